Background: an optimization exercise with open tools, aiming at small area. Do not read the settings as production practice.
Function was checked by simulation only, so behaviour that the tests miss may differ from the original.
Order is by start time. A run may have started before the one above it ended, and the first run may already hold edits.
Some runs may be left out. An edit can pass the tests and still lose a function that they never use.
Power and IR drop assume default switching activity.

[flow/design.v]
module crc8_step (
    input  wire [7:0] crc_in,
    input  wire [7:0] data,
    output wire [7:0] crc_out
);
    reg [7:0] c;
    integer i;
    always @* begin
        c = crc_in;
        for (i = 7; i >= 0; i = i - 1) begin
            if (c[7] ^ data[i])
                c = {c[6:0], 1'b0} ^ 8'h31;
            else
                c = {c[6:0], 1'b0};
        end
    end
    assign crc_out = c;
endmodule
module frame_receiver #(
    parameter [7:0] P_PRE0 = 8'hAA,
    parameter [7:0] P_PRE1 = 8'h55,
    parameter [7:0] P_SEQ  = 8'h05,
    parameter [7:0] P_ADDR = 8'h10,
    parameter integer P_CAP = 256
) (
    input  wire       clk,
    input  wire       rst,
    input  wire       rearm,
    input  wire       rx_valid,
    input  wire [7:0] rx_data,
    output wire       rx_ready,
    input  wire [7:0] pl_idx,
    output wire [2:0] state,
    output wire [5:0] flags,
    output wire [7:0] len,
    output wire [7:0] opcode,
    output wire [7:0] pl_data
);
    localparam [2:0] S_PRE   = 3'd0,
                     S_LEN   = 3'd1,
                     S_SEQ   = 3'd2,
                     S_ADDR  = 3'd3,
                     S_ACC   = 3'd4,
                     S_DONE  = 3'd5,
                     S_FAULT = 3'd6;
    localparam F_PRE = 0, F_LEN = 1, F_SEQ = 2, F_ADDR = 3, F_CRC = 4, F_OVER = 5;
    reg [2:0] rx_state;
    reg [8:0] rx_count;
    reg [7:0] rx_len;
    reg [7:0] rx_crc;
    reg [5:0] rx_flags;
    reg [7:0] buffer [0:P_CAP-1];
    wire receiving = (rx_state == S_PRE) || (rx_state == S_LEN) ||
                     (rx_state == S_SEQ) || (rx_state == S_ADDR) ||
                     (rx_state == S_ACC);
    assign rx_ready = ~rst & receiving;
    wire accept = rx_valid & rx_ready;
    wire [7:0] crc_next;
    crc8_step u_crc (.crc_in(rx_crc), .data(rx_data), .crc_out(crc_next));
    wire oversize  = (rx_count >= P_CAP);
    wire last_byte = (rx_count + 9'd1) == ({1'b0, rx_len} + 9'd3);
    wire store = accept && !(rx_state == S_ACC && oversize);
    always @(posedge clk) begin
        if (store)
            buffer[rx_count[7:0]] <= rx_data;
    end
    always @(posedge clk) begin
        if (rst || rearm) begin
            rx_state <= S_PRE;
            rx_count <= 9'd0;
            rx_len   <= 8'd0;
            rx_crc   <= 8'd0;
            rx_flags <= 6'd0;
        end else if (accept) begin
            case (rx_state)
                S_PRE: begin
                    rx_count <= rx_count + 9'd1;
                    rx_crc   <= crc_next;
                    if (rx_count != 9'd0) begin
                        if (buffer[0] == P_PRE0 && rx_data == P_PRE1) begin
                            rx_state <= S_LEN;
                        end else begin
                            rx_state        <= S_FAULT;
                            rx_flags[F_PRE] <= 1'b1;
                        end
                    end
                end
                S_LEN: begin
                    rx_count <= rx_count + 9'd1;
                    rx_crc   <= crc_next;
                    rx_len   <= rx_data;
                    if (rx_data >= 8'd4 && rx_data <= 8'd253) begin
                        rx_state <= S_SEQ;
                    end else begin
                        rx_state        <= S_FAULT;
                        rx_flags[F_LEN] <= 1'b1;
                    end
                end
                S_SEQ: begin
                    rx_count <= rx_count + 9'd1;
                    rx_crc   <= crc_next;
                    if (rx_data == P_SEQ) begin
                        rx_state <= S_ADDR;
                    end else begin
                        rx_state        <= S_FAULT;
                        rx_flags[F_SEQ] <= 1'b1;
                    end
                end
                S_ADDR: begin
                    rx_count <= rx_count + 9'd1;
                    rx_crc   <= crc_next;
                    if (rx_data == P_ADDR) begin
                        rx_state <= S_ACC;
                    end else begin
                        rx_state         <= S_FAULT;
                        rx_flags[F_ADDR] <= 1'b1;
                    end
                end
                S_ACC: begin
                    if (oversize) begin
                        rx_state         <= S_FAULT;
                        rx_flags[F_OVER] <= 1'b1;
                    end else if (last_byte) begin
                        rx_count <= rx_count + 9'd1;
                        if (rx_data == rx_crc) begin
                            rx_state <= S_DONE;
                        end else begin
                            rx_state        <= S_FAULT;
                            rx_flags[F_CRC] <= 1'b1;
                        end
                    end else begin
                        rx_count <= rx_count + 9'd1;
                        rx_crc   <= crc_next;
                    end
                end
                default: ;
            endcase
        end
    end
    wire [7:0] rd_addr = pl_idx + 8'd6;
    assign state   = rx_state;
    assign flags   = rx_flags;
    assign len     = rx_len;
    assign opcode  = buffer[5];
    assign pl_data = buffer[rd_addr];
endmodule
module dispatcher #(
    parameter [7:0] P_OPC_GCODE = 8'h01
) (
    input  wire       clk,
    input  wire       rst,
    input  wire       fr_complete,
    input  wire       fr_faulted,
    input  wire [5:0] fr_flags,
    input  wire [7:0] fr_opcode,
    input  wire       gc_done,
    input  wire [2:0] gc_flags,
    output wire       rearm,
    output reg        gc_start,
    output reg        res_valid,
    output reg  [1:0] res_code,
    output reg  [9:0] res_flags
);
    localparam IDLE = 1'b0, WAIT = 1'b1;
    localparam [1:0] R_SUCCESS = 2'd0,
                     R_BADPKG  = 2'd1,
                     R_UNKNOWN = 2'd2,
                     R_BADCMD  = 2'd3;
    reg dp_state;
    wire is_gcode = (fr_opcode == P_OPC_GCODE);
    assign rearm = ~rst & (((dp_state == IDLE) && (fr_faulted || (fr_complete && !is_gcode))) ||
                           ((dp_state == WAIT) && gc_done));
    always @(posedge clk) begin
        if (rst) begin
            dp_state  <= IDLE;
            gc_start  <= 1'b0;
            res_valid <= 1'b0;
            res_code  <= R_SUCCESS;
            res_flags <= 10'd0;
        end else begin
            gc_start  <= 1'b0;
            res_valid <= 1'b0;
            if (dp_state == IDLE) begin
                if (fr_faulted) begin
                    res_code  <= R_BADPKG;
                    res_flags <= {4'b0000, fr_flags};
                    res_valid <= 1'b1;
                end else if (fr_complete) begin
                    if (is_gcode) begin
                        gc_start <= 1'b1;
                        dp_state <= WAIT;
                    end else begin
                        res_code  <= R_UNKNOWN;
                        res_flags <= 10'h040;
                        res_valid <= 1'b1;
                    end
                end
            end else if (gc_done) begin
                res_code  <= (gc_flags != 3'b000) ? R_BADCMD : R_SUCCESS;
                res_flags <= {gc_flags, 7'b0000000};
                res_valid <= 1'b1;
                dp_state  <= IDLE;
            end
        end
    end
endmodule
module frame_frontend (
    input  wire       clk,
    input  wire       rst,
    input  wire       rx_valid,
    input  wire [7:0] rx_data,
    output wire       rx_ready,
    output wire [2:0] fr_state,
    output wire       fr_complete,
    output wire       fr_faulted,
    output wire [5:0] fr_flags,
    output wire [7:0] fr_opcode,
    output wire [7:0] fr_len,
    output wire [7:0] pl_len,
    input  wire [7:0] pl_idx,
    output wire [7:0] pl_data,
    output wire       gc_start,
    input  wire       gc_done,
    input  wire [2:0] gc_flags,
    output wire       res_valid,
    output wire [1:0] res_code,
    output wire [9:0] res_flags
);
    localparam [7:0] P_PRE0      = 8'hAA;
    localparam [7:0] P_PRE1      = 8'h55;
    localparam [7:0] P_SEQ       = 8'h05;
    localparam [7:0] P_ADDR      = 8'h10;
    localparam [7:0] P_OPC_GCODE = 8'h01;
    localparam integer P_CAP     = 256;
    wire rearm;
    frame_receiver #(
        .P_PRE0(P_PRE0), .P_PRE1(P_PRE1), .P_SEQ(P_SEQ), .P_ADDR(P_ADDR), .P_CAP(P_CAP)
    ) u_rx (
        .clk(clk), .rst(rst), .rearm(rearm),
        .rx_valid(rx_valid), .rx_data(rx_data), .rx_ready(rx_ready),
        .pl_idx(pl_idx),
        .state(fr_state), .flags(fr_flags), .len(fr_len),
        .opcode(fr_opcode), .pl_data(pl_data)
    );
    assign fr_complete = (fr_state == 3'd5);
    assign fr_faulted  = (fr_state == 3'd6);
    assign pl_len      = fr_len - 8'd4;
    dispatcher #(.P_OPC_GCODE(P_OPC_GCODE)) u_dp (
        .clk(clk), .rst(rst),
        .fr_complete(fr_complete), .fr_faulted(fr_faulted),
        .fr_flags(fr_flags), .fr_opcode(fr_opcode),
        .gc_done(gc_done), .gc_flags(gc_flags),
        .rearm(rearm),
        .gc_start(gc_start), .res_valid(res_valid),
        .res_code(res_code), .res_flags(res_flags)
    );
endmodule
[flow/run.sh]
#!/bin/bash
# synth_recipe.tcl (not shown) runs the flow's synth.tcl, then flattens the netlist and writes it again
# the make line also repeats each setting of config.mk as NAME=value (left out here)
make -C /OpenROAD-flow-scripts/flow DESIGN_CONFIG=/design/flow/config.mk WORK_HOME=/design/flow/orfs CLKGATE_MAP_FILE= SYNTH_SCRIPT=/design/flow/synth_recipe.tcl finish
[flow/config.mk]
export PLATFORM = sky130hd
export DESIGN_NAME = frame_frontend
export DESIGN_NICKNAME = frame_frontend
export VERILOG_FILES = /design/flow/design.v
export SDC_FILE = /design/flow/constraint.sdc
export NUM_CORES = 4
export LEC_CHECK = 0
export CAP_MARGIN = 20
export CORE_MARGIN = 2
export CORE_UTILIZATION = 30
export PLACE_DENSITY = 0.55
export SLEW_MARGIN = 20
[flow/constraint.sdc]
create_clock -name core_clock -period 10.0 [get_ports {clk}]
set_input_delay 2.0000 -clock core_clock [delete_from_list [all_inputs] [get_ports {clk}]]
set_output_delay 2.0000 -clock core_clock [all_outputs]
set_load 0.01 [all_outputs]
==> summary.txt, run 1 <==
* Outcome: timing/DRC/antenna clean
* Root buffer cell: clkbuf_16
* Worst-path cell chain: buf_8 > inv_1 > ha_4 > nand2_1 > o221ai_1 > o22ai_1 > a211oi_1 > a211oi_1 > nor4_2 > clkdlybuf4s50_1
* Critical Path AT at 6.81 ns
* R2R Path Start: u_rx.rx_state[2]
* Die area at 280,200 um2
* Initial antenna violation count at 19
* Seq. cell area at 62,480 um2
* Drt drc at 0
* Synth Area per Inst at 20.71 um2
* Number of vias per cell at 5.140
* TritonCTS buffer count at 204
* Gr ovfl total at 0
* Clock Pin Slew Worst Setup and Hold Paths at 0.06 ns
* Worst setup SP type: input port
* Share of post-route cells with drive strength above 1 at 22.54%
* DRT Pass-1 Iters at 5
* CP Launch Point: pl_idx[1]
* Top post-synthesis cells by area: edfxtp_1 74%, mux4_2 15%, nor2_1 1.4%
* Die width at 529.4 um
* Power Dens Cells at 196.0 nW/um2
* TNS Setup at 0 ns
* Fmax at 0.1135 GHz
* Most used cell along the critical path: a211oi_1
* Leak Pwr at 28.68 nW
* P&R area growth vs syn at 14.13%
* Top cell type by total area after synthesis: edfxtp_1
* FILL cells at 25,492
* Period utilisation layout at 88.14%
* Largest net degree at the start of global routing at 165
* Total power at 0.01852 W
* Slowest cell on the critical path: ha_4
* Crit-path max FO at 64
* Clock Sinks at 2,097
* RSZ-0062 raised after global routing: false
* Vias in the first global route at 40,743
* Warnings from Yosys at 3
* Fin. max-slew vios at 0
* Ys flop type: edfxtp_1
* Min-delay src: u_dp.res_flags[9]
* Min-Delay Path Class: register to register
* Area occupied by multi-input gates at 18,980 um2
* # rows at 192
* GRT Util Overall at 15.94%
* Post-CTS setup buffer count at 0
* Max IR drop VDD at 0.1728 mV
* CTS tree: built
* Max Cap Viol at 0
* Routed len/inst at 28.35 um
* Starting Density at 30.21%
* Hold-fix buffers, CTS at 0
* Setup CP Type: input port to output pin
* Netlist Area Pre-Place at 82,810 um2
* Vias at 41,139
* First-pass GRT wire length at 319,100 um
* Clock Skew at 0.05078 ns
* Clock latency on the worst-skew pair at 0.86 ns
* WL final at 226,900 um
* Crit path capture type: output pin
* Synthesized net count at 4,030
* EDFF count, synth at 2,048
* CTS H-tree lvls at 4
* Worst slew pin tran at 1.207 ns
* Post-CTS sizing at 0
* Post-synth top area share at 74.27%
* Crit path time final at 8.814 ns
* Yosys cell types at 72
* Placer Congestion at 0.8638
* Post-synthesis sequential area ratio at 75.45%
* DR iter-0 viols at 5,039
* Ys async rst share at 0%
* Slew HR at 19.22%
* Crit path largest cell delay at 1.00 ns
* Die height at 529.4 um
* Required time of the critical path at 8.00 ns
* Hpwl dp at 143,200 um
* Nets at 4,177
* Num ports at 81
* Synth top cells by count: 2,048 x edfxtp_1, 545 x mux4_2, 301 x nor2_1
* Detail Route Antenna Nets at 0
* Count leader, synth: edfxtp_1
* Final Setup Violations at 0
* Seq cells post-synth at 2,097
* Clock buffer depth at 3
* PortBufs at 80
* Fin. Hold Viols at 0
* Core box area at 274,100 um2
* Cells after Synth at 3,999
[final timing paths]
check                           slack (ns)  cells past startpoint                  to
worst min-delay path                  0.46                      2   u_dp.res_flags[9]
worst max-delay path                  1.19                     10          pl_data[5]
worst min register to register        0.46                      2   u_dp.res_flags[9]
worst max register to register        5.61                      6  u_rx.buffer[93][0]
[layer usage]
layer	track usage, %	share of wire, %
met1	23.36	44
met2	24.19	46
met3	3.220	8.4
met4	3.842	2.1
met5	0	0.029
[sequential cells by signal, summed over array words and instances, names as in the netlist]
name and cells:
u_rx.buffer 2048, u_dp.res_flags 10, u_rx.rx_count 9, u_rx.rx_crc 8
u_rx.rx_len 8, u_rx.rx_flags 6, u_rx.rx_state 3, u_dp.res_code 2
u_dp.dp_state 1, u_dp.gc_start 1, u_dp.res_valid 1
[cells by family after synthesis]
group           share of synthesized area [%]
compound gates                          1.910
xor+xnor                               0.7660
fa+ha+maj                              0.1209
buf+inv                                 1.745
flops                                   75.45
mux                                     16.30
simple gates                            3.711
[layout by cell type (no fill, tap or decap), types with 32 or more instances in the layout]
master,instances
buf_4,79
a21oi_1,35
nand2_1,237
clkbuf_16,206
xnor2_1,32
edfxtp_1,2048
clkinv_1,46
nor2_1,298
clkbuf_1,45
clkdlybuf4s50_1,70
mux4_2,545
nand3_1,63
mux2i_1,101
dfxtp_1,49
[area by class of cell]
class                      count  area share [%]
timing repair buffer         177           1.908
inverter                      12         0.04766
clock inverter               118           1.266
antenna                        5         0.01324
multi-input combinational   1654           20.08
clock buffer                 255           5.692
sequential                  2097           66.11
tap                         3686           4.880
[where the power goes]
group	switching (W)	internal (W)
Combinational	0.000777	0.000437
Clock	0.00338	0.00427
Sequential	0.0000105	0.00965
Total	0.00417	0.0144
[critical path: cells and delay by family]
kind,cells,cell delay [ns]
and+or+nand+nor,2,1.23
buffers and inverters,3,1.29
adders and majority gates,1,1.00
AOI/OAI and AO/OA,4,1.18
[through the flow]
step	setup slack, ns	area (um2)	hold WS, ns	std cells	utilization, %
3_3_place_gp	1.293	87880	0.4433	7624	32.06
2_1_floorplan	3.373	82810	0.4463	3999	-
5_1_grt	1.152	94500	0.4862	8001	34.48
4_1_cts	1.294	94460	0.4607	7998	34.46
3_5_place_dp	1.298	87890	0.4521	7625	32.06
6_report	1.186	94510	0.4560	8004	34.48
==> run 2: changes to the inputs <==
==> flow/design.v (replaced) <==
module crc8_step (
    input  wire [7:0] crc_in,
    input  wire [7:0] data,
    output wire [7:0] crc_out
);
    reg [7:0] c;
    integer i;
    always @* begin
        c = crc_in;
        for (i = 7; i >= 0; i = i - 1) begin
            if (c[7] ^ data[i])
                c = {c[6:0], 1'b0} ^ 8'h31;
            else
                c = {c[6:0], 1'b0};
        end
    end
    assign crc_out = c;
endmodule
module frame_receiver #(
    parameter [7:0] P_PRE0 = 8'hAA,
    parameter [7:0] P_PRE1 = 8'h55,
    parameter [7:0] P_SEQ  = 8'h05,
    parameter [7:0] P_ADDR = 8'h10
) (
    input  wire       clk,
    input  wire       rst,
    input  wire       rearm,
    input  wire       rx_valid,
    input  wire [7:0] rx_data,
    output wire       rx_ready,
    input  wire [7:0] pl_idx,
    output wire [2:0] state,
    output wire [4:0] flags,
    output wire [7:0] len,
    output wire [7:0] pl_len,
    output reg  [7:0] opcode,
    output wire [7:0] pl_data
);
    localparam [2:0] S_PRE   = 3'd0,
                     S_LEN   = 3'd1,
                     S_SEQ   = 3'd2,
                     S_ADDR  = 3'd3,
                     S_ACC   = 3'd4,
                     S_DONE  = 3'd5,
                     S_FAULT = 3'd6;
    localparam F_PRE = 0, F_LEN = 1, F_SEQ = 2, F_ADDR = 3, F_CRC = 4;
    localparam integer NPL = 249;   
    reg [2:0] rx_state;
    reg       got0;       
    reg [7:0] cnt;        
    reg [7:0] rx_len;
    reg [7:0] rx_crc;
    reg [4:0] rx_flags;
    reg [8*NPL-1:0] sr;   
    assign rx_ready = ~rst & ~rx_state[2] | ~rst & (rx_state == S_ACC);
    wire accept = rx_valid & rx_ready;
    wire [7:0] crc_next;
    crc8_step u_crc (.crc_in(rx_crc), .data(rx_data), .crc_out(crc_next));
    function [7:0] crc1;
        input [7:0] b;
        integer i;
        begin
            crc1 = 8'h00;
            for (i = 7; i >= 0; i = i - 1)
                crc1 = (crc1[7] ^ b[i]) ? ({crc1[6:0], 1'b0} ^ 8'h31) : {crc1[6:0], 1'b0};
        end
    endfunction
    localparam [7:0] CRC_PRE0 = crc1(P_PRE0);
    assign pl_len = rx_len - 8'd4;
    wire is_op     = &cnt;
    wire last_byte = (cnt == pl_len);
    wire in_acc    = (rx_state == S_ACC);
    wire shift     = accept & in_acc & ~last_byte;
    always @(posedge clk) begin
        if (shift)
            sr <= {sr[8*NPL-9:0], rx_data};
    end
    always @(posedge clk) begin
        if (accept & in_acc & is_op)
            opcode <= rx_data;
    end
    always @(posedge clk) begin
        if (rst || rearm) begin
            rx_state <= S_PRE;
            got0     <= 1'b0;
            cnt      <= 8'hFF;
            rx_len   <= 8'd0;
            rx_crc   <= 8'd0;
            rx_flags <= 5'd0;
        end else if (accept) begin
            if (!(in_acc && last_byte))
                rx_crc <= crc_next;
            case (rx_state)
                S_PRE: begin
                    got0 <= 1'b1;
                    if (got0) begin
                        if (rx_crc == CRC_PRE0 && rx_data == P_PRE1) begin
                            rx_state <= S_LEN;
                        end else begin
                            rx_state        <= S_FAULT;
                            rx_flags[F_PRE] <= 1'b1;
                        end
                    end
                end
                S_LEN: begin
                    rx_len <= rx_data;
                    if (rx_data >= 8'd4 && rx_data <= 8'd253) begin
                        rx_state <= S_SEQ;
                    end else begin
                        rx_state        <= S_FAULT;
                        rx_flags[F_LEN] <= 1'b1;
                    end
                end
                S_SEQ: begin
                    if (rx_data == P_SEQ) begin
                        rx_state <= S_ADDR;
                    end else begin
                        rx_state        <= S_FAULT;
                        rx_flags[F_SEQ] <= 1'b1;
                    end
                end
                S_ADDR: begin
                    if (rx_data == P_ADDR) begin
                        rx_state <= S_ACC;
                    end else begin
                        rx_state         <= S_FAULT;
                        rx_flags[F_ADDR] <= 1'b1;
                    end
                end
                S_ACC: begin
                    cnt <= cnt + 8'd1;
                    if (last_byte) begin
                        if (rx_data == rx_crc) begin
                            rx_state <= S_DONE;
                        end else begin
                            rx_state        <= S_FAULT;
                            rx_flags[F_CRC] <= 1'b1;
                        end
                    end
                end
                default: ;
            endcase
        end
    end
    wire [7:0] rd_pos = pl_len + ~pl_idx;
    assign state   = rx_state;
    assign flags   = rx_flags;
    assign len     = rx_len;
    wire [NPL-1:0] rd_sel;
    rd_decode u_dec (.pos(rd_pos), .sel(rd_sel));
    genvar b, m;
    generate
        for (b = 0; b < 8; b = b + 1) begin : g_bit
            wire [NPL/3-1:0] grp_n;
            for (m = 0; m < NPL/3; m = m + 1) begin : g_grp
                rd_aoi3 u_aoi (
                    .d0(sr[8*(3*m)   + b]), .s0(rd_sel[3*m]),
                    .d1(sr[8*(3*m+1) + b]), .s1(rd_sel[3*m+1]),
                    .d2(sr[8*(3*m+2) + b]), .s2(rd_sel[3*m+2]),
                    .y_n(grp_n[m]));
            end
            rd_or_n #(.N(NPL/3)) u_or (.a_n(grp_n), .y(pl_data[b]));
        end
    endgenerate
endmodule
module rd_decode #(
    parameter integer N = 249
) (
    input  wire [7:0]   pos,
    output wire [N-1:0] sel
);
    wire [15:0] hi_n, lo_n;
    rd_pre4 u_hi (.a(pos[7:4]), .y_n(hi_n));
    rd_pre4 u_lo (.a(pos[3:0]), .y_n(lo_n));
    genvar k;
    generate
        for (k = 0; k < N; k = k + 1) begin : g_sel
            rd_nor2 u_sel (.a(hi_n[k / 16]), .b(lo_n[k % 16]), .y(sel[k]));
        end
    endgenerate
endmodule
module rd_pre4 (
    input  wire [3:0]  a,
    output wire [15:0] y_n
);
    genvar k;
    generate
        for (k = 0; k < 16; k = k + 1) begin : g_k
            assign y_n[k] = ~(a == k);
        end
    endgenerate
endmodule
module rd_nor2 (
    input  wire a, b,
    output wire y
);
    assign y = ~(a | b);
endmodule
module rd_aoi3 (
    input  wire d0, s0, d1, s1, d2, s2,
    output wire y_n
);
    assign y_n = ~((d0 & s0) | (d1 & s1) | (d2 & s2));
endmodule
module rd_or_n #(
    parameter integer N = 83
) (
    input  wire [N-1:0] a_n,
    output wire         y
);
    assign y = ~&a_n;
endmodule
module dispatcher #(
    parameter [7:0] P_OPC_GCODE = 8'h01
) (
    input  wire       clk,
    input  wire       rst,
    input  wire       fr_complete,
    input  wire       fr_faulted,
    input  wire [4:0] fr_flags,
    input  wire [7:0] fr_opcode,
    input  wire       gc_done,
    input  wire [2:0] gc_flags,
    output wire       rearm,
    output reg        gc_start,
    output reg        res_valid,
    output reg  [1:0] res_code,
    output wire [9:0] res_flags
);
    reg       waiting;
    reg [2:0] rf_gc;
    reg       rf_unk;
    reg [4:0] rf_fr;
    wire is_gcode = (fr_opcode == P_OPC_GCODE);
    wire r_fault  = ~waiting & fr_faulted;
    wire r_unk    = ~waiting & fr_complete & ~is_gcode;
    wire r_gc     = waiting & gc_done;
    assign rearm = ~rst & (r_fault | r_unk | r_gc);
    always @(posedge clk) begin
        if (rst) begin
            waiting   <= 1'b0;
            gc_start  <= 1'b0;
            res_valid <= 1'b0;
            res_code  <= 2'd0;
            rf_gc     <= 3'd0;
            rf_unk    <= 1'b0;
            rf_fr     <= 5'd0;
        end else begin
            gc_start  <= ~waiting & fr_complete & is_gcode;
            res_valid <= r_fault | r_unk | r_gc;
            if (~waiting & fr_complete & is_gcode)
                waiting <= 1'b1;
            else if (r_gc)
                waiting <= 1'b0;
            if (r_fault | r_unk | r_gc) begin
                res_code[0] <= r_fault | (r_gc & (gc_flags != 3'b000));
                res_code[1] <= r_unk   | (r_gc & (gc_flags != 3'b000));
                rf_gc       <= r_gc ? gc_flags : 3'd0;
                rf_unk      <= r_unk;
                rf_fr       <= r_fault ? fr_flags : 5'd0;
            end
        end
    end
    assign res_flags = {rf_gc, rf_unk, 1'b0, rf_fr};
endmodule
module frame_frontend (
    input  wire       clk,
    input  wire       rst,
    input  wire       rx_valid,
    input  wire [7:0] rx_data,
    output wire       rx_ready,
    output wire [2:0] fr_state,
    output wire       fr_complete,
    output wire       fr_faulted,
    output wire [5:0] fr_flags,
    output wire [7:0] fr_opcode,
    output wire [7:0] fr_len,
    output wire [7:0] pl_len,
    input  wire [7:0] pl_idx,
    output wire [7:0] pl_data,
    output wire       gc_start,
    input  wire       gc_done,
    input  wire [2:0] gc_flags,
    output wire       res_valid,
    output wire [1:0] res_code,
    output wire [9:0] res_flags
);
    localparam [7:0] P_PRE0      = 8'hAA;
    localparam [7:0] P_PRE1      = 8'h55;
    localparam [7:0] P_SEQ       = 8'h05;
    localparam [7:0] P_ADDR      = 8'h10;
    localparam [7:0] P_OPC_GCODE = 8'h01;
    wire rearm;
    wire [4:0] flags;
    frame_receiver #(
        .P_PRE0(P_PRE0), .P_PRE1(P_PRE1), .P_SEQ(P_SEQ), .P_ADDR(P_ADDR)
    ) u_rx (
        .clk(clk), .rst(rst), .rearm(rearm),
        .rx_valid(rx_valid), .rx_data(rx_data), .rx_ready(rx_ready),
        .pl_idx(pl_idx),
        .state(fr_state), .flags(flags), .len(fr_len), .pl_len(pl_len),
        .opcode(fr_opcode), .pl_data(pl_data)
    );
    assign fr_flags    = {1'b0, flags};
    assign fr_complete = (fr_state == 3'd5);
    assign fr_faulted  = (fr_state == 3'd6);
    dispatcher #(.P_OPC_GCODE(P_OPC_GCODE)) u_dp (
        .clk(clk), .rst(rst),
        .fr_complete(fr_complete), .fr_faulted(fr_faulted),
        .fr_flags(flags), .fr_opcode(fr_opcode),
        .gc_done(gc_done), .gc_flags(gc_flags),
        .rearm(rearm),
        .gc_start(gc_start), .res_valid(res_valid),
        .res_code(res_code), .res_flags(res_flags)
    );
endmodule
==> flow/flow/run.sh (new file) <==
#!/bin/bash
# Standard layout, with two changes picked through environment variables
# that ORFS reads: a clock tree of small clock buffers in small clusters,
# without dummy loads, and buf_2 as the port buffer.
set -euo pipefail
export CTS_ARGS="-sink_clustering_enable -repair_clock_nets -dont_use_dummy_load -buf_list sky130_fd_sc_hd__clkbuf_4 -sink_clustering_size 8 -sink_clustering_max_diameter 50"
export BUFFER_PORTS_ARGS="-buffer_cell sky130_fd_sc_hd__buf_2"
bash standard.sh > standard.log 2>&1
==> flow/standard.sh (new file) <==
#!/bin/bash
# synth_recipe.tcl (not shown) runs the flow's synth.tcl, then flattens the netlist and writes it again
# the make line also repeats each setting of config.mk as NAME=value (left out here)
make -C /OpenROAD-flow-scripts/flow DESIGN_CONFIG=/design/flow/config.mk WORK_HOME=/design/flow/orfs CLKGATE_MAP_FILE= SYNTH_SCRIPT=/design/flow/synth_recipe.tcl "${@:-finish}"
--- a/flow/config.mk
+++ b/flow/config.mk
@@ -7,6 +7,8 @@
 export LEC_CHECK = 0
 export CAP_MARGIN = 20
 export CORE_MARGIN = 2
-export CORE_UTILIZATION = 30
-export PLACE_DENSITY = 0.55
+export CORE_UTILIZATION = 60
+export PLACE_DENSITY = 0.7
 export SLEW_MARGIN = 20
+export SYNTH_HIERARCHICAL = 1
+export SYNTH_MINIMUM_KEEP_SIZE = 0
removed: flow/run.sh
==> summary.txt, run 2 <==
* CTS H-tree lvls at 5 (+1)
* Crit path time final at 9.853 ns (+1.040 ns)
* Seq. cell area at 61,000 um2 (-2.4%)
* Period utilisation layout at 98.53% (+10 points)
* Max Cap Viol at 0 (unchanged)
* Core box area at 120,000 um2 (-56%)
* TritonCTS buffer count at 307 (+50%)
* Critical Path AT at 7.85 ns (+1.04 ns)
* Largest net degree at the start of global routing at 198 (+20%)
* DP Cell Count at 5,324 (-30%)
* CTS tree: built
* Crit path largest cell delay at 0.96 ns (-0.04 ns)
* Post-synth top area share at 82.76% (+8.5 points)
* Clock buffer depth at 4 (+1)
* Clock latency on the worst-skew pair at 1.30 ns (+0.44 ns)
* Worst slew pin tran at 1.184 ns (-0.02297 ns)
* Fin. max-slew vios at 0 (unchanged)
* Die area at 123,700 um2 (-56%)
* GRT Util Overall at 29.60% (+14 points)
* Leak Pwr at 24.01 nW (-16%)
* Top post-synthesis cells by area: edfxtp_1 83%, a222oi_1 9.2%, nand4_1 1.4%
* Count leader, synth: edfxtp_1
* PortBufs at 78 (-2.5%)
* Gr ovfl total at 0 (unchanged)
* Num ports at 81 (unchanged)
* Area occupied by multi-input gates at 11,510 um2 (-39%)
* Top cell type by total area after synthesis: edfxtp_1
* Seq cells post-synth at 2,047 (-2.4%)
* Detail Route Antenna Nets at 0 (unchanged)
* Synth top cells by count: 2,000 x edfxtp_1, 664 x a222oi_1, 276 x nor2_1
* Ys flop type: edfxtp_1
* Crit path capture type: output pin
* # rows at 127 (-34%)
* Slew HR at 21.05% (+1.8 points)
* Fmax at 0.1015 GHz (-11%)
* Clock Skew at 0.06757 ns (+0.01679 ns)
* Cells after Synth at 3,522 (-12%)
* Crit-path max FO at 16 (-75%)
* Total power at 0.01403 W (-24%)
* RSZ-0062 raised after global routing: true
* Hpwl dp at 122,600 um (-14%)
* Warnings from Yosys at 9 (+6)
* Power Dens Cells at 178.8 nW/um2 (-8.8%)
* Commonest non-fill, non-tap cell in the layout: edfxtp_1
* Setup CP Type: input port to output pin
* Required time of the critical path at 8.00 ns (about the same)
* Starting Density at 60.49% (+30 points)
* Root buffer cell: clkbuf_4
* Final instance area at 78,460 um2 (-17%)
* Outcome: timing/DRC/antenna clean
* Min-Delay Path Class: register to register
* Number of vias per cell at 7.497 (+46%)
* Dpl ws at -0.01875 ns (-1.317 ns)
* Placer Congestion at 0.9414 (+9.0%)
* Die width at 351.8 um (-34%)
* Share of post-route cells with drive strength above 1 at 14.28% (-8.3 points)
* Min-delay src: u_rx.sr[683]
* Post-synthesis sequential area ratio at 84.06% (+8.6 points)
* Most used cell along the critical path: buf_4
* Netlist Area Pre-Place at 72,570 um2 (-12%)
* Post-CTS setup buffer count at 0 (unchanged)
* Ys async rst share at 0% (unchanged)
* Synth Area per Inst at 20.60 um2 (-0.50%)
* First-pass GRT wire length at 264,700 um (-17%)
* FILL cells at 7,994 (-69%)
* Drt drc at 0 (unchanged)
* DR iter-0 viols at 9,985 (+98%)
* Hold WS at 0.4047 ns (-0.05127 ns)
* R2R Path Start: u_rx.rx_len[2]
* Die height at 351.8 um (-34%)
* Post-Layout Cell Count at 5,643 (-29%)
* Worst setup SP type: input port
* Vias in the first global route at 39,553 (-2.9%)
* Most frequent cells in the layout: 2,000 x edfxtp_1, 664 x a222oi_1, 307 x clkbuf_4
* Yosys cell types at 66 (-8.3%)
* P&R area growth vs syn at 8.121%
* Final Setup Violations at 0 (unchanged)
* Slowest cell on the critical path: a222oi_1
* Clock Sinks at 2,047 (-2.4%)
* Nets at 4,054 (-2.9%)
* Vias at 42,305 (+2.8%)
* CP Launch Point: pl_idx[0]
* Synthesized net count at 3,555 (-12%)
* Setup WS post-layout at 0.1468 ns (-1.040 ns)
* Routed len/inst at 32.65 um (+15%)
* EDFF count, synth at 2,000 (-2.3%)
* WL final at 184,300 um (-19%)
* DRT Pass-1 Iters at 15 (+10)
* DP Area at 76,090 um2 (-13%)
* Clock Pin Slew Worst Setup and Hold Paths at 0.08 ns (+0.02 ns)
* Max IR drop VDD at 0.1280 mV (-26%)
* Worst-path cell chain: buf_2 > inv_1 > ha_1 > fa_1 > a21o_1 > a21oi_1 > o21bai_1 > a21oi_1 > xnor2_4 > nand4b_1 > buf_4 > nor2_1 > a222oi_1 > nand4_1 > or4_1 > nor4_1 > buf_4 > nand4_1 > buf_4 > buf_2
* Max reg flops at 1,992 (-2.7%)
* Fin. Hold Viols at 0 (unchanged)
* Initial antenna violation count at 3 (-16)
run 2: cell count changes in the layout (fill, tap and decap cells not counted), sizes merged, moves of 70 or more:
cell / previous run / this run
buf: 107 / 217
nand2: 240 / 28
mux4: 550 / 0
clkdlybuf4s50: 70 / 0
nand4: 16 / 175
clkinv: 87 / 0
mux2i: 101 / 11
a222oi: 0 / 664
run 2: power by group:
part	switching (W)	internal, W
Combinational	0.000338	0.000167
Clock	0.00263	0.00142
Sequential	0.0000684	0.00941
Total	0.00304	0.0110
run 2: final cells by class:
type                    count  area share [%]
inverters                  16         0.07654
multi-input cells        1432           14.66
repair buffers            217           1.971
well taps                1612           2.571
diodes                     12         0.03827
flip-flops and latches   2047           77.74
clock buffers             307           2.937
run 2: path summary, 6_finish.rpt:
path | cells past startpoint | endpoint | slack [ns]
worst max-delay path | 20 | pl_data[2] | 0.15
worst min-delay path | 0 | u_rx.sr[691] | 0.40
worst max register to register | 9 | u_rx.sr[683] | 5.48
worst min register to register | 0 | u_rx.sr[691] | 0.40
run 2: metrics by stage:
stage | TNS, ns | utilization, %
global placement | 0 | 63.40
floorplan | - | -
CTS | 0 | 65.35
global route | -0.1174 | 65.39
detailed placement | -0.03457 | 63.42
finish | 0 | 65.40
run 2: what timing repair did:
| action | 4_1_cts | 5_1_grt |
|---|---|---|
| endpoints found under the hold margin | 0 | 0 |
| endpoints found under the setup margin | 2 | 5 |
| hold buffers | 0 | 0 |
| resized for setup | 1 | 5 |
| pin swaps | 1 | 3 |
run 2: worst max-delay path: cells and delay by family:
kind                     cells  cell delay (ns)
buffers and inverters        6             0.91
AND/OR/NAND/NOR              6             2.13
adder cells (fa/ha/maj)      2             0.61
AO/OA/AOI/OAI                5             1.85
XOR/XNOR                     1             0.31
run 2: modules after synthesis (local to each module, per instance), a selection:
| module | cells | flip-flops and latches | times used | area, um2 |
|---|---|---|---|---|
| crc8_step | 22 | 0 | 1 | 237.7 |
| rd_pre4 | 20 | 0 | 2 | 186.4 |
| frame_frontend | 4 | 0 | 1 | 28.78 |
| rd_aoi3 | 1 | 0 | 664 | 10.01 |
| rd_nor2 | 1 | 0 | 249 | 3.754 |
run 2: kinds of logic after synthesis:
logic type / Yosys count / synth area share [%]
and+or+nand+nor: 633 / 4.819
xor gates and xnor gates: 53 / 0.7707
other: 2 / 0.01035
buffers and inverters: 43 / 0.2948
muxes: 11 / 0.1569
AOI/OAI and AO/OA: 723 / 9.710
adders and majority gates: 10 / 0.1828
DFF: 2047 / 84.06
run 2: layer usage:
metal | global-route usage, % | wire length, um
met1 | 43.51 | 69660
met2 | 42.51 | 81150
met3 | 8.660 | 26710
met4 | 11.09 | 6736
met5 | 0 | 0
==> run 3: changes to the inputs <==
==> flow/run.sh (new file) <==
#!/bin/bash
# synth_recipe.tcl (not shown) runs the flow's synth.tcl, then flattens the netlist and writes it again
# the make line also repeats each setting of config.mk as NAME=value (left out here)
make -C /OpenROAD-flow-scripts/flow DESIGN_CONFIG=/design/flow/config.mk WORK_HOME=/design/flow/orfs CLKGATE_MAP_FILE= SYNTH_SCRIPT=/design/flow/synth_recipe.tcl finish
--- a/flow/config.mk
+++ b/flow/config.mk
@@ -8,6 +8,9 @@
 export CAP_MARGIN = 20
 export CORE_MARGIN = 2
 export CORE_UTILIZATION = 60
+export CTS_BUF_LIST = sky130_fd_sc_hd__clkbuf_4
+export CTS_CLUSTER_DIAMETER = 50
+export CTS_CLUSTER_SIZE = 8
 export PLACE_DENSITY = 0.7
 export SLEW_MARGIN = 20
 export SYNTH_HIERARCHICAL = 1
removed: flow/flow/run.sh
removed: flow/standard.sh
==> summary.txt, run 3 <==
* Clock Pin Slew Worst Setup and Hold Paths at 0.09 ns (about the same)
* Die width at 351.8 um (unchanged)
* Leak Pwr at 24.15 nW (+0.56%)
* Nets at 4,049 (-0.12%)
* Synthesized net count at 3,555 (unchanged)
* Commonest non-fill, non-tap cell in the layout: edfxtp_1
* Min-Delay Path Class: register to register
* GRT Util Overall at 29.21% (-0.39 points)
* Placer Congestion at 0.9735 (+3.4%)
* Critical Path AT at 7.82 ns (-0.03 ns)
* Final Setup Violations at 0 (unchanged)
* Netlist Area Pre-Place at 72,570 um2 (unchanged)
* Clock buffer depth at 4 (unchanged)
* Clock Skew at 0.06982 ns (+0.002251 ns)
* Num ports at 81 (unchanged)
* Vias at 41,923 (-0.90%)
* Share of post-route cells with drive strength above 1 at 12.97% (-1.3 points)
* P&R area growth vs syn at 9.109%
* Ys async rst share at 0% (unchanged)
* Max Cap Viol at 0 (unchanged)
* DRT Pass-1 Iters at 14 (-1)
* Post-synth top area share at 82.76% (unchanged)
* Vias in the first global route at 38,820 (-1.9%)
* Yosys cell types at 66 (unchanged)
* Period utilisation layout at 98.24% (-0.30 points)
* Starting Density at 60.49% (unchanged)
* Worst setup SP type: input port
* Die area at 123,700 um2 (unchanged)
* Initial antenna violation count at 7 (+4)
* Final instance area at 79,180 um2 (+0.91%)
* Outcome: timing/DRC/antenna clean
* Final Util at 66.00% (+0.60 points)
* Gr ovfl total at 0 (unchanged)
* First-pass GRT wire length at 260,900 um (-1.4%)
* Number of vias per cell at 7.393 (-1.4%)
* Crit path time final at 9.824 ns (-0.02964 ns)
* Most frequent cells in the layout: 2,000 x edfxtp_1, 664 x a222oi_1, 331 x clkbuf_4
* Detail Route Antenna Nets at 0 (unchanged)
* Hpwl dp at 121,500 um (-0.95%)
* Crit path largest cell delay at 0.78 ns (-0.18 ns)
* Core box area at 120,000 um2 (unchanged)
* # rows at 127 (unchanged)
* Power Dens Cells at 180.7 nW/um2 (+1.0%)
* Routed len/inst at 32.24 um (-1.3%)
* NetSw at 0.003087 W (+1.6%)
* Max IR drop VDD at 0.1325 mV (+3.5%)
* Cells after Synth at 3,522 (unchanged)
* Hold-fix buffers, CTS at 0 (unchanged)
* WL final at 182,800 um (-0.76%)
* Top cell type by total area after synthesis: edfxtp_1
* Drt drc at 0 (unchanged)
* Count leader, synth: edfxtp_1
* Clock power frac at 30.1% (+1.2 points)
* Die height at 351.8 um (unchanged)
* DR iter-0 viols at 10,049 (+0.64%)
* Clock Sinks at 2,047 (unchanged)
* Setup CP Type: input port to output pin
* CTS H-tree lvls at 5 (unchanged)
* Max reg flops at 1,992 (unchanged)
* Clock latency on the worst-skew pair at 1.28 ns (-0.02 ns)
* Ys flop type: edfxtp_1
* Warnings from Yosys at 9 (unchanged)
* Synth top cells by count: 2,000 x edfxtp_1, 664 x a222oi_1, 276 x nor2_1
* EDFF count, synth at 2,000 (unchanged)
* DP Area at 76,430 um2 (+0.45%)
* Slew HR at 26.57% (+5.5 points)
* TritonCTS buffer count at 307 (unchanged)
* RSZ-0062 raised after global routing: false
* CTS tree: built
* Required time of the critical path at 8.00 ns (about the same)
* Seq cells post-synth at 2,047 (unchanged)
* Fmax at 0.1018 GHz (+0.30%)
* Worst slew pin tran at 1.102 ns (-0.08279 ns)
* Synth Area per Inst at 20.60 um2 (unchanged)
* Reg power frac at 66.2% (-1.3 points)
* Worst-path cell chain: clkdlybuf4s50_1 > inv_1 > ha_1 > fa_1 > a21o_1 > a21oi_2 > o21bai_1 > a21oi_2 > xnor2_4 > or4b_1 > nor2_1 > a222oi_1 > nand4_1 > nor4_1 > nand4_1 > clkdlybuf4s50_1
* Largest net degree at the start of global routing at 205 (+3.5%)
* Top post-synthesis cells by area: edfxtp_1 83%, a222oi_1 9.2%, nand4_1 1.4%
* Pint at 0.01122 W (+2.1%)
* Fin. max-slew vios at 0 (unchanged)
* Fin. Hold Viols at 0 (unchanged)
* Switching part of the total at 21.57% (-0.087 points)
* Slowest cell on the critical path: or4b_1
* Post-synthesis sequential area ratio at 84.06% (unchanged)
* Comb pwr share at 3.6% (about the same)
* Crit path capture type: output pin
* Root buffer cell: clkbuf_4
* PortBufs at 78 (unchanged)
* Hold WS at 0.4061 ns (+0.001397 ns)
* Crit-path max FO at 16 (unchanged)
-- run 3: cell count changes in the layout (fill, tap and decap cells not counted), moves of 3 or more --
cell,change
buf_2,-78
bufinv_16,+4
buf_12,+4
inv_2,+3
clkdlybuf4s50_1,+77
buf_4,-9
clkbuf_4,+24
-- run 3: logic make-up (layout without fill, tap and decap cells) --
logic type	after synthesis	count (layout)	synth area share, %
other cells	2	12	0.01035
simple gates	633	633	4.819
mux	11	11	0.1569
compound gates	723	723	9.710
xor+xnor	53	53	0.7707
buf+inv	43	570	0.2948
fa+ha+maj	10	10	0.1828
flops	2047	2047	84.06
-- run 3: metrics by stage --
stage | worst slack (ns) | TNS (ns) | power, W | std cells
final | 0.1764 | 0 | 0.01431 | 5671
after global routing | 0.01599 | 0 | 0.01476 | 5668
after CTS | -0.02791 | -0.02791 | 0.01438 | 5658
after floorplan | -39.78 | - | 0.01008 | 3522
after detailed placement | -0.1416 | -0.2047 | 0.01017 | 5316
after global placement | -0.1455 | -0.2041 | 0.01016 | 5316
-- run 3: metal layers --
metal | track usage, % | vias up | share of wire, % | wire length, um
met2 | 40.72 | 3571 | 43 | 78390
met1 | 44.73 | 20726 | 38 | 70270
li1 | - | 17130 | - | -
met5 | 0 | - | 0.030 | 55
met4 | 12.59 | 8 | 4.4 | 8047
met3 | 6.730 | 488 | 14 | 26090
-- run 3: power groups by stage --
stage	Sequential, W	Combinational (W)	Clock (W)
final	0.00947	0.000520	0.00431
after global routing	0.00948	0.000544	0.00473
after CTS	0.00947	0.000502	0.00441
after detailed placement	0.00967	0.000501	0
after global placement	0.00966	0.000494	0
after floorplan	0.00983	0.000253	0
-- run 3: worst max-delay path, delay by kind of cell --
kind | cells | cell delay (ns)
adders and majority gates | 2 | 0.64
and+or+nand+nor | 5 | 2.42
AOI/OAI and AO/OA | 5 | 1.33
buffers and inverters | 3 | 1.08
xor gates and xnor gates | 1 | 0.30
-- run 3: path summary, 6_finish.rpt --
| kind | slack, ns | cells after the start | from | endpoint |
|---|---|---|---|---|
| worst max-delay path | 0.18 | 16 | pl_idx[0] | pl_data[5] |
| worst min-delay path | 0.41 | 0 | u_rx.sr[1929] | u_rx.sr[1937] |
| worst max register to register | 5.81 | 10 | u_rx.rx_len[2] | u_rx.sr[1146] |
| worst min register to register | 0.41 | 0 | u_rx.sr[1929] | u_rx.sr[1937] |
-- run 3: what timing repair did --
item	in CTS	in global routing
resized for setup	2	7
pin swaps	1	5
setup buffers	0	3
setup endpoints to repair	2	8
-- run 3: final cells by class --
type	instances	area, um2
tap	1612	2017
sequential	2047	61000
timing repair buffer	212	1952
inverter	16	60.06
fill	7938	40790
antenna	10	25.02
clock inverter	11	151.4
clock buffer	331	2485
multi-input combinational	1432	11490
-- run 3: Yosys stat by module, one instance, submodules excluded, excerpt --
module	flip-flops and latches	copies in the design
crc8_step	0	1
frame_frontend	0	1
rd_aoi3	0	664
rd_nor2	0	249
rd_pre4	0	2
==> run 4: changes to the inputs <==
--- a/flow/design.v
+++ b/flow/design.v
@@ -51,7 +51,6 @@
     reg [7:0] rx_len;
     reg [7:0] rx_crc;
     reg [4:0] rx_flags;
-    reg [8*NPL-1:0] sr;   
     assign rx_ready = ~rst & ~rx_state[2] | ~rst & (rx_state == S_ACC);
     wire accept = rx_valid & rx_ready;
     wire [7:0] crc_next;
@@ -71,10 +70,23 @@
     wire last_byte = (cnt == pl_len);
     wire in_acc    = (rx_state == S_ACC);
     wire shift     = accept & in_acc & ~last_byte;
-    always @(posedge clk) begin
-        if (shift)
-            sr <= {sr[8*NPL-9:0], rx_data};
-    end
+    wire shift_n   = ~shift;
+    wire [NPL-1:0] rd_sel;
+    genvar b;
+    generate
+        for (b = 0; b < 8; b = b + 1) begin : g_col
+            reg  [NPL-1:0] col;
+            wire [NPL-1:0] col_nxt;
+            sr_hold #(.N(NPL)) u_hold (
+                .q(col), .d({col[NPL-2:0], rx_data[b]}),
+                .en(shift), .en_n(shift_n), .y(col_nxt));
+            always @(posedge clk)
+                col <= col_nxt;
+            wire [NPL/3-1:0] grp_n;
+            rd_leaves #(.NPL(NPL)) u_leaves (.d(col), .sel(rd_sel), .y_n(grp_n));
+            rd_or_tree u_or (.a_n(grp_n), .y(pl_data[b]));
+        end
+    endgenerate
     always @(posedge clk) begin
         if (accept & in_acc & is_op)
             opcode <= rx_data;
@@ -146,22 +158,7 @@
     assign state   = rx_state;
     assign flags   = rx_flags;
     assign len     = rx_len;
-    wire [NPL-1:0] rd_sel;
     rd_decode u_dec (.pos(rd_pos), .sel(rd_sel));
-    genvar b, m;
-    generate
-        for (b = 0; b < 8; b = b + 1) begin : g_bit
-            wire [NPL/3-1:0] grp_n;
-            for (m = 0; m < NPL/3; m = m + 1) begin : g_grp
-                rd_aoi3 u_aoi (
-                    .d0(sr[8*(3*m)   + b]), .s0(rd_sel[3*m]),
-                    .d1(sr[8*(3*m+1) + b]), .s1(rd_sel[3*m+1]),
-                    .d2(sr[8*(3*m+2) + b]), .s2(rd_sel[3*m+2]),
-                    .y_n(grp_n[m]));
-            end
-            rd_or_n #(.N(NPL/3)) u_or (.a_n(grp_n), .y(pl_data[b]));
-        end
-    endgenerate
 endmodule
 module rd_decode #(
     parameter integer N = 249
@@ -196,19 +193,107 @@
 );
     assign y = ~(a | b);
 endmodule
-module rd_aoi3 (
-    input  wire d0, s0, d1, s1, d2, s2,
-    output wire y_n
+module rd_leaves #(
+    parameter integer NPL = 249
+) (
+    input  wire [NPL-1:0]   d,
+    input  wire [NPL-1:0]   sel,
+    output wire [NPL/3-1:0] y_n
 );
-    assign y_n = ~((d0 & s0) | (d1 & s1) | (d2 & s2));
+    wire [NPL-1:0] t = d & sel;
+    genvar m;
+    generate
+        for (m = 0; m < NPL / 3; m = m + 1) begin : g_m
+            assign y_n[m] = ~|t[3*m +: 3];
+        end
+    endgenerate
 endmodule
-module rd_or_n #(
-    parameter integer N = 83
+module rd_or_tree (
+    input  wire [82:0] a_n,
+    output wire        y
+);
+    wire l0_0;
+    g_nand4 u_l0_0 (.a(a_n[0]), .b(a_n[1]), .c(a_n[2]), .d(a_n[3]), .y(l0_0));
+    wire l0_1;
+    g_nand4 u_l0_1 (.a(a_n[4]), .b(a_n[5]), .c(a_n[6]), .d(a_n[7]), .y(l0_1));
+    wire l0_2;
+    g_nand4 u_l0_2 (.a(a_n[8]), .b(a_n[9]), .c(a_n[10]), .d(a_n[11]), .y(l0_2));
+    wire l0_3;
+    g_nand4 u_l0_3 (.a(a_n[12]), .b(a_n[13]), .c(a_n[14]), .d(a_n[15]), .y(l0_3));
+    wire l0_4;
+    g_nand4 u_l0_4 (.a(a_n[16]), .b(a_n[17]), .c(a_n[18]), .d(a_n[19]), .y(l0_4));
+    wire l0_5;
+    g_nand4 u_l0_5 (.a(a_n[20]), .b(a_n[21]), .c(a_n[22]), .d(a_n[23]), .y(l0_5));
+    wire l0_6;
+    g_nand4 u_l0_6 (.a(a_n[24]), .b(a_n[25]), .c(a_n[26]), .d(a_n[27]), .y(l0_6));
+    wire l0_7;
+    g_nand4 u_l0_7 (.a(a_n[28]), .b(a_n[29]), .c(a_n[30]), .d(a_n[31]), .y(l0_7));
+    wire l0_8;
+    g_nand4 u_l0_8 (.a(a_n[32]), .b(a_n[33]), .c(a_n[34]), .d(a_n[35]), .y(l0_8));
+    wire l0_9;
+    g_nand4 u_l0_9 (.a(a_n[36]), .b(a_n[37]), .c(a_n[38]), .d(a_n[39]), .y(l0_9));
+    wire l0_10;
+    g_nand4 u_l0_10 (.a(a_n[40]), .b(a_n[41]), .c(a_n[42]), .d(a_n[43]), .y(l0_10));
+    wire l0_11;
+    g_nand4 u_l0_11 (.a(a_n[44]), .b(a_n[45]), .c(a_n[46]), .d(a_n[47]), .y(l0_11));
+    wire l0_12;
+    g_nand4 u_l0_12 (.a(a_n[48]), .b(a_n[49]), .c(a_n[50]), .d(a_n[51]), .y(l0_12));
+    wire l0_13;
+    g_nand4 u_l0_13 (.a(a_n[52]), .b(a_n[53]), .c(a_n[54]), .d(a_n[55]), .y(l0_13));
+    wire l0_14;
+    g_nand4 u_l0_14 (.a(a_n[56]), .b(a_n[57]), .c(a_n[58]), .d(a_n[59]), .y(l0_14));
+    wire l0_15;
+    g_nand4 u_l0_15 (.a(a_n[60]), .b(a_n[61]), .c(a_n[62]), .d(a_n[63]), .y(l0_15));
+    wire l0_16;
+    g_nand4 u_l0_16 (.a(a_n[64]), .b(a_n[65]), .c(a_n[66]), .d(a_n[67]), .y(l0_16));
+    wire l0_17;
+    g_nand4 u_l0_17 (.a(a_n[68]), .b(a_n[69]), .c(a_n[70]), .d(a_n[71]), .y(l0_17));
+    wire l0_18;
+    g_nand4 u_l0_18 (.a(a_n[72]), .b(a_n[73]), .c(a_n[74]), .d(a_n[75]), .y(l0_18));
+    wire l0_19;
+    g_nand4 u_l0_19 (.a(a_n[76]), .b(a_n[77]), .c(a_n[78]), .d(a_n[79]), .y(l0_19));
+    wire l0_20;
+    g_nand3 u_l0_20 (.a(a_n[80]), .b(a_n[81]), .c(a_n[82]), .y(l0_20));
+    wire l1_0;
+    g_nor4 u_l1_0 (.a(l0_0), .b(l0_1), .c(l0_2), .d(l0_3), .y(l1_0));
+    wire l1_1;
+    g_nor4 u_l1_1 (.a(l0_4), .b(l0_5), .c(l0_6), .d(l0_7), .y(l1_1));
+    wire l1_2;
+    g_nor4 u_l1_2 (.a(l0_8), .b(l0_9), .c(l0_10), .d(l0_11), .y(l1_2));
+    wire l1_3;
+    g_nor3 u_l1_3 (.a(l0_12), .b(l0_13), .c(l0_14), .y(l1_3));
+    wire l1_4;
+    g_nor3 u_l1_4 (.a(l0_15), .b(l0_16), .c(l0_17), .y(l1_4));
+    wire l1_5;
+    g_nor3 u_l1_5 (.a(l0_18), .b(l0_19), .c(l0_20), .y(l1_5));
+    wire l2_0;
+    g_nand3 u_l2_0 (.a(l1_0), .b(l1_1), .c(l1_2), .y(l2_0));
+    wire l2_1;
+    g_nand3 u_l2_1 (.a(l1_3), .b(l1_4), .c(l1_5), .y(l2_1));
+    wire y_i;
+    g_or2 u_y_i (.a(l2_0), .b(l2_1), .y(y_i));
+    assign y = y_i;
+endmodule
+module g_nand4 (input wire a, b, c, d, output wire y); assign y = ~(a & b & c & d); endmodule
+module g_nand3 (input wire a, b, c, output wire y); assign y = ~(a & b & c); endmodule
+module g_nand2 (input wire a, b, output wire y); assign y = ~(a & b); endmodule
+module g_nor4 (input wire a, b, c, d, output wire y); assign y = ~(a | b | c | d); endmodule
+module g_nor3 (input wire a, b, c, output wire y); assign y = ~(a | b | c); endmodule
+module g_nor2 (input wire a, b, output wire y); assign y = ~(a | b); endmodule
+module g_or4 (input wire a, b, c, d, output wire y); assign y = a | b | c | d; endmodule
+module g_or3 (input wire a, b, c, output wire y); assign y = a | b | c; endmodule
+module g_or2 (input wire a, b, output wire y); assign y = a | b; endmodule
+module g_inv (input wire a, output wire y); assign y = ~a; endmodule
+module sr_hold #(
+    parameter integer N = 249
 ) (
-    input  wire [N-1:0] a_n,
-    output wire         y
+    input  wire [N-1:0] q,
+    input  wire [N-1:0] d,
+    input  wire         en,
+    input  wire         en_n,
+    output wire [N-1:0] y
 );
-    assign y = ~&a_n;
+    assign y = (q & {N{en_n}}) | (d & {N{en}});
 endmodule
 module dispatcher #(
     parameter [7:0] P_OPC_GCODE = 8'h01
==> flow/flow/run.sh (new file) <==
#!/bin/bash
# Standard layout, with two changes picked through environment variables
# that ORFS reads: a clock tree of small clock buffers in small clusters,
# without dummy loads, and buf_2 as the port buffer.
set -euo pipefail
export CTS_ARGS="-sink_clustering_enable -repair_clock_nets -dont_use_dummy_load -buf_list sky130_fd_sc_hd__clkbuf_4 -sink_clustering_size 8 -sink_clustering_max_diameter 50"
export BUFFER_PORTS_ARGS="-buffer_cell sky130_fd_sc_hd__buf_2"
bash standard.sh > standard.log 2>&1
==> flow/standard.sh (new file) <==
#!/bin/bash
# synth_recipe.tcl (not shown) runs the flow's synth.tcl, then flattens the netlist and writes it again
# the make line also repeats each setting of config.mk as NAME=value (left out here)
make -C /OpenROAD-flow-scripts/flow DESIGN_CONFIG=/design/flow/config.mk WORK_HOME=/design/flow/orfs CLKGATE_MAP_FILE= SYNTH_SCRIPT=/design/flow/synth_recipe.tcl "${@:-finish}"
==> flow/config.mk (replaced) <==
export PLATFORM = sky130hd
export DESIGN_NAME = frame_frontend
export DESIGN_NICKNAME = frame_frontend
export VERILOG_FILES = /design/flow/design.v
export SDC_FILE = /design/flow/constraint.sdc
export NUM_CORES = 4
export LEC_CHECK = 0
export CAP_MARGIN = 20
export CORE_MARGIN = 2
export CORE_UTILIZATION = 55
export PLACE_DENSITY = 0.65
export SLEW_MARGIN = 20
export SYNTH_HIERARCHICAL = 1
export SYNTH_MINIMUM_KEEP_SIZE = 0
removed: flow/run.sh
==> summary.txt, run 4 <==
* Outcome: timing/DRC/antenna clean
* Crit path time final at 9.806 ns (-0.01795 ns)
* CTS H-tree lvls at 5 (unchanged)
* Worst slew pin tran at 1.241 ns (+0.1395 ns)
* Fmax at 0.1020 GHz (+0.18%)
* # rows at 135 (+6.3%)
* Commonest non-fill, non-tap cell in the layout: dfxtp_1
* TritonCTS buffer count at 307 (unchanged)
* Reg2Reg Setup Slack at 4.51 ns (-1.30 ns)
* EDFF count, synth at 8 (-99.6%)
* Die area at 139,300 um2 (+13%)
* Crit-path max FO at 16 (unchanged)
* Starting Density at 55.36% (-5.1 points)
* Hpwl dp at 124,600 um (+2.6%)
* Setup WS post-layout at 0.1943 ns (+0.01795 ns)
* Nets at 6,000 (+48%)
* Ys async rst share at 0% (unchanged)
* Min-delay src: u_rx.g_col[2].col[8]
* Critical Path AT at 7.81 ns (about the same)
* P&R area growth vs syn at 1.486%
* Most frequent cells in the layout: 2,039 x dfxtp_1, 1,992 x a22o_1, 664 x a222oi_1
* Yosys cell types at 69 (+4.5%)
* Power Dens Cells at 166.7 nW/um2 (-7.8%)
* CP top delay family: simple AND/OR/NAND/NOR gates
* Setup CP Type: input port to output pin
* Leak Pwr at 27.76 nW (+15%)
* Top post-synthesis cells by area: dfxtp_1 54%, a22o_1 23%, a222oi_1 8.9%
* Seq cells post-synth at 2,047 (unchanged)
* Final Util at 56.19% (-9.8 points)
* CP Depth at 18 (+2)
* Worst setup SP type: input port
* Worst Reg-to-Reg Cells at 11 (+1)
* Clock latency on the worst-skew pair at 1.30 ns (+0.02 ns)
* Max IR drop VDD at 0.1347 mV (+1.6%)
* Max Cap Viol at 0 (unchanged)
* Slowest cell on the critical path: o41ai_1
* Drt drc at 0 (unchanged)
* CTS tree: built
* Share of post-route cells with drive strength above 1 at 9.338% (-3.6 points)
* Post-CTS setup buffer count at 0 (unchanged)
* Fin. max-slew vios at 0 (unchanged)
* Clock buffer depth at 4 (unchanged)
* Slew HR at 16.83% (-9.7 points)
* Initial antenna violation count at 6 (-1)
* Crit path largest cell delay at 0.70 ns (-0.08 ns)
* Fin. Hold Viols at 0 (unchanged)
* Post-CTS sizing at 0 (-2)
* DRT Pass-1 Iters at 14 (unchanged)
* Core box area at 135,500 um2 (+13%)
* Worst-path cell chain: buf_2 > inv_1 > ha_1 > a21o_1 > a21oi_1 > nor2b_1 > o21a_1 > o41ai_1 > xnor2_4 > buf_16 > nand4bb_1 > nor2_1 > a222oi_1 > nand4_1 > nor4_2 > nand3_1 > or2_1 > buf_2
* Die height at 373.3 um (+6.1%)
* DR iter-0 viols at 9,218 (-8.3%)
* Vias in the first global route at 50,479 (+30%)
* First-pass GRT wire length at 303,500 um (+16%)
* Synthesized net count at 6,012 (+69%)
* Post-synth top area share at 54.43% (-28 points)
* Largest net degree at the start of global routing at 267 (+30%)
* WL final at 197,100 um (+7.8%)
* Gr ovfl total at 0 (unchanged)
* Synth Area per Inst at 12.54 um2 (-39%)
* Ys flop type: dfxtp_1
* Max reg flops at 1,992 (unchanged)
* TNS Setup at 0 ns (unchanged)
* Placer Congestion at 0.8483 (-13%)
* Routed len/inst at 25.42 um (-21%)
* Clock Sinks at 2,047 (unchanged)
* Period utilisation layout at 98.06% (-0.18 points)
* RSZ-0062 raised after global routing: false
* Min-Delay Path Class: register to register
* Buf/Inv on CP at 4 (+1)
* Cells after Synth at 5,979 (+70%)
* Post-synthesis sequential area ratio at 54.75% (-29 points)
* Detail Route Antenna Nets at 0 (unchanged)
* Top cell type by total area after synthesis: dfxtp_1
* Hold WS at 0.4418 ns (+0.03571 ns)
* Required time of the critical path at 8.00 ns (about the same)
* Clock Skew at 0.09099 ns (+0.02117 ns)
* Dpl ws at 0.4420 ns (+0.5836 ns)
* Count leader, synth: dfxtp_1
* Final Setup Violations at 0 (unchanged)
* Hold endpoint: u_rx.g_col[2].col[9]
* PortBufs at 78 (unchanged)
* Netlist Area Pre-Place at 75,000 um2 (+3.4%)
* Number of vias per cell at 7.151 (-3.3%)
* Warnings from Yosys at 9 (unchanged)
* R2R Path Start: u_rx.rx_len[2]
* Synth top cells by count: 2,039 x dfxtp_1, 1,992 x a22o_1, 664 x a222oi_1
* Die width at 373.3 um (+6.1%)
* Clock Pin Slew Worst Setup and Hold Paths at 0.08 ns (about the same)
* Vias at 55,454 (+32%)
* Critical R2R Capture: u_rx.g_col[0].col[213]
* Worst Hold Path Cells at 1 (+1)
* GRT Util Overall at 26.83% (-2.4 points)
* Crit path capture type: output pin
* Root buffer cell: clkbuf_4
* Most used cell along the critical path: buf_2
* Num ports at 81 (unchanged)
* Hold-fix buffers, CTS at 0 (unchanged)
## run 4: report_power, final
group          total (W)  switching, W  internal (W)
sequential       0.00822     0.0000364       0.00818
clock            0.00407       0.00265       0.00142
combinational   0.000402      0.000271      0.000131
total             0.0127       0.00296       0.00973
## run 4: per-stage QoR
stage               power (W)  std cells  cell area (um2)
CTS                   0.01283       7744            76060
floorplan            0.008707       5979            75000
global placement     0.008782       7432            73570
global route          0.01319       7754            76110
detailed placement   0.008805       7437            73760
finish                0.01269       7755            76120
## run 4: layer usage
metal | up-vias | GRT usage, % | wire length (um)
li1 | 25131 | - | -
met1 | 27604 | 40.29 | 91480
met2 | 2305 | 38.64 | 84700
met3 | 410 | 4.736 | 15300
met4 | 4 | 9.083 | 5616
met5 | - | 0 | 27
## run 4: area by class of cell
| type | instances | area, um2 |
|---|---|---|
| fillers | 11678 | 59350 |
| well taps | 1781 | 2228 |
| flip-flops and latches | 2047 | 41060 |
| multi-input cells | 3441 | 29150 |
| diodes | 9 | 22.52 |
| inverters | 16 | 67.56 |
| repair buffers | 154 | 1279 |
| clock buffers | 307 | 2305 |
## run 4: logic make-up (layout without fill, tap and decap cells)
kind of cell    after synthesis  in the layout  synth area share, %
buf+inv                     491            477                6.536
flops                      2047           2047                54.75
mux                          11             11               0.1518
xor+xnor                     54             54               0.7457
compound gates             2716           2716                32.70
other cells                   2             11              0.01001
fa+ha+maj                    10             10               0.1768
simple gates                648            648                4.935
## run 4: modules after synthesis (local to each module, per instance), excerpt
module          cells  cell area, um2
crc8_step          22           237.7
g_nand4             1           6.256
g_nand3             1           5.005
frame_frontend      4           28.78
rd_pre4            20           186.4
g_nor3              1           10.01
g_or2               1           6.256
## run 4: worst reg2reg max path, stage by stage (launching register included)
cell and delay (ns):
dfxtp_1 0.46, inv_1 0.15, ha_1 0.24, xor2_1 0.34, xnor2_1 0.16, and4_1 0.27
and2_2 0.21, nand2b_4 0.59, buf_4 0.83, buf_4 0.88, buf_12 0.69, a22o_1 0.52
## run 4: worst max-delay path by stage
stage | from | to | slack [ns]
CTS | u_rx.rx_len[2] | pl_data[1] | 0.35
floorplan | pl_idx[0] | pl_data[0] | 2.62
global placement | pl_idx[1] | pl_data[7] | -0.007
detailed placement | pl_idx[1] | pl_data[1] | 0.44
finish | pl_idx[1] | pl_data[7] | 0.19
global route | u_rx.rx_len[2] | pl_data[0] | 0.09
==> run 5: changes to the inputs <==
--- a/flow/design.v
+++ b/flow/design.v
@@ -48,7 +48,7 @@
     reg [2:0] rx_state;
     reg       got0;       
     reg [7:0] cnt;        
-    reg [7:0] rx_len;
+    reg [7:0] rx_pll;     
     reg [7:0] rx_crc;
     reg [4:0] rx_flags;
     assign rx_ready = ~rst & ~rx_state[2] | ~rst & (rx_state == S_ACC);
@@ -65,7 +65,7 @@
         end
     endfunction
     localparam [7:0] CRC_PRE0 = crc1(P_PRE0);
-    assign pl_len = rx_len - 8'd4;
+    assign pl_len = rx_pll;
     wire is_op     = &cnt;
     wire last_byte = (cnt == pl_len);
     wire in_acc    = (rx_state == S_ACC);
@@ -96,7 +96,7 @@
             rx_state <= S_PRE;
             got0     <= 1'b0;
             cnt      <= 8'hFF;
-            rx_len   <= 8'd0;
+            rx_pll   <= 8'hFC;    
             rx_crc   <= 8'd0;
             rx_flags <= 5'd0;
         end else if (accept) begin
@@ -115,7 +115,7 @@
                     end
                 end
                 S_LEN: begin
-                    rx_len <= rx_data;
+                    rx_pll <= rx_data - 8'd4;
                     if (rx_data >= 8'd4 && rx_data <= 8'd253) begin
                         rx_state <= S_SEQ;
                     end else begin
@@ -157,7 +157,7 @@
     wire [7:0] rd_pos = pl_len + ~pl_idx;
     assign state   = rx_state;
     assign flags   = rx_flags;
-    assign len     = rx_len;
+    assign len     = rx_pll + 8'd4;
     rd_decode u_dec (.pos(rd_pos), .sel(rd_sel));
 endmodule
 module rd_decode #(
@@ -180,10 +180,17 @@
     input  wire [3:0]  a,
     output wire [15:0] y_n
 );
+    wire [3:0] a_n;
     genvar k;
     generate
+        for (k = 0; k < 4; k = k + 1) begin : g_inv
+            g_inv u_inv (.a(a[k]), .y(a_n[k]));
+        end
         for (k = 0; k < 16; k = k + 1) begin : g_k
-            assign y_n[k] = ~(a == k);
+            g_nand4 u_nand (
+                .a(k & 1 ? a[0] : a_n[0]), .b(k & 2 ? a[1] : a_n[1]),
+                .c(k & 4 ? a[2] : a_n[2]), .d(k & 8 ? a[3] : a_n[3]),
+                .y(y_n[k]));
         end
     endgenerate
 endmodule
@@ -212,67 +219,21 @@
     input  wire [82:0] a_n,
     output wire        y
 );
-    wire l0_0;
-    g_nand4 u_l0_0 (.a(a_n[0]), .b(a_n[1]), .c(a_n[2]), .d(a_n[3]), .y(l0_0));
-    wire l0_1;
-    g_nand4 u_l0_1 (.a(a_n[4]), .b(a_n[5]), .c(a_n[6]), .d(a_n[7]), .y(l0_1));
-    wire l0_2;
-    g_nand4 u_l0_2 (.a(a_n[8]), .b(a_n[9]), .c(a_n[10]), .d(a_n[11]), .y(l0_2));
-    wire l0_3;
-    g_nand4 u_l0_3 (.a(a_n[12]), .b(a_n[13]), .c(a_n[14]), .d(a_n[15]), .y(l0_3));
-    wire l0_4;
-    g_nand4 u_l0_4 (.a(a_n[16]), .b(a_n[17]), .c(a_n[18]), .d(a_n[19]), .y(l0_4));
-    wire l0_5;
-    g_nand4 u_l0_5 (.a(a_n[20]), .b(a_n[21]), .c(a_n[22]), .d(a_n[23]), .y(l0_5));
-    wire l0_6;
-    g_nand4 u_l0_6 (.a(a_n[24]), .b(a_n[25]), .c(a_n[26]), .d(a_n[27]), .y(l0_6));
-    wire l0_7;
-    g_nand4 u_l0_7 (.a(a_n[28]), .b(a_n[29]), .c(a_n[30]), .d(a_n[31]), .y(l0_7));
-    wire l0_8;
-    g_nand4 u_l0_8 (.a(a_n[32]), .b(a_n[33]), .c(a_n[34]), .d(a_n[35]), .y(l0_8));
-    wire l0_9;
-    g_nand4 u_l0_9 (.a(a_n[36]), .b(a_n[37]), .c(a_n[38]), .d(a_n[39]), .y(l0_9));
-    wire l0_10;
-    g_nand4 u_l0_10 (.a(a_n[40]), .b(a_n[41]), .c(a_n[42]), .d(a_n[43]), .y(l0_10));
-    wire l0_11;
-    g_nand4 u_l0_11 (.a(a_n[44]), .b(a_n[45]), .c(a_n[46]), .d(a_n[47]), .y(l0_11));
-    wire l0_12;
-    g_nand4 u_l0_12 (.a(a_n[48]), .b(a_n[49]), .c(a_n[50]), .d(a_n[51]), .y(l0_12));
-    wire l0_13;
-    g_nand4 u_l0_13 (.a(a_n[52]), .b(a_n[53]), .c(a_n[54]), .d(a_n[55]), .y(l0_13));
-    wire l0_14;
-    g_nand4 u_l0_14 (.a(a_n[56]), .b(a_n[57]), .c(a_n[58]), .d(a_n[59]), .y(l0_14));
-    wire l0_15;
-    g_nand4 u_l0_15 (.a(a_n[60]), .b(a_n[61]), .c(a_n[62]), .d(a_n[63]), .y(l0_15));
-    wire l0_16;
-    g_nand4 u_l0_16 (.a(a_n[64]), .b(a_n[65]), .c(a_n[66]), .d(a_n[67]), .y(l0_16));
-    wire l0_17;
-    g_nand4 u_l0_17 (.a(a_n[68]), .b(a_n[69]), .c(a_n[70]), .d(a_n[71]), .y(l0_17));
-    wire l0_18;
-    g_nand4 u_l0_18 (.a(a_n[72]), .b(a_n[73]), .c(a_n[74]), .d(a_n[75]), .y(l0_18));
-    wire l0_19;
-    g_nand4 u_l0_19 (.a(a_n[76]), .b(a_n[77]), .c(a_n[78]), .d(a_n[79]), .y(l0_19));
-    wire l0_20;
-    g_nand3 u_l0_20 (.a(a_n[80]), .b(a_n[81]), .c(a_n[82]), .y(l0_20));
-    wire l1_0;
-    g_nor4 u_l1_0 (.a(l0_0), .b(l0_1), .c(l0_2), .d(l0_3), .y(l1_0));
-    wire l1_1;
-    g_nor4 u_l1_1 (.a(l0_4), .b(l0_5), .c(l0_6), .d(l0_7), .y(l1_1));
-    wire l1_2;
-    g_nor4 u_l1_2 (.a(l0_8), .b(l0_9), .c(l0_10), .d(l0_11), .y(l1_2));
-    wire l1_3;
-    g_nor3 u_l1_3 (.a(l0_12), .b(l0_13), .c(l0_14), .y(l1_3));
-    wire l1_4;
-    g_nor3 u_l1_4 (.a(l0_15), .b(l0_16), .c(l0_17), .y(l1_4));
-    wire l1_5;
-    g_nor3 u_l1_5 (.a(l0_18), .b(l0_19), .c(l0_20), .y(l1_5));
-    wire l2_0;
-    g_nand3 u_l2_0 (.a(l1_0), .b(l1_1), .c(l1_2), .y(l2_0));
-    wire l2_1;
-    g_nand3 u_l2_1 (.a(l1_3), .b(l1_4), .c(l1_5), .y(l2_1));
-    wire y_i;
-    g_or2 u_y_i (.a(l2_0), .b(l2_1), .y(y_i));
-    assign y = y_i;
+    wire [20:0] part;
+    genvar k;
+    generate
+        for (k = 0; k < 20; k = k + 1) begin : g_k
+            g_nand4 u_nand (.a(a_n[4*k]), .b(a_n[4*k+1]), .c(a_n[4*k+2]), .d(a_n[4*k+3]), .y(part[k]));
+        end
+    endgenerate
+    g_nand3 u_last (.a(a_n[80]), .b(a_n[81]), .c(a_n[82]), .y(part[20]));
+    rd_or21 u_or (.a(part), .y(y));
+endmodule
+module rd_or21 (
+    input  wire [20:0] a,
+    output wire        y
+);
+    assign y = |a;
 endmodule
 module g_nand4 (input wire a, b, c, d, output wire y); assign y = ~(a & b & c & d); endmodule
 module g_nand3 (input wire a, b, c, output wire y); assign y = ~(a & b & c); endmodule
==> flow/flow/run.sh (replaced) <==
#!/bin/bash
# Standard layout, with two changes picked through environment variables
# that ORFS reads: a clock tree of small clock buffers in small clusters,
# without dummy loads, and buf_1 as the port buffer.
set -euo pipefail
export CTS_ARGS="-sink_clustering_enable -repair_clock_nets -dont_use_dummy_load -buf_list sky130_fd_sc_hd__clkbuf_4 -sink_clustering_size 10 -sink_clustering_max_diameter 45"
export BUFFER_PORTS_ARGS="-buffer_cell sky130_fd_sc_hd__buf_1"
bash standard.sh > standard.log 2>&1
--- a/flow/config.mk
+++ b/flow/config.mk
@@ -9,6 +9,7 @@
 export CORE_MARGIN = 2
 export CORE_UTILIZATION = 55
 export PLACE_DENSITY = 0.65
+export SETUP_SLACK_MARGIN = 0.3
 export SLEW_MARGIN = 20
 export SYNTH_HIERARCHICAL = 1
 export SYNTH_MINIMUM_KEEP_SIZE = 0
==> summary.txt, run 5 <==
* Netlist Area Pre-Place at 74,590 um2 (-0.55%)
* TNS Setup at 0 ns (unchanged)
* Largest family of logic cells by synthesized area: compound AO/OA/AOI/OAI gates
* Critical Path AT at 7.49 ns (-0.32 ns)
* Routed len/inst at 26.92 um (+5.9%)
* Yosys cell types at 64 (-7.2%)
* Slew HR at 25.27% (+8.4 points)
* Gr ovfl total at 0 (unchanged)
* Root buffer cell: clkbuf_4
* Largest net degree at the start of global routing at 233 (-13%)
* Fraction of the mapped netlist area in adder cells at 0.2281% (+0.051 points)
* RSZ-0062 raised after global routing: false
* Commonest non-fill, non-tap cell in the layout: dfxtp_1
* Xor/xnor cell area share of the yosys netlist at 0.7062% (-0.040 points)
* Share of post-route cells with drive strength above 1 at 6.424% (-2.9 points)
* Vias at 55,900 (+0.80%)
* Fin. Hold Viols at 0 (unchanged)
* DR iter-0 viols at 10,192 (+11%)
* Final Setup Violations at 0 (unchanged)
* Die width at 372.3 um (-0.27%)
* Crit path capture type: output pin
* Clock buffer depth at 3 (-1)
* Cells after Synth at 5,989 (+0.17%)
* PortBufs at 78 (unchanged)
* Number of vias per cell at 7.225 (+1.0%)
* Top post-synthesis cells by area: dfxtp_1 55%, a22o_1 23%, a222oi_1 8.9%
* Synth top cells by count: 2,039 x dfxtp_1, 1,992 x a22o_1, 664 x a222oi_1
* Count leader, synth: dfxtp_1
* Clock Pin Slew Worst Setup and Hold Paths at 0.10 ns (+0.02 ns)
* Drt drc at 0 (unchanged)
* Most frequent cells in the layout: 2,039 x dfxtp_1, 1,992 x a22o_1, 664 x a222oi_1
* Setup WS post-layout at 0.5113 ns (+0.3170 ns)
* WL final at 208,300 um (+5.7%)
* Dpl ws at 0.01728 ns (-0.4247 ns)
* Clock latency on the worst-skew pair at 1.28 ns (-0.02 ns)
* Worst Reg-to-Reg Cells at 8 (-3)
* Fin. max-slew vios at 0 (unchanged)
* Reg2Reg Setup Slack at 5.14 ns (+0.63 ns)
* Max IR drop VDD at 0.1415 mV (+5.1%)
* TritonCTS buffer count at 232 (-24%)
* Starting Density at 55.27% (-0.096 points)
* Detail Route Antenna Nets at 0 (unchanged)
* EDFF count, synth at 8 (unchanged)
* P&R area growth vs syn at 1.010%
* R2R Path Start: u_rx.rx_pll[6]
* Top cell type by total area after synthesis: dfxtp_1
* Total power at 0.01227 W (-3.3%)
* Min-Delay Path Class: register to register
* Ys async rst share at 0% (unchanged)
* Simple-Gate Fraction of Synth Area at 4.405% (-0.53 points)
* Hold-fix buffers, CTS at 0 (unchanged)
* Max Cap Viol at 0 (unchanged)
* First-pass GRT wire length at 312,300 um (+2.9%)
* Vias in the first global route at 49,636 (-1.7%)
* Leak Pwr at 27.26 nW (-1.8%)
* Post-synthesis sequential area ratio at 55.05% (+0.30 points)
* Critical R2R Capture: u_rx.g_col[5].col[37]
* # rows at 135 (unchanged)
* Hpwl dp at 133,600 um (+7.2%)
* DRT Pass-1 Iters at 15 (+1)
* Setup CP Type: input port to output pin
* Clock Sinks at 2,047 (unchanged)
* Mux share of post-synthesis cell area at 0.05871% (-0.093 points)
* Initial antenna violation count at 3 (-3)
* Compound-Gate Fraction of Synth Area at 32.97% (+0.27 points)
* Worst slew pin tran at 1.121 ns (-0.1200 ns)
* Seq cells post-synth at 2,047 (unchanged)
* Worst setup SP type: input port
* Post-synth top area share at 54.72% (+0.30 points)
* Crit path time final at 9.489 ns (-0.3170 ns)
* Period utilisation layout at 94.89% (-3.2 points)
* Clock Skew at 0.1300 ns (+0.03901 ns)
* Min-delay src: u_rx.g_col[0].col[226]
* Max reg flops at 1,992 (unchanged)
* Core box area at 135,000 um2 (-0.37%)
* Ys flop type: dfxtp_1
* Hold endpoint: u_rx.g_col[0].col[227]
* Synthesized net count at 6,025 (+0.22%)
* Crit-path max FO at 9 (-7)
* Num ports at 81 (unchanged)
* CTS tree: built
* Required time of the critical path at 8.00 ns (about the same)
* Die height at 372.3 um (-0.27%)
* CTS H-tree lvls at 4 (-1)
* Outcome: timing/DRC/antenna clean
* Die area at 138,600 um2 (-0.54%)
* Power Dens Cells at 162.9 nW/um2 (-2.3%)
* Worst Hold Path Cells at 1 (unchanged)
* Synth Area per Inst at 12.45 um2 (-0.71%)
* Fmax at 0.1054 GHz (+3.3%)
* Warnings from Yosys at 9 (unchanged)
* Nets at 5,984 (-0.27%)
* Placer Congestion at 0.9348 (+10%)
* GRT Util Overall at 28.65% (+1.8 points)
-- run 5: repair_timing --
action	CTS	global route
setup endpoints to repair	7	8
endpoints found under the hold margin	0	0
pin swaps	3	5
resized for setup	8	9
setup buffers	3	7
-- run 5: layout make-up --
class / instances / area (um2)
timing repair buffer: 193 / 1430
fill: 11524 / 59620
tap: 1781 / 2228
antenna: 10 / 25.02
clock buffer: 232 / 1742
multi-input combinational: 3445 / 28740
inverter: 29 / 116.4
sequential: 2047 / 41060
-- run 5: power by group --
group | internal (W) | switching, W
combinational | 0.000148 | 0.000286
clock | 0.00106 | 0.00256
sequential | 0.00819 | 0.0000391
-- run 5: worst max-delay path: stages --
cell and delay (ns):
buf_1 0.15, inv_1 0.07, ha_1 0.29, a21o_1 0.19
a21oi_1 0.25, xnor2_2 0.28, inv_1 0.27, nand4_1 0.69
buf_4 0.37, nor2_1 0.25, a222oi_1 0.41, nand4_1 0.37
nor4_2 0.61, nand4_1 0.44, or4_1 0.61, buf_1 0.19
-- run 5: cells by family (layout without fill, tap and decap cells) --
group	Yosys count	after routing
XOR/XNOR	55	55
AO/OA/AOI/OAI	2732	2732
other	2	12
adder cells (fa/ha/maj)	13	13
flip-flops	2047	2047
AND/OR/NAND/NOR	639	639
multiplexers	4	4
buffers and inverters	497	454
-- run 5: Yosys stat by module, one instance, submodules excluded, excerpt --
module	copies in the design	flops+latches	cells
crc8_step	1	0	22
rd_or21	8	0	7
frame_frontend	1	0	4
g_nand4	192	0	1
g_nand3	8	0	1
g_inv	8	0	1
rd_nor2	249	0	1
-- run 5: routing by layer --
metal	routed length (um)	global-route usage (%)	share of wire [%]	vias to the layer above
li1	-	-	-	25058
met1	92610	41.92	44	27739
met2	90660	41.72	44	2634
met3	16930	4.976	8.1	467
met4	8072	11.50	3.9	2
met5	9	0	0.0043	-
-- run 5: worst max path at each step --
stage,slack (ns),cells after the start,endpoint,from
CTS,0.31,20,pl_data[2],pl_idx[0]
finish,0.51,16,pl_data[2],pl_idx[1]
global placement,0.06,16,pl_data[0],pl_idx[1]
detailed placement,0.02,15,pl_data[2],pl_idx[1]
floorplan,2.35,14,pl_data[0],pl_idx[1]
global route,0.33,21,pl_data[1],pl_idx[0]
-- run 5: metrics by stage --
step	instances	hold slack [ns]	instance area [um2]	util, %
finish	7737	0.4275	75340	55.83
detailed placement	7485	0.4505	73320	54.33
floorplan	5989	0.4367	74590	-
global placement	7484	0.4464	73310	54.32
global route	7736	0.4523	75340	55.82
CTS	7720	0.4389	75170	55.70
==> run 6: changes to the inputs <==
--- a/flow/config.mk
+++ b/flow/config.mk
@@ -7,8 +7,8 @@
 export LEC_CHECK = 0
 export CAP_MARGIN = 20
 export CORE_MARGIN = 2
-export CORE_UTILIZATION = 55
-export PLACE_DENSITY = 0.65
+export CORE_UTILIZATION = 62
+export PLACE_DENSITY = 0.72
 export SETUP_SLACK_MARGIN = 0.3
 export SLEW_MARGIN = 20
 export SYNTH_HIERARCHICAL = 1
==> summary.txt, run 6 <==
* Outcome: timing/DRC/antenna clean
* Clock Skew at 0.1031 ns (-0.02693 ns)
* Reg power frac at 67.3% (+0.3 points)
* Clock latency on the worst-skew pair at 1.33 ns (+0.05 ns)
* Drt drc at 0 (unchanged)
* Initial antenna violation count at 4 (+1)
* Core box area at 119,700 um2 (-11%)
* Crit path time final at 9.637 ns (+0.1480 ns)
* TritonCTS buffer count at 227 (-2.2%)
* Crit path capture type: output pin
* Pint at 0.009373 W (-0.20%)
* GRT Util Overall at 30.99% (+2.3 points)
* Commonest non-fill, non-tap cell in the layout: dfxtp_1
* Post-synthesis sequential area ratio at 55.05% (unchanged)
* Synthesized net count at 6,025 (unchanged)
* Detail Route Antenna Nets at 0 (unchanged)
* Vias in the first global route at 50,306 (+1.3%)
* Worst setup SP type: input port
* Max IR drop VDD at 0.1476 mV (+4.3%)
* DR iter-0 viols at 10,610 (+4.1%)
* NetSw at 0.002850 W (-1.1%)
* RSZ-0062 raised after global routing: false
* Root buffer cell: clkbuf_4
* Dpl ws at 0.4141 ns (+0.3968 ns)
* Nets at 5,996 (+0.20%)
* Hold-fix buffers, CTS at 0 (unchanged)
* EDFF count, synth at 8 (unchanged)
* Reg2Reg Setup Slack at 5.77 ns (+0.63 ns)
* Fin. Hold Viols at 0 (unchanged)
* Comb pwr share at 3.5% (about the same)
* Setup WS post-layout at 0.3633 ns (-0.1480 ns)
* CTS tree: built
* DRT Pass-1 Iters at 14 (-1)
* Required time of the critical path at 8.00 ns (about the same)
* Starting Density at 62.34% (+7.1 points)
* Clock Sinks at 2,047 (unchanged)
* Fmax at 0.1038 GHz (-1.5%)
* Num ports at 81 (unchanged)
* Max Cap Viol at 0 (unchanged)
* Post-Layout Cell Count at 7,577 (-2.1%)
* Die width at 350.9 um (-5.8%)
* Cells after Synth at 5,989 (unchanged)
* Clock Pin Slew Worst Setup and Hold Paths at 0.11 ns (about the same)
* Top cell type by total area after synthesis: dfxtp_1
* Count leader, synth: dfxtp_1
* Seq cells post-synth at 2,047 (unchanged)
* Routed len/inst at 26.36 um (-2.1%)
* Post-synth top area share at 54.72% (unchanged)
* Hpwl dp at 127,200 um (-4.8%)
* Critical Path AT at 7.64 ns (+0.15 ns)
* Vias at 55,702 (-0.35%)
* P&R area growth vs syn at 0.7716%
* Largest net degree at the start of global routing at 266 (+14%)
* Clock power frac at 29.2% (-0.2 points)
* Period utilisation layout at 96.37% (+1.5 points)
* Clock buffer depth at 3 (unchanged)
* Gr ovfl total at 0 (unchanged)
* Crit-path max FO at 9 (unchanged)
* Top post-synthesis cells by area: dfxtp_1 55%, a22o_1 23%, a222oi_1 8.9%
* WL final at 199,800 um (-4.1%)
* Number of vias per cell at 7.351 (+1.7%)
* Ys flop type: dfxtp_1
* Ys async rst share at 0% (unchanged)
* FILL cells at 9,644 (-16%)
* # rows at 127 (-5.9%)
* Share of post-route cells with drive strength above 1 at 6.378% (-0.047 points)
* Final Setup Violations at 0 (unchanged)
* Setup CP Type: input port to output pin
* Most frequent cells in the layout: 2,039 x dfxtp_1, 1,992 x a22o_1, 664 x a222oi_1
* Warnings from Yosys at 9 (unchanged)
* Max reg flops at 1,992 (unchanged)
* Slew HR at 18.47% (-6.8 points)
* Switching part of the total at 23.32% (-0.15 points)
* Power Dens Cells at 162.6 nW/um2 (-0.17%)
* TNS Setup at 0 ns (unchanged)
* Netlist Area Pre-Place at 74,590 um2 (unchanged)
* Synth top cells by count: 2,039 x dfxtp_1, 1,992 x a22o_1, 664 x a222oi_1
* Worst slew pin tran at 1.219 ns (+0.09836 ns)
* PortBufs at 78 (unchanged)
* Leak Pwr at 27.33 nW (+0.23%)
* Min-Delay Path Class: register to register
* Die height at 350.9 um (-5.8%)
* DP Cell Count at 7,332 (-2.0%)
* Synth Area per Inst at 12.45 um2 (unchanged)
* Placer Congestion at 0.9615 (+2.9%)
* Fin. max-slew vios at 0 (unchanged)
* Yosys cell types at 64 (unchanged)
* CTS H-tree lvls at 4 (unchanged)
* First-pass GRT wire length at 303,700 um (-2.8%)
* Die area at 123,100 um2 (-11%)
==> run 6: cell type report <==
| class | instances | area (um2) | area share [%] |
|---|---|---|---|
| clock buffer | 227 | 1704 | 2.267 |
| inverter | 29 | 116.4 | 0.1548 |
| tap | 1612 | 2017 | 2.683 |
| sequential | 2047 | 41060 | 54.63 |
| timing repair buffer | 210 | 1600 | 2.129 |
| multi-input combinational | 3445 | 28650 | 38.12 |
| antenna | 7 | 17.52 | 0.02330 |
==> run 6: Yosys stat by module (local to each module, per instance), excerpt <==
module	cells	times used
g_inv	1	8
g_nand4	1	192
rd_nor2	1	249
rd_or21	7	8
g_nand3	1	8
frame_frontend	4	1
crc8_step	22	1
==> run 6: per-layer routing <==
layer	vias to the layer above	wire length, um	track usage, %
li1	25076	-	-
met2	2585	85030	44.12
met4	0	8017	13.28
met1	27599	88740	45.84
met5	-	0	0
met3	442	17960	5.663
==> run 6: final timing paths <==
check | startpoint | endpoint | cells past startpoint
max | pl_idx[1] | pl_data[2] | 17
min | u_rx.g_col[1].col[238] | u_rx.g_col[1].col[239] | 1
min reg2reg | u_rx.g_col[1].col[238] | u_rx.g_col[1].col[239] | 1
max reg2reg | u_rx.rx_pll[6] | u_rx.g_col[4].col[243] | 7
==> run 6: logic make-up (layout without fill, tap and decap cells) <==
group / after synthesis / in the layout / synth area share (%)
other: 2 / 9 / 0.01007
adder cells (fa/ha/maj): 13 / 13 / 0.2281
multiplexers: 4 / 4 / 0.05871
buffers and inverters: 497 / 466 / 6.579
AO/OA/AOI/OAI: 2732 / 2732 / 32.97
AND/OR/NAND/NOR: 639 / 639 / 4.405
XOR/XNOR: 55 / 55 / 0.7062
flip-flops: 2047 / 2047 / 55.05
==> run 6: metrics by stage <==
step	utilization (%)	total power (W)	hold WS (ns)	instance area, um2
CTS	62.67	0.01228	0.4558	74990
finish	62.82	0.01222	0.4505	75170
global placement	61.24	0.008823	0.4473	73280
global route	62.81	0.01264	0.4800	75160
floorplan	-	0.008749	0.4367	74590
detailed placement	61.25	0.008828	0.4527	73280
==> run 6: worst max-delay path, stage by stage <==
cell      delay, ns
buf_1          0.14
inv_1          0.06
ha_1           0.28
a21o_1         0.14
a21oi_1        0.11
xnor2_2        0.58
inv_1          0.29
nand4_1        0.91
nor2_1         0.42
a222oi_1       0.41
nand4_1        0.31
nor4_1         0.50
buf_4          0.24
nand4_1        0.33
buf_4          0.27
or4_1          0.45
buf_1          0.16
==> run 6: power groups by stage <==
stage / Combinational (W) / Sequential [W] / Clock (W)
finish: 0.000430 / 0.00823 / 0.00356
global route: 0.000460 / 0.00824 / 0.00394
CTS: 0.000414 / 0.00823 / 0.00364
detailed placement: 0.000412 / 0.00842 / 0
global placement: 0.000408 / 0.00842 / 0
floorplan: 0.000346 / 0.00840 / 0
==> run 6: timing repair <==
action | CTS | global route
setup endpoints to repair | 0 | 8
setup buffers | 0 | 11
resized for setup | 0 | 2
==> run 7: changes to the inputs <==
--- a/flow/config.mk
+++ b/flow/config.mk
@@ -7,8 +7,8 @@
 export LEC_CHECK = 0
 export CAP_MARGIN = 20
 export CORE_MARGIN = 2
-export CORE_UTILIZATION = 62
-export PLACE_DENSITY = 0.72
+export CORE_UTILIZATION = 55
+export PLACE_DENSITY = 0.8
 export SETUP_SLACK_MARGIN = 0.3
 export SLEW_MARGIN = 20
 export SYNTH_HIERARCHICAL = 1
==> summary.txt, run 7 <==
* Critical Path Sink: pl_data[6]
* WL final at 198,700 um (-0.51%)
* R2R Path Start: u_rx.rx_pll[6]
* Cells after Synth at 5,989 (unchanged)
* Pint at 0.009386 W (+0.14%)
* Power Dens Cells at 162.2 nW/um2 (-0.26%)
* Reg power frac at 67.3% (about the same)
* Crit-path max FO at 9 (unchanged)
* Clock Sinks at 2,047 (unchanged)
* Clock Skew at 0.1513 ns (+0.04824 ns)
* Min-Delay Path Class: register to register
* Clock power frac at 29.1% (about the same)
* Post-synth top area share at 54.72% (unchanged)
* Critical Path AT at 7.71 ns (+0.07 ns)
* Commonest non-fill, non-tap cell in the layout: dfxtp_1
* Initial antenna violation count at 5 (+1)
* Drt drc at 0 (unchanged)
* Worst slew pin tran at 1.218 ns (-0.001151 ns)
* Vias in the first global route at 50,958 (+1.3%)
* Die area at 138,600 um2 (+13%)
* DRT Pass-1 Iters at 13 (-1)
* Total power at 0.01223 W (about the same)
* Number of vias per cell at 7.317 (-0.47%)
* Top post-synthesis cells by area: dfxtp_1 55%, a22o_1 23%, a222oi_1 8.9%
* Final Setup Violations at 0 (unchanged)
* Warnings from Yosys at 9 (unchanged)
* Crit path largest cell delay at 0.76 ns (-0.15 ns)
* Share of post-route cells with drive strength above 1 at 6.298% (-0.080 points)
* Routed len/inst at 25.68 um (-2.6%)
* Placer Congestion at 0.9385 (-2.4%)
* Die height at 372.3 um (+6.1%)
* CP Launch Point: pl_idx[1]
* NetSw at 0.002842 W (-0.29%)
* DR iter-0 viols at 11,049 (+4.1%)
* Seq. cell area at 41,060 um2 (unchanged)
* Reg2Reg Setup Slack at 5.52 ns (-0.25 ns)
* Max Cap Viol at 0 (unchanged)
* Outcome: timing/DRC/antenna clean
* Crit path capture type: output pin
* Synth Area per Inst at 12.45 um2 (unchanged)
* Setup CP Type: input port to output pin
* Fin. max-slew vios at 0 (unchanged)
* Comb pwr share at 3.6% (about the same)
* Clock latency on the worst-skew pair at 1.25 ns (-0.08 ns)
* Nets at 5,992 (-0.067%)
* Core box area at 135,000 um2 (+13%)
* Max IR drop VDD at 0.1158 mV (-22%)
* First-pass GRT wire length at 301,700 um (-0.68%)
* EDFF count, synth at 8 (unchanged)
* Root buffer cell: clkbuf_4
* CP top delay family: simple AND/OR/NAND/NOR gates
* PortBufs at 78 (unchanged)
* CTS tree: built
* Area occupied by multi-input gates at 28,650 um2 (about the same)
* Most frequent cells in the layout: 2,039 x dfxtp_1, 1,992 x a22o_1, 664 x a222oi_1
* Ys flop type: dfxtp_1
* Critical R2R Capture: u_rx.g_col[7].col[62]
* TritonCTS buffer count at 229 (+0.88%)
* Post-synthesis sequential area ratio at 55.05% (unchanged)
* CP Depth at 16 (-1)
* Period utilisation layout at 97.08% (+0.72 points)
* Clock Pin Slew Worst Setup and Hold Paths at 0.11 ns (about the same)
* Buf/Inv on CP at 5 (-1)
* Synthesized net count at 6,025 (unchanged)
* Gr ovfl total at 0 (unchanged)
* Netlist Area Pre-Place at 74,590 um2 (unchanged)
* Fmax at 0.1030 GHz (-0.74%)
* Hpwl dp at 127,400 um (+0.17%)
* Ys async rst share at 0% (unchanged)
* P&R area growth vs syn at 1.077%
* Fin. Hold Viols at 0 (unchanged)
* # rows at 135 (+6.3%)
* Worst Reg-to-Reg Cells at 7 (unchanged)
* TNS Setup at 0 ns (unchanged)
* Min-delay src: u_rx.g_col[3].col[53]
* RSZ-0062 raised after global routing: false
* Slew HR at 18.55% (+0.077 points)
* Largest net degree at the start of global routing at 278 (+4.5%)
* Final Util at 55.86% (-7.0 points)
* Synth top cells by count: 2,039 x dfxtp_1, 1,992 x a22o_1, 664 x a222oi_1
* Die width at 372.3 um (+6.1%)
* Count leader, synth: dfxtp_1
* Slowest cell on the critical path: nand4_1
* Starting Density at 55.27% (-7.1 points)
* CTS H-tree lvls at 4 (unchanged)
* Hold WS at 0.4222 ns (-0.02826 ns)
* Seq cells post-synth at 2,047 (unchanged)
* Crit path time final at 9.708 ns (+0.07169 ns)
* Num ports at 81 (unchanged)
* FILL cells at 11,029 (+14%)
* Switching part of the total at 23.24% (-0.078 points)
* Leak Pwr at 27.31 nW (about the same)
* Worst-path cell chain: buf_1 > inv_1 > ha_1 > a21o_1 > a21oi_1 > xnor2_1 > inv_1 > nand4_1 > buf_4 > nor2_1 > a222oi_1 > nand3_1 > nor3_1 > nand4_1 > or4_1 > buf_1
* Vias at 56,623 (+1.7%)
* Top cell type by total area after synthesis: dfxtp_1
* Yosys cell types at 64 (unchanged)
* GRT Util Overall at 27.14% (-3.8 points)
* Clock buffer depth at 3 (unchanged)
* Worst setup SP type: input port
* Required time of the critical path at 8.00 ns (about the same)
* Max reg flops at 1,992 (unchanged)
* Detail Route Antenna Nets at 0 (unchanged)
-- run 7: what timing repair did --
action | in CTS | in global routing
gates resized for setup | 1 | 2
pin swaps | 1 | 5
endpoints found under the setup margin | 3 | 8
hold buffers | 0 | 0
setup buffers | 8 | 18
-- run 7: worst min-delay path by stage --
stage,slack (ns),end,depth (start not counted)
after floorplan,0.44,u_dp.rf_unk,2
after global placement,0.45,u_dp.rf_unk,2
after detailed placement,0.47,u_rx.g_col[7].col[248],1
after CTS,0.43,u_rx.g_col[6].col[28],1
after global routing,0.42,u_rx.g_col[6].col[28],1
final,0.42,u_rx.g_col[3].col[54],1
-- run 7: power by group through the flow --
stage          registers, W  clock network [W]  logic (W)
6_report            0.00823            0.00356   0.000441
2_1_floorplan       0.00840                  0   0.000346
3_5_place_dp        0.00841                  0   0.000407
4_1_cts             0.00823            0.00362   0.000414
3_3_place_gp        0.00841                  0   0.000398
5_1_grt             0.00823            0.00393   0.000468
-- run 7: routing by layer --
metal  track usage (%)  share of wire, %  vias up  wire length [um]
met3             5.461                10      484             19800
met5                 0            0.0065        -                13
li1                  -                 -    25067                 -
met4             12.48               4.3        2              8548
met1             38.61                42    27919             84230
met2             39.54                43     3151             86150
-- run 7: layout make-up --
class / instances / area share (%)
timing repair buffer: 204 / 2.133
clock buffer: 229 / 2.280
multi-input combinational: 3445 / 38.00
inverter: 29 / 0.1543
tap: 1781 / 2.956
antenna: 4 / 0.01328
sequential: 2047 / 54.46
-- run 7: worst reg2reg max path, delay by kind of cell, from the launching register on --
| family | cells | cell delay (ns) |
|---|---|---|
| AND/OR/NAND/NOR | 3 | 1.27 |
| flip-flops | 1 | 0.58 |
| buffers and inverters | 2 | 1.67 |
| XOR/XNOR | 1 | 0.17 |
| AO/OA/AOI/OAI | 1 | 0.61 |
-- run 7: stage by stage --
step / cell area, um2 / std cells / setup WS, ns
global placement: 73260 / 7477 / -0.03269
floorplan: 74590 / 5989 / 2.350
global route: 75390 / 7737 / 0.3057
finish: 75390 / 7739 / 0.2916
CTS: 75090 / 7715 / 0.3085
detailed placement: 73270 / 7478 / -0.03274
-- run 7: cell families (layout without fill, tap and decap cells) --
logic type | count (synthesis) | in the layout | share of synthesized area, %
mux | 4 | 4 | 0.05871
compound gates | 2732 | 2732 | 32.97
flops | 2047 | 2047 | 55.05
simple gates | 639 | 639 | 4.405
buf+inv | 497 | 462 | 6.579
fa+ha+maj | 13 | 13 | 0.2281
xor+xnor | 55 | 55 | 0.7062
other cells | 2 | 6 | 0.01007
-- run 7: per-module statistics from Yosys, one instance, submodules excluded, a selection --
module          cell area (um2)  flip-flops and latches  cells  times used
g_nand3                   5.005                       0      1           8
g_nand4                   6.256                       0      1         192
rd_or21                   45.04                       0      7           8
g_inv                     3.754                       0      1           8
rd_nor2                   3.754                       0      1         249
crc8_step                 237.7                       0     22           1
frame_frontend            28.78                       0      4           1
==> run 8: changes to the inputs <==
--- a/flow/config.mk
+++ b/flow/config.mk
@@ -8,7 +8,7 @@
 export CAP_MARGIN = 20
 export CORE_MARGIN = 2
 export CORE_UTILIZATION = 55
-export PLACE_DENSITY = 0.8
+export PLACE_DENSITY = 0.72
 export SETUP_SLACK_MARGIN = 0.3
 export SLEW_MARGIN = 20
 export SYNTH_HIERARCHICAL = 1
==> summary.txt, run 8 <==
* Netlist Area Pre-Place at 74,590 um2 (unchanged)
* WL final at 199,300 um (+0.26%)
* Routed len/inst at 25.76 um (+0.30%)
* Fin. Hold Viols at 0 (unchanged)
* First-pass GRT wire length at 302,000 um (+0.11%)
* Synth top cells by count: 2,039 x dfxtp_1, 1,992 x a22o_1, 664 x a222oi_1
* Drt drc at 0 (unchanged)
* Die width at 372.3 um (unchanged)
* CP top delay family: simple AND/OR/NAND/NOR gates
* Warnings from Yosys at 9 (unchanged)
* Slew HR at 17.14% (-1.4 points)
* Clock Pin Slew Worst Setup and Hold Paths at 0.10 ns (about the same)
* Cells after Synth at 5,989 (unchanged)
* PortBufs at 78 (unchanged)
* EDFF count, synth at 8 (unchanged)
* Die area at 138,600 um2 (unchanged)
* Clock Sinks at 2,047 (unchanged)
* Vias in the first global route at 50,427 (-1.0%)
* Largest net degree at the start of global routing at 268 (-3.6%)
* Min-Delay Path Class: register to register
* DP Area at 73,200 um2 (about the same)
* CTS tree: built
* Yosys cell types at 64 (unchanged)
* Placer Congestion at 0.9194 (-2.0%)
* DP Cell Count at 7,474 (-0.053%)
* Period utilisation layout at 97.25% (+0.16 points)
* Dpl ws at -0.1166 ns (-0.08383 ns)
* Vias at 55,960 (-1.2%)
* Most frequent cells in the layout: 2,039 x dfxtp_1, 1,992 x a22o_1, 664 x a222oi_1
* P&R area growth vs syn at 0.9763% (about the same)
* DR iter-0 viols at 10,293 (-6.8%)
* Share of post-route cells with drive strength above 1 at 6.354% (+0.056 points)
* Seq cells post-synth at 2,047 (unchanged)
* Crit path largest cell delay at 0.69 ns (-0.07 ns)
* Num ports at 81 (unchanged)
* Clock buffer depth at 3 (unchanged)
* Ys flop type: dfxtp_1
* Worst setup SP type: input port
* Setup CP Type: input port to output pin
* Detail Route Antenna Nets at 0 (unchanged)
* Crit path capture type: output pin
* Commonest non-fill, non-tap cell in the layout: dfxtp_1
* Hpwl dp at 127,400 um (about the same)
* FILL cells at 11,350 (+2.9%)
* RSZ-0062 raised after global routing: false
* Worst-path cell chain: buf_1 > inv_1 > ha_1 > a21o_1 > a21oi_1 > xnor2_2 > inv_1 > nand4_1 > buf_4 > nor2_1 > a222oi_1 > nand4_1 > nor4_2 > nand4_1 > or4_1 > buf_1
* Root buffer cell: clkbuf_4
* Most used cell along the critical path: nand4_1
* Nets at 5,987 (-0.083%)
* # rows at 135 (unchanged)
* Number of vias per cell at 7.234 (-1.1%)
* Required time of the critical path at 8.00 ns (about the same)
* Synth Area per Inst at 12.45 um2 (unchanged)
* TritonCTS buffer count at 231 (+0.87%)
* Count leader, synth: dfxtp_1
* Max Cap Viol at 0 (unchanged)
* Final instance area at 75,320 um2 (about the same)
* Worst slew pin tran at 1.243 ns (+0.02466 ns)
* Setup WS post-layout at 0.2751 ns (-0.01648 ns)
* GRT Util Overall at 27.30% (+0.16 points)
* Post-synth top area share at 54.72% (unchanged)
* Core box area at 135,000 um2 (unchanged)
* Top cell type by total area after synthesis: dfxtp_1
* Ys async rst share at 0% (unchanged)
* Power Dens Cells at 162.4 nW/um2 (+0.12%)
* Leak Pwr at 27.27 nW (-0.15%)
* Clock Skew at 0.1880 ns (+0.03673 ns)
* CTS H-tree lvls at 4 (unchanged)
* Die height at 372.3 um (unchanged)
* Final Setup Violations at 0 (unchanged)
* Gr ovfl total at 0 (unchanged)
* Crit-path max FO at 9 (unchanged)
* Fmax at 0.1028 GHz (-0.17%)
* Initial antenna violation count at 5 (unchanged)
* Slowest cell on the critical path: a222oi_1
* Hold WS at 0.4213 ns (-0.0009380 ns)
* Top post-synthesis cells by area: dfxtp_1 55%, a22o_1 23%, a222oi_1 8.9%
* Synthesized net count at 6,025 (unchanged)
* Outcome: timing/DRC/antenna clean
* Crit path time final at 9.725 ns (+0.01648 ns)
* Max reg flops at 1,992 (unchanged)
* Hold-fix buffers, CTS at 0 (unchanged)
* Post-Layout Cell Count at 7,736 (-0.039%)
* Starting Density at 55.27% (unchanged)
* Post-synthesis sequential area ratio at 55.05% (unchanged)
* TNS Setup at 0 ns (unchanged)
* Max IR drop VDD at 0.1044 mV (-9.9%)
* Buf/Inv on CP at 5 (unchanged)
* DRT Pass-1 Iters at 13 (unchanged)
* Critical Path AT at 7.72 ns (about the same)
* Clock latency on the worst-skew pair at 1.30 ns (+0.05 ns)
* Fin. max-slew vios at 0 (unchanged)
-- run 8: final cells by class --
type                    instances  area (um2)  share of cell area [%]
inverters                      29       116.4                  0.1545
flip-flops and latches       2047       41060                   54.51
well taps                    1781        2228                   2.959
diodes                          6       15.01                 0.01993
multi-input cells            3445       28700                   38.10
repair buffers                197        1468                   1.949
clock buffers                 231        1734                   2.302
-- run 8: Yosys stat by module (local to each module, per instance), excerpt --
module          times used  area [um2]  flops+latches
crc8_step                1       237.7              0
rd_or21                  8       45.04              0
g_nand3                  8       5.005              0
frame_frontend           1       28.78              0
g_nand4                192       6.256              0
rd_nor2                249       3.754              0
g_inv                    8       3.754              0
-- run 8: logic make-up (layout without fill, tap and decap cells) --
family | Yosys count | count (layout) | share of synthesized area, %
AOI/OAI and AO/OA | 2732 | 2732 | 32.97
xor gates and xnor gates | 55 | 55 | 0.7062
adders and majority gates | 13 | 13 | 0.2281
buffers and inverters | 497 | 457 | 6.579
DFF | 2047 | 2047 | 55.05
muxes | 4 | 4 | 0.05871
other | 2 | 8 | 0.01007
and+or+nand+nor | 639 | 639 | 4.405
-- run 8: timing repair --
action / in CTS / in global routing
endpoints found under the setup margin: 8 / 8
setup buffers: 7 / 16
pin swaps: 3 / 6
resized for setup: 4 / 5
-- run 8: final timing paths --
kind                           from                endpoint  slack [ns]  cells past startpoint
max                       pl_idx[1]              pl_data[0]        0.28                     16
min          u_rx.g_col[6].col[221]  u_rx.g_col[6].col[222]        0.42                      1
max reg2reg          u_rx.rx_pll[3]   u_rx.g_col[6].col[67]        5.31                      9
min reg2reg  u_rx.g_col[6].col[221]  u_rx.g_col[6].col[222]        0.42                      1
-- run 8: power breakdown --
| part | switching [W] | leakage (nW) | internal [W] |
|---|---|---|---|
| Combinational | 0.000284 | 9.72 | 0.000150 |
| Sequential | 0.0000398 | 16.5 | 0.00819 |
| Clock | 0.00252 | 1.06 | 0.00105 |
-- run 8: per-layer routing --
| layer | wire length [um] | GRT usage (%) |
|---|---|---|
| met4 | 7989 | 11.35 |
| met5 | 22 | 0 |
| met2 | 86700 | 39.91 |
| met1 | 87550 | 39.69 |
| met3 | 17000 | 4.684 |
-- run 8: stage by stage --
step                util (%)  total power, W
floorplan                  -        0.008749
global placement       54.24        0.008815
detailed placement     54.24        0.008821
CTS                    55.59         0.01230
global route           55.81         0.01267
finish                 55.81         0.01223

re-timing with driven ports:
No port has a modelled driver above. Below, the same layouts with a new extraction and two added sets of constraints. Step 1 (the two cells are an assumption about what drives the block):
set clk [get_ports {clk}]
set_driving_cell -lib_cell sky130_fd_sc_hd__clkbuf_16 $clk
set_driving_cell -lib_cell sky130_fd_sc_hd__buf_2 [delete_from_list [all_inputs] $clk]
Step 2 also shifts input and output timing later by t, the mid clock arrival at the registers, as if the neighbouring blocks saw the same clock. Three values: ideal ports, drivers, drivers and shift; two values: the first two.
run | shift t [ns] | setup WS [ns] | cell pins on the clock port's net
run 1 | 0.940 | 1.186 / 1.126 / 1.126 | 1
run 2 | 1.328 | 0.147 / 0.127 / 0.127 | 1
run 3 | 1.321 | 0.176 / 0.153 / 0.153 | 1
run 4 | 1.320 | 0.194 / 0.163 / 0.163 | 1
run 5 | 1.296 | 0.511 / 0.473 / 0.473 | 1
run 6 | 1.348 | 0.363 / 0.337 / 0.337 | 1
run 7 | 1.265 | 0.292 / 0.270 / 0.270 | 1
run 8 | 1.292 | 0.275 / 0.244 / 0.244 | 1
After both steps every run listed still meets setup and hold. The setup slack of run 1, which loses most, moves by -0.060 ns with the drivers and by -0.060 ns with both steps.
